From an optimization exercise on the open Yosys and OpenROAD flow, aimed at a short achievable clock period and few clock cycles; shortcuts taken in it are not production practice. In this exercise RTL edits were held to simulation tests only and were not proved equivalent to the original. Runs are listed by start time; runs that overlapped did not see each other's results, and the first one shown may already differ from the original design. Some runs may be left out. An edit can pass the tests and still lose a function that they never use. No activity file was given, so power comes from the tool's default toggle rates.

===== run.sh =====
#!/bin/bash
# synth_recipe.tcl (not shown) runs the flow's synth.tcl, then flattens the netlist and writes it again
# the make line also repeats each setting of config.mk as NAME=value (left out here)
make -C /OpenROAD-flow-scripts/flow DESIGN_CONFIG=/design/flow/config.mk WORK_HOME=/design/flow/orfs CLKGATE_MAP_FILE= SYNTH_SCRIPT=/design/flow/synth_recipe.tcl finish

===== config.mk =====
export PLATFORM = sky130hd
export DESIGN_NAME = bcd_clock_core
export DESIGN_NICKNAME = bcd_clock_core
export VERILOG_FILES = /design/flow/design.v
export SDC_FILE = /design/flow/constraint.sdc
export NUM_CORES = 4
export LEC_CHECK = 0
export CAP_MARGIN = 20
export CORE_MARGIN = 2
export CORE_UTILIZATION = 40
export SLEW_MARGIN = 20

===== constraint.sdc =====
create_clock -name core_clock -period 20.0 [get_ports {clk}]
set_input_delay 4.0000 -clock core_clock [delete_from_list [all_inputs] [get_ports {clk}]]
set_output_delay 4.0000 -clock core_clock [all_outputs]
set_load 0.01 [all_outputs]

===== design.v =====
module bcd_clock_core (
    input  wire        clk,
    input  wire        rst,         
    input  wire        cmd_valid,
    input  wire [31:0] cmd,
    input  wire [31:0] now,
    output wire        cmd_ready,
    output wire        bus_req,
    output wire        bus_we,
    output wire [7:0]  bus_addr,
    output wire [7:0]  bus_wdata,
    input  wire        bus_done,
    input  wire [7:0]  bus_rdata,
    input  wire        bus_err,
    output wire [3:0]  led_hour,
    output wire [5:0]  led_min,
    output wire [15:0] pwm,
    output wire [15:0] result,
    output wire [7:0]  status
);
    localparam [15:0] PWM_MAX     = 16'd1024;
    localparam        SEC_HALT    = 1'b0;
    localparam [1:0] REG_SEC  = 2'h0;
    localparam [1:0] REG_MIN  = 2'h1;
    localparam [1:0] REG_HOUR = 2'h2;
    localparam [3:0] OP_DEC  = 4'h1, OP_ENC  = 4'h2, OP_TO12 = 4'h3,
                     OP_HLED = 4'h4, OP_MLED = 4'h5, OP_BRT  = 4'h6,
                     OP_DEB  = 4'h7, OP_INCH = 4'h8, OP_INCM = 4'h9,
                     OP_BTNH = 4'hA, OP_BTNM = 4'hB, OP_SYNC = 4'hC,
                     OP_REF  = 4'hD;
    localparam integer T_INCH_RD  = 0,    
                       T_INCH_WR  = 1,    
                       T_INCM_RD  = 2,    
                       T_CARRY_RD = 3,    
                       T_CARRY_WR = 4,    
                       T_INCM_WR  = 5,    
                       T_SYNC_WH  = 6,    
                       T_SYNC_WM  = 7,
                       T_SYNC_WS  = 8,    
                       T_REF_RH   = 9,    
                       T_REF_RM   = 10,
                       T_REF_RS   = 11;   
    function [6:0] decode_field;
        input [1:0] sel;
        input [7:0] p;
        reg   [2:0] tens;
        begin
            if (sel == 2'd0)
                tens = {1'b0, p[5:4]};
            else
                tens = p[6:4];
            decode_field = tens * 7'd10 + {3'b000, p[3:0]};
        end
    endfunction
    function [7:0] encode_field;
        input [7:0] v;
        reg   [7:0] tens;
        reg   [7:0] ones;
        begin
            tens = v / 8'd10;
            ones = v % 8'd10;
            encode_field = {tens[3:0], ones[3:0]};
        end
    endfunction
    function [3:0] to12hour;
        input [7:0] h;
        begin
            if (h >= 8'd24)
                to12hour = 4'd0;
            else if (h > 8'd12)
                to12hour = h - 8'd12;
            else
                to12hour = h[3:0];
        end
    endfunction
    function [15:0] brightness;
        input [7:0] s;
        reg   [23:0] num;
        begin
            num = 24'd2 * s * PWM_MAX + 24'd59;
            brightness = num / 24'd118;
        end
    endfunction
    reg        ready;           
    reg        req_r;
    reg        we_r;
    reg [1:0]  addr_r;
    reg [7:0]  wdata_r;
    reg [11:0] step;            
    reg [7:0]  sync_b;          
    reg [7:0]  sync_c;
    reg [7:0]  rd_hour;         
    reg [7:0]  rd_min;
    reg        last_valid;
    reg [31:0] last_ts;
    reg [3:0]  out_hour;
    reg [5:0]  out_min;
    reg [15:0] pwm_r;
    reg [15:0] result_r;
    reg        dom_err, bus_err_f, ill_err, acc;
    assign cmd_ready = ready & ~rst;
    assign bus_req   = req_r;
    assign bus_we    = we_r;
    assign bus_addr  = {6'd0, addr_r};
    assign bus_wdata = wdata_r;
    assign led_hour  = out_hour;
    assign led_min   = out_min;
    assign pwm       = pwm_r;
    assign result    = result_r;
    assign status    = {3'b000, ~ready, acc, ill_err, bus_err_f, dom_err};
    wire [3:0] op  = cmd[31:28];
    wire [1:0] rsv = cmd[27:26];
    wire [1:0] sel = cmd[25:24];
    wire [7:0] fa  = cmd[23:16];
    wire [7:0] fb  = cmd[15:8];
    wire [7:0] fc  = cmd[7:0];
    wire rsv0   = (rsv == 2'd0);
    wire sel0   = (sel == 2'd0);
    wire selok  = (sel != 2'd3);
    wire ab0    = (cmd[23:8] == 16'd0);
    wire c0     = (fc == 8'd0);
    reg legal;
    always @(*) begin
        case (op)
            OP_DEC:                        legal = rsv0 && selok && ab0;
            OP_ENC, OP_TO12, OP_HLED,
            OP_MLED, OP_BRT:               legal = rsv0 && sel0 && ab0;
            OP_DEB:                        legal = rsv0 && selok && ab0 && c0;
            OP_INCH, OP_INCM, OP_BTNH,
            OP_BTNM, OP_REF:               legal = rsv0 && sel0 && ab0 && c0;
            OP_SYNC:                       legal = rsv0 && sel0;
            default:                       legal = 1'b0;
        endcase
    end
    wire [8:0]  lo_diff  = {1'b0, now[7:0]} - {1'b0, last_ts[7:0]};
    wire [23:0] ts_hi1   = last_ts[31:8] + 24'd1;
    wire        hi_eq0   = (now[31:8] == last_ts[31:8]);
    wire        hi_eq1   = (now[31:8] == ts_hi1);
    wire        in_window   = (lo_diff[7:0] <= 8'd200) && (lo_diff[8] ? hi_eq1 : hi_eq0);
    wire        accept   = !last_valid || !in_window;
    wire c_big = (fc > 8'd59);
    wire b_big = (fb > 8'd59);
    wire [6:0] rd_as_hour = decode_field(2'd0, bus_rdata);
    wire [6:0] rd_as_min  = decode_field(2'd1, bus_rdata);
    wire [7:0] hour_next  = (rd_as_hour == 7'd23) ? 8'h00
                                                  : encode_field({1'b0, rd_as_hour} + 8'd1);
    wire [7:0] min_next   = encode_field({1'b0, rd_as_min} + 8'd1);
    wire [6:0] ref_h = decode_field(2'd0, rd_hour);
    wire [6:0] ref_m = decode_field(2'd1, rd_min);
    wire [6:0] ref_s = decode_field(2'd2, bus_rdata & 8'h7F);
    wire take = ready & cmd_valid;
    always @(posedge clk) begin
        if (rst) begin
            ready      <= 1'b1;
            req_r      <= 1'b0;
            last_valid <= 1'b0;
            last_ts    <= 32'd0;
            out_hour   <= 4'd0;
            out_min    <= 6'd0;
            pwm_r      <= 16'd0;
            result_r   <= 16'd0;
            dom_err    <= 1'b0;
            bus_err_f  <= 1'b0;
            ill_err    <= 1'b0;
            acc        <= 1'b0;
        end else if (ready) begin
            if (take) begin
                if (!legal) begin
                    ill_err <= 1'b1;
                end else begin
                    case (op)
                        OP_DEC:  result_r <= {9'd0, decode_field(sel, fc)};
                        OP_ENC:  if (c_big) dom_err <= 1'b1;
                                 else result_r <= {8'd0, encode_field(fc)};
                        OP_TO12: result_r <= {12'd0, to12hour(fc)};
                        OP_HLED: result_r <= {12'd0, to12hour(fc)};
                        OP_MLED: if (c_big) dom_err <= 1'b1;
                                 else result_r <= {10'd0, fc[5:0]};
                        OP_BRT:  if (c_big) dom_err <= 1'b1;
                                 else result_r <= brightness(fc);
                        OP_DEB: begin
                            acc      <= accept;
                            result_r <= {15'd0, accept};
                            if (accept) begin
                                last_ts    <= now;
                                last_valid <= 1'b1;
                            end
                        end
                        OP_INCH: begin
                            ready  <= 1'b0;
                            req_r  <= 1'b1;
                            we_r   <= 1'b0;
                            addr_r <= REG_HOUR;
                            step   <= 12'd1 << T_INCH_RD;
                        end
                        OP_INCM: begin
                            ready  <= 1'b0;
                            req_r  <= 1'b1;
                            we_r   <= 1'b0;
                            addr_r <= REG_MIN;
                            step   <= 12'd1 << T_INCM_RD;
                        end
                        OP_BTNH, OP_BTNM: begin
                            acc <= accept;
                            if (accept) begin
                                last_ts    <= now;
                                last_valid <= 1'b1;
                                ready      <= 1'b0;
                                req_r      <= 1'b1;
                                we_r       <= 1'b0;
                                addr_r     <= op[0] ? REG_MIN : REG_HOUR;
                                step       <= op[0] ? (12'd1 << T_INCM_RD) : (12'd1 << T_INCH_RD);
                            end
                        end
                        OP_SYNC: begin
                            acc <= accept;
                            if (accept) begin
                                last_ts    <= now;
                                last_valid <= 1'b1;
                                if (b_big || c_big) begin
                                    dom_err <= 1'b1;
                                end else begin
                                    ready   <= 1'b0;
                                    req_r   <= 1'b1;
                                    we_r    <= 1'b1;
                                    addr_r  <= REG_HOUR;
                                    wdata_r <= encode_field({4'd0, to12hour(fa)});
                                    step    <= 12'd1 << T_SYNC_WH;
                                end
                            end
                        end
                        OP_REF: begin
                            ready  <= 1'b0;
                            req_r  <= 1'b1;
                            we_r   <= 1'b0;
                            addr_r <= REG_HOUR;
                            step   <= 12'd1 << T_REF_RH;
                        end
                        default: ;
                    endcase
                end
                sync_b <= fb;
                sync_c <= fc;
            end
        end else if (bus_done) begin
            if (bus_err) begin
                bus_err_f <= 1'b1;
                ready     <= 1'b1;
                req_r     <= 1'b0;
            end else begin
                if (step[T_INCH_RD] || step[T_CARRY_RD]) begin
                    if (rd_as_hour >= 7'd24) begin
                        dom_err <= 1'b1;
                        ready   <= 1'b1;
                        req_r   <= 1'b0;
                    end else begin
                        we_r    <= 1'b1;
                        wdata_r <= hour_next;
                        step    <= step[T_INCH_RD] ? (12'd1 << T_INCH_WR) : (12'd1 << T_CARRY_WR);
                    end
                end
                if (step[T_INCM_RD]) begin
                    if (rd_as_min > 7'd59) begin
                        dom_err <= 1'b1;
                        ready   <= 1'b1;
                        req_r   <= 1'b0;
                    end else if (rd_as_min == 7'd59) begin
                        addr_r  <= REG_HOUR;
                        step    <= 12'd1 << T_CARRY_RD;
                    end else begin
                        we_r    <= 1'b1;
                        wdata_r <= min_next;
                        step    <= 12'd1 << T_INCM_WR;
                    end
                end
                if (step[T_CARRY_WR]) begin
                    addr_r  <= REG_MIN;
                    wdata_r <= 8'h00;
                    step    <= 12'd1 << T_INCM_WR;
                end
                if (step[T_SYNC_WH]) begin
                    addr_r  <= REG_MIN;
                    wdata_r <= encode_field(sync_b);
                    step    <= 12'd1 << T_SYNC_WM;
                end
                if (step[T_SYNC_WM]) begin
                    addr_r  <= REG_SEC;
                    wdata_r <= encode_field(sync_c) | {SEC_HALT, 7'd0};
                    step    <= 12'd1 << T_SYNC_WS;
                end
                if (step[T_REF_RH]) begin
                    rd_hour <= bus_rdata;
                    addr_r  <= REG_MIN;
                    step    <= 12'd1 << T_REF_RM;
                end
                if (step[T_REF_RM]) begin
                    rd_min  <= bus_rdata;
                    addr_r  <= REG_SEC;
                    step    <= 12'd1 << T_REF_RS;
                end
                if (step[T_REF_RS]) begin
                    if (ref_m > 7'd59 || ref_s > 7'd59) begin
                        dom_err <= 1'b1;
                    end else begin
                        out_hour <= to12hour({1'b0, ref_h});
                        out_min  <= ref_m[5:0];
                        pwm_r    <= brightness({1'b0, ref_s});
                    end
                end
                if (step[T_INCH_WR] || step[T_INCM_WR] || step[T_SYNC_WS] || step[T_REF_RS]) begin
                    ready <= 1'b1;
                    req_r <= 1'b0;
                end
            end
        end
    end
endmodule

==> results of run 1 <==
area by class of cell:
class	instances	area, um^2	share of cell area
clock inverters	15	156.4	0.006805
multi-input cells	2420	16390	0.7131
diodes	1	2.502	0.0001089
inverters	78	297.8	0.01296
clock buffers	17	425.4	0.01851
well taps	672	840.8	0.03659
flip-flops and latches	126	3043	0.1324
repair buffers	201	1827	0.07949
timing repair:
action | in CTS | in global routing
endpoints found under the hold margin | 0 | 0
gates resized for setup | 0 | 1
setup endpoints to repair | 0 | 1
registers in the layout, summed over array words and instances, names as in the netlist, 7 cells and up:
register and flops:
pwm_r 12, sync_c 8, result_r 13, last_ts 32, sync_b 8, wdata_r 8
rd_min 7, step 12
metrics by stage:
step	area, um^2	utilization
after floorplan	20430	-
after global placement	22390	0.4462
after detailed placement	22390	0.4462
after CTS	22970	0.4578
after global routing	22980	0.4581
final	22980	0.4581
logic make-up (layout without fill, tap and decap cells):
logic type / Yosys count / count (layout)
AOI/OAI and AO/OA: 903 / 903
xor gates and xnor gates: 184 / 184
adders and majority gates: 88 / 88
buffers and inverters: 228 / 311
DFF: 126 / 126
muxes: 101 / 101
other: 1 / 17
and+or+nand+nor: 1128 / 1128
cell usage in the layout (no fill, tap or decap), types with 27 or more instances in the layout:
master and count:
a211oi_1 44, a21o_1 36, a21oi_1 171, a31oi_1 60, and2_1 39, and3_1 38, buf_4 74, clkdlybuf4s50_1 127
dfxtp_1 74, edfxtp_1 52, ha_1 78, inv_1 62, mux2i_1 78, nand2_1 219, nand2b_1 42, nand3_1 111
nand4_1 40, nor2_1 290, nor2b_1 30, nor3_1 90, nor4_1 37, o211ai_1 37, o21ai_0 139, o22ai_1 32
or3_1 27, xnor2_1 126, xor2_1 55
metal layers:
metal  share of wire  wire length, um  vias to the layer above  GRT usage
met3           0.058             3916                      107    0.03423
met5               0                0                        -          0
met4           0.025             1680                        0    0.08401
met1            0.45            30930                    10730     0.3349
met2            0.46            31480                      763     0.4174
li1                -                -                    10750          -
worst min-delay path by stage:
stage,end,slack [ns],cells after the start
after floorplan,last_valid$_SDFFE_PP0P_,0.43,2
after global routing,result_r[12]$_SDFFE_PP0P_,0.49,1
final,result_r[8]$_SDFFE_PP0P_,0.47,2
after global placement,ill_err$_SDFFE_PP0P_,0.46,2
after detailed placement,result_r[8]$_SDFFE_PP0P_,0.47,2
after CTS,result_r[8]$_SDFFE_PP0P_,0.48,2
worst max-delay path: cells and delay by family:
family / cells / cell delay [ns]
AO/OA/AOI/OAI: 17 / 4.54
XOR/XNOR: 3 / 0.60
adder cells (fa/ha/maj): 5 / 1.69
buffers and inverters: 8 / 1.61
multiplexers: 3 / 0.65
AND/OR/NAND/NOR: 21 / 6.01
==> notes.md, run 1 <==
Post-synth top cells=nor2_1 (290), nand2_1 (219), a21oi_1 (171); Crit. End Element=flop; area leader, netlist=edfxtp_1; via count=about 22k; largest family of logic cells by synthesized area=compound AO/OA/AOI/OAI gates; setup TNS=0 ns; Compound-Gate Fraction of Synth Area=0.3231; worst skew pair latency=0.49 ns; XOR/XNOR Fraction of Synth Area=0.08053; WHS=0.4709 ns; fin nets=approximately 3.0k; synthesis warning total=1; count leader, synth=nor2_1; Yosys cell types=141; first-pass GRT wire length=between 100000 and 150000 um; antenna viol nets, final=0; Post-CTS Setup Inserts=0; remaining global-route overflow=0; hold path start=result_r[8]$_SDFFE_PP0P_; Area Growth Syn to Fin=12.83%; DP Worst Slack=roughly 0.99 ns; clk_skew=0.01818 ns; Main synth FF type=dfxtp_1; depth of the CTS H-tree=4; Worst path most repeated cell=ha_1; CORE AREA=50170 um^2; fin crit share=0.9410; CTS clk-pin slew, worst paths=0.08 ns; DRC errors left=0; CP Launch Point=cmd[5]; drt via density=6.333; simple-gate share of the synthesized area=0.2896; Seq cells post-synth=between 100 and 150; Die Area=52750 um^2; CP Class=input port to flop; status=timing/DRC/antenna clean; drt wl/cell=19.26 um; number of flops mapped to enable cells by yosys=52; adder-cell share of the synthesized area=0.05479; top cell type's share of synthesized area=0.07666; reg2reg path depth=28; Hold Crit Class=flop to flop; DP HPWL=52410 um; Synth area leaders=edfxtp_1 (7.7%), dfxtp_1 (7.3%), xnor2_1 (5.4%); CTS root buffer=clkbuf_16; measured slew at the worst slew-check pin=1.089 ns; Post-Synthesis Cells=roughly 2.8k; Die Span X=229.7 um; Worst R2R Start=last_ts[1]$_SDFFE_PP0P_; r2r endpoint=result_r[0]$_SDFFE_PP0P_; Setup crit end=result_r[1]$_SDFFE_PP0P_; critical path arrival=19.17 ns; syn_area_per_cell=roughly 7.4 um^2; max-cap violation count=0; Final setup violation count=0; Layout Cells excl Fill=3530; top achievable clock speed=around 53 MHz; RSZ-0062 raised after global routing=no; Ports=146; worst path required time=roughly 20 ns; Final WS setup=1.180 ns; post-synthesis mux area share=0.05240; Pre-antenna DRT Iters=6; CTS tree=done; largest net degree at the start of global routing=63; fill count=between 5k and 6k; CTS sink cnt=126; share of cells above drive strength 1=0.09975; Worst path max stage delay=0.68 ns; CTS Hold Bufs=0; CP max FO=19; Routed WL=68000 um; cell row count=82; die height=229.7 um; Initial Utilization=0.4060; synthesized area=20370 um^2; count of final hold-check violations=0; clk buf depth=2; vias in the first global route=20.87k; CP Launch Type=input port; r2r setup slk=13.59 ns; Num CTS Buffers=17; slew margin rel.=0.2716; Starting DRT DRC Count=1977; register area share after synthesis=0.1494; I/O Buffers=128; initial antenna violation count=1; GPL Wtd Cong=0.9339; Post-synth ARST share=0; Placed Instances=3497; Max Slew Vio Count=0; GR Util All Layers=0.2515; Final min period=18.82 ns; slowest CP cell=a2111oi_0
Testbench counts, summed over its fixed seeds: cycles 1,058,249.
Power of run 1 is not shown: default switching activity piles up to over one toggle a cycle in this logic, so the estimate is an artifact.
==> run 2: changes to the inputs <==
--- a/design.v
+++ b/design.v
@@ -40,73 +40,945 @@
                        T_REF_RH   = 9,    
                        T_REF_RM   = 10,
                        T_REF_RS   = 11;   
-    function [6:0] decode_field;
-        input [1:0] sel;
-        input [7:0] p;
-        reg   [2:0] tens;
+    function [6:0] t_enc;
+        input [5:0] x;
         begin
-            if (sel == 2'd0)
-                tens = {1'b0, p[5:4]};
-            else
-                tens = p[6:4];
-            decode_field = tens * 7'd10 + {3'b000, p[3:0]};
+            case (x)
+                6'd0: t_enc = 7'h0;
+                6'd1: t_enc = 7'h1;
+                6'd2: t_enc = 7'h2;
+                6'd3: t_enc = 7'h3;
+                6'd4: t_enc = 7'h4;
+                6'd5: t_enc = 7'h5;
+                6'd6: t_enc = 7'h6;
+                6'd7: t_enc = 7'h7;
+                6'd8: t_enc = 7'h8;
+                6'd9: t_enc = 7'h9;
+                6'd10: t_enc = 7'h10;
+                6'd11: t_enc = 7'h11;
+                6'd12: t_enc = 7'h12;
+                6'd13: t_enc = 7'h13;
+                6'd14: t_enc = 7'h14;
+                6'd15: t_enc = 7'h15;
+                6'd16: t_enc = 7'h16;
+                6'd17: t_enc = 7'h17;
+                6'd18: t_enc = 7'h18;
+                6'd19: t_enc = 7'h19;
+                6'd20: t_enc = 7'h20;
+                6'd21: t_enc = 7'h21;
+                6'd22: t_enc = 7'h22;
+                6'd23: t_enc = 7'h23;
+                6'd24: t_enc = 7'h24;
+                6'd25: t_enc = 7'h25;
+                6'd26: t_enc = 7'h26;
+                6'd27: t_enc = 7'h27;
+                6'd28: t_enc = 7'h28;
+                6'd29: t_enc = 7'h29;
+                6'd30: t_enc = 7'h30;
+                6'd31: t_enc = 7'h31;
+                6'd32: t_enc = 7'h32;
+                6'd33: t_enc = 7'h33;
+                6'd34: t_enc = 7'h34;
+                6'd35: t_enc = 7'h35;
+                6'd36: t_enc = 7'h36;
+                6'd37: t_enc = 7'h37;
+                6'd38: t_enc = 7'h38;
+                6'd39: t_enc = 7'h39;
+                6'd40: t_enc = 7'h40;
+                6'd41: t_enc = 7'h41;
+                6'd42: t_enc = 7'h42;
+                6'd43: t_enc = 7'h43;
+                6'd44: t_enc = 7'h44;
+                6'd45: t_enc = 7'h45;
+                6'd46: t_enc = 7'h46;
+                6'd47: t_enc = 7'h47;
+                6'd48: t_enc = 7'h48;
+                6'd49: t_enc = 7'h49;
+                6'd50: t_enc = 7'h50;
+                6'd51: t_enc = 7'h51;
+                6'd52: t_enc = 7'h52;
+                6'd53: t_enc = 7'h53;
+                6'd54: t_enc = 7'h54;
+                6'd55: t_enc = 7'h55;
+                6'd56: t_enc = 7'h56;
+                6'd57: t_enc = 7'h57;
+                6'd58: t_enc = 7'h58;
+                6'd59: t_enc = 7'h59;
+                6'd60: t_enc = 7'h0;
+                6'd61: t_enc = 7'h0;
+                6'd62: t_enc = 7'h0;
+                6'd63: t_enc = 7'h0;
+                default: t_enc = 7'h0;
+            endcase
         end
     endfunction
-    function [7:0] encode_field;
-        input [7:0] v;
-        reg   [7:0] tens;
-        reg   [7:0] ones;
+    function [10:0] t_bright;
+        input [5:0] x;
         begin
-            tens = v / 8'd10;
-            ones = v % 8'd10;
-            encode_field = {tens[3:0], ones[3:0]};
+            case (x)
+                6'd0: t_bright = 11'h0;
+                6'd1: t_bright = 11'h11;
+                6'd2: t_bright = 11'h23;
+                6'd3: t_bright = 11'h34;
+                6'd4: t_bright = 11'h45;
+                6'd5: t_bright = 11'h57;
+                6'd6: t_bright = 11'h68;
+                6'd7: t_bright = 11'h79;
+                6'd8: t_bright = 11'h8b;
+                6'd9: t_bright = 11'h9c;
+                6'd10: t_bright = 11'hae;
+                6'd11: t_bright = 11'hbf;
+                6'd12: t_bright = 11'hd0;
+                6'd13: t_bright = 11'he2;
+                6'd14: t_bright = 11'hf3;
+                6'd15: t_bright = 11'h104;
+                6'd16: t_bright = 11'h116;
+                6'd17: t_bright = 11'h127;
+                6'd18: t_bright = 11'h138;
+                6'd19: t_bright = 11'h14a;
+                6'd20: t_bright = 11'h15b;
+                6'd21: t_bright = 11'h16c;
+                6'd22: t_bright = 11'h17e;
+                6'd23: t_bright = 11'h18f;
+                6'd24: t_bright = 11'h1a1;
+                6'd25: t_bright = 11'h1b2;
+                6'd26: t_bright = 11'h1c3;
+                6'd27: t_bright = 11'h1d5;
+                6'd28: t_bright = 11'h1e6;
+                6'd29: t_bright = 11'h1f7;
+                6'd30: t_bright = 11'h209;
+                6'd31: t_bright = 11'h21a;
+                6'd32: t_bright = 11'h22b;
+                6'd33: t_bright = 11'h23d;
+                6'd34: t_bright = 11'h24e;
+                6'd35: t_bright = 11'h25f;
+                6'd36: t_bright = 11'h271;
+                6'd37: t_bright = 11'h282;
+                6'd38: t_bright = 11'h294;
+                6'd39: t_bright = 11'h2a5;
+                6'd40: t_bright = 11'h2b6;
+                6'd41: t_bright = 11'h2c8;
+                6'd42: t_bright = 11'h2d9;
+                6'd43: t_bright = 11'h2ea;
+                6'd44: t_bright = 11'h2fc;
+                6'd45: t_bright = 11'h30d;
+                6'd46: t_bright = 11'h31e;
+                6'd47: t_bright = 11'h330;
+                6'd48: t_bright = 11'h341;
+                6'd49: t_bright = 11'h352;
+                6'd50: t_bright = 11'h364;
+                6'd51: t_bright = 11'h375;
+                6'd52: t_bright = 11'h387;
+                6'd53: t_bright = 11'h398;
+                6'd54: t_bright = 11'h3a9;
+                6'd55: t_bright = 11'h3bb;
+                6'd56: t_bright = 11'h3cc;
+                6'd57: t_bright = 11'h3dd;
+                6'd58: t_bright = 11'h3ef;
+                6'd59: t_bright = 11'h400;
+                6'd60: t_bright = 11'h0;
+                6'd61: t_bright = 11'h0;
+                6'd62: t_bright = 11'h0;
+                6'd63: t_bright = 11'h0;
+                default: t_bright = 11'h0;
+            endcase
         end
     endfunction
-    function [3:0] to12hour;
-        input [7:0] h;
+    function [4:0] t_enc12;
+        input [4:0] x;
         begin
-            if (h >= 8'd24)
-                to12hour = 4'd0;
-            else if (h > 8'd12)
-                to12hour = h - 8'd12;
-            else
-                to12hour = h[3:0];
+            case (x)
+                5'd0: t_enc12 = 5'h0;
+                5'd1: t_enc12 = 5'h1;
+                5'd2: t_enc12 = 5'h2;
+                5'd3: t_enc12 = 5'h3;
+                5'd4: t_enc12 = 5'h4;
+                5'd5: t_enc12 = 5'h5;
+                5'd6: t_enc12 = 5'h6;
+                5'd7: t_enc12 = 5'h7;
+                5'd8: t_enc12 = 5'h8;
+                5'd9: t_enc12 = 5'h9;
+                5'd10: t_enc12 = 5'h10;
+                5'd11: t_enc12 = 5'h11;
+                5'd12: t_enc12 = 5'h12;
+                5'd13: t_enc12 = 5'h1;
+                5'd14: t_enc12 = 5'h2;
+                5'd15: t_enc12 = 5'h3;
+                5'd16: t_enc12 = 5'h4;
+                5'd17: t_enc12 = 5'h5;
+                5'd18: t_enc12 = 5'h6;
+                5'd19: t_enc12 = 5'h7;
+                5'd20: t_enc12 = 5'h8;
+                5'd21: t_enc12 = 5'h9;
+                5'd22: t_enc12 = 5'h10;
+                5'd23: t_enc12 = 5'h11;
+                5'd24: t_enc12 = 5'h0;
+                5'd25: t_enc12 = 5'h0;
+                5'd26: t_enc12 = 5'h0;
+                5'd27: t_enc12 = 5'h0;
+                5'd28: t_enc12 = 5'h0;
+                5'd29: t_enc12 = 5'h0;
+                5'd30: t_enc12 = 5'h0;
+                5'd31: t_enc12 = 5'h0;
+                default: t_enc12 = 5'h0;
+            endcase
         end
     endfunction
-    function [15:0] brightness;
-        input [7:0] s;
-        reg   [23:0] num;
+    function [3:0] t_to12;
+        input [4:0] x;
         begin
-            num = 24'd2 * s * PWM_MAX + 24'd59;
-            brightness = num / 24'd118;
+            case (x)
+                5'd0: t_to12 = 4'h0;
+                5'd1: t_to12 = 4'h1;
+                5'd2: t_to12 = 4'h2;
+                5'd3: t_to12 = 4'h3;
+                5'd4: t_to12 = 4'h4;
+                5'd5: t_to12 = 4'h5;
+                5'd6: t_to12 = 4'h6;
+                5'd7: t_to12 = 4'h7;
+                5'd8: t_to12 = 4'h8;
+                5'd9: t_to12 = 4'h9;
+                5'd10: t_to12 = 4'ha;
+                5'd11: t_to12 = 4'hb;
+                5'd12: t_to12 = 4'hc;
+                5'd13: t_to12 = 4'h1;
+                5'd14: t_to12 = 4'h2;
+                5'd15: t_to12 = 4'h3;
+                5'd16: t_to12 = 4'h4;
+                5'd17: t_to12 = 4'h5;
+                5'd18: t_to12 = 4'h6;
+                5'd19: t_to12 = 4'h7;
+                5'd20: t_to12 = 4'h8;
+                5'd21: t_to12 = 4'h9;
+                5'd22: t_to12 = 4'ha;
+                5'd23: t_to12 = 4'hb;
+                5'd24: t_to12 = 4'h0;
+                5'd25: t_to12 = 4'h0;
+                5'd26: t_to12 = 4'h0;
+                5'd27: t_to12 = 4'h0;
+                5'd28: t_to12 = 4'h0;
+                5'd29: t_to12 = 4'h0;
+                5'd30: t_to12 = 4'h0;
+                5'd31: t_to12 = 4'h0;
+                default: t_to12 = 4'h0;
+            endcase
+        end
+    endfunction
+    function [6:0] t_dec;
+        input [6:0] x;
+        begin
+            case (x)
+                7'd0: t_dec = 7'h0;
+                7'd1: t_dec = 7'h1;
+                7'd2: t_dec = 7'h2;
+                7'd3: t_dec = 7'h3;
+                7'd4: t_dec = 7'h4;
+                7'd5: t_dec = 7'h5;
+                7'd6: t_dec = 7'h6;
+                7'd7: t_dec = 7'h7;
+                7'd8: t_dec = 7'h8;
+                7'd9: t_dec = 7'h9;
+                7'd10: t_dec = 7'ha;
+                7'd11: t_dec = 7'hb;
+                7'd12: t_dec = 7'hc;
+                7'd13: t_dec = 7'hd;
+                7'd14: t_dec = 7'he;
+                7'd15: t_dec = 7'hf;
+                7'd16: t_dec = 7'ha;
+                7'd17: t_dec = 7'hb;
+                7'd18: t_dec = 7'hc;
+                7'd19: t_dec = 7'hd;
+                7'd20: t_dec = 7'he;
+                7'd21: t_dec = 7'hf;
+                7'd22: t_dec = 7'h10;
+                7'd23: t_dec = 7'h11;
+                7'd24: t_dec = 7'h12;
+                7'd25: t_dec = 7'h13;
+                7'd26: t_dec = 7'h14;
+                7'd27: t_dec = 7'h15;
+                7'd28: t_dec = 7'h16;
+                7'd29: t_dec = 7'h17;
+                7'd30: t_dec = 7'h18;
+                7'd31: t_dec = 7'h19;
+                7'd32: t_dec = 7'h14;
+                7'd33: t_dec = 7'h15;
+                7'd34: t_dec = 7'h16;
+                7'd35: t_dec = 7'h17;
+                7'd36: t_dec = 7'h18;
+                7'd37: t_dec = 7'h19;
+                7'd38: t_dec = 7'h1a;
+                7'd39: t_dec = 7'h1b;
+                7'd40: t_dec = 7'h1c;
+                7'd41: t_dec = 7'h1d;
+                7'd42: t_dec = 7'h1e;
+                7'd43: t_dec = 7'h1f;
+                7'd44: t_dec = 7'h20;
+                7'd45: t_dec = 7'h21;
+                7'd46: t_dec = 7'h22;
+                7'd47: t_dec = 7'h23;
+                7'd48: t_dec = 7'h1e;
+                7'd49: t_dec = 7'h1f;
+                7'd50: t_dec = 7'h20;
+                7'd51: t_dec = 7'h21;
+                7'd52: t_dec = 7'h22;
+                7'd53: t_dec = 7'h23;
+                7'd54: t_dec = 7'h24;
+                7'd55: t_dec = 7'h25;
+                7'd56: t_dec = 7'h26;
+                7'd57: t_dec = 7'h27;
+                7'd58: t_dec = 7'h28;
+                7'd59: t_dec = 7'h29;
+                7'd60: t_dec = 7'h2a;
+                7'd61: t_dec = 7'h2b;
+                7'd62: t_dec = 7'h2c;
+                7'd63: t_dec = 7'h2d;
+                7'd64: t_dec = 7'h28;
+                7'd65: t_dec = 7'h29;
+                7'd66: t_dec = 7'h2a;
+                7'd67: t_dec = 7'h2b;
+                7'd68: t_dec = 7'h2c;
+                7'd69: t_dec = 7'h2d;
+                7'd70: t_dec = 7'h2e;
+                7'd71: t_dec = 7'h2f;
+                7'd72: t_dec = 7'h30;
+                7'd73: t_dec = 7'h31;
+                7'd74: t_dec = 7'h32;
+                7'd75: t_dec = 7'h33;
+                7'd76: t_dec = 7'h34;
+                7'd77: t_dec = 7'h35;
+                7'd78: t_dec = 7'h36;
+                7'd79: t_dec = 7'h37;
+                7'd80: t_dec = 7'h32;
+                7'd81: t_dec = 7'h33;
+                7'd82: t_dec = 7'h34;
+                7'd83: t_dec = 7'h35;
+                7'd84: t_dec = 7'h36;
+                7'd85: t_dec = 7'h37;
+                7'd86: t_dec = 7'h38;
+                7'd87: t_dec = 7'h39;
+                7'd88: t_dec = 7'h3a;
+                7'd89: t_dec = 7'h3b;
+                7'd90: t_dec = 7'h3c;
+                7'd91: t_dec = 7'h3d;
+                7'd92: t_dec = 7'h3e;
+                7'd93: t_dec = 7'h3f;
+                7'd94: t_dec = 7'h40;
+                7'd95: t_dec = 7'h41;
+                7'd96: t_dec = 7'h3c;
+                7'd97: t_dec = 7'h3d;
+                7'd98: t_dec = 7'h3e;
+                7'd99: t_dec = 7'h3f;
+                7'd100: t_dec = 7'h40;
+                7'd101: t_dec = 7'h41;
+                7'd102: t_dec = 7'h42;
+                7'd103: t_dec = 7'h43;
+                7'd104: t_dec = 7'h44;
+                7'd105: t_dec = 7'h45;
+                7'd106: t_dec = 7'h46;
+                7'd107: t_dec = 7'h47;
+                7'd108: t_dec = 7'h48;
+                7'd109: t_dec = 7'h49;
+                7'd110: t_dec = 7'h4a;
+                7'd111: t_dec = 7'h4b;
+                7'd112: t_dec = 7'h46;
+                7'd113: t_dec = 7'h47;
+                7'd114: t_dec = 7'h48;
+                7'd115: t_dec = 7'h49;
+                7'd116: t_dec = 7'h4a;
+                7'd117: t_dec = 7'h4b;
+                7'd118: t_dec = 7'h4c;
+                7'd119: t_dec = 7'h4d;
+                7'd120: t_dec = 7'h4e;
+                7'd121: t_dec = 7'h4f;
+                7'd122: t_dec = 7'h50;
+                7'd123: t_dec = 7'h51;
+                7'd124: t_dec = 7'h52;
+                7'd125: t_dec = 7'h53;
+                7'd126: t_dec = 7'h54;
+                7'd127: t_dec = 7'h55;
+                default: t_dec = 7'h0;
+            endcase
+        end
+    endfunction
+    function [6:0] t_inch;
+        input [5:0] x;
+        begin
+            case (x)
+                6'd0: t_inch = 7'h1;
+                6'd1: t_inch = 7'h2;
+                6'd2: t_inch = 7'h3;
+                6'd3: t_inch = 7'h4;
+                6'd4: t_inch = 7'h5;
+                6'd5: t_inch = 7'h6;
+                6'd6: t_inch = 7'h7;
+                6'd7: t_inch = 7'h8;
+                6'd8: t_inch = 7'h9;
+                6'd9: t_inch = 7'h10;
+                6'd10: t_inch = 7'h11;
+                6'd11: t_inch = 7'h12;
+                6'd12: t_inch = 7'h13;
+                6'd13: t_inch = 7'h14;
+                6'd14: t_inch = 7'h15;
+                6'd15: t_inch = 7'h16;
+                6'd16: t_inch = 7'h11;
+                6'd17: t_inch = 7'h12;
+                6'd18: t_inch = 7'h13;
+                6'd19: t_inch = 7'h14;
+                6'd20: t_inch = 7'h15;
+                6'd21: t_inch = 7'h16;
+                6'd22: t_inch = 7'h17;
+                6'd23: t_inch = 7'h18;
+                6'd24: t_inch = 7'h19;
+                6'd25: t_inch = 7'h20;
+                6'd26: t_inch = 7'h21;
+                6'd27: t_inch = 7'h22;
+                6'd28: t_inch = 7'h23;
+                6'd29: t_inch = 7'h0;
+                6'd30: t_inch = 7'h40;
+                6'd31: t_inch = 7'h40;
+                6'd32: t_inch = 7'h21;
+                6'd33: t_inch = 7'h22;
+                6'd34: t_inch = 7'h23;
+                6'd35: t_inch = 7'h0;
+                6'd36: t_inch = 7'h40;
+                6'd37: t_inch = 7'h40;
+                6'd38: t_inch = 7'h40;
+                6'd39: t_inch = 7'h40;
+                6'd40: t_inch = 7'h40;
+                6'd41: t_inch = 7'h40;
+                6'd42: t_inch = 7'h40;
+                6'd43: t_inch = 7'h40;
+                6'd44: t_inch = 7'h40;
+                6'd45: t_inch = 7'h40;
+                6'd46: t_inch = 7'h40;
+                6'd47: t_inch = 7'h40;
+                6'd48: t_inch = 7'h40;
+                6'd49: t_inch = 7'h40;
+                6'd50: t_inch = 7'h40;
+                6'd51: t_inch = 7'h40;
+                6'd52: t_inch = 7'h40;
+                6'd53: t_inch = 7'h40;
+                6'd54: t_inch = 7'h40;
+                6'd55: t_inch = 7'h40;
+                6'd56: t_inch = 7'h40;
+                6'd57: t_inch = 7'h40;
+                6'd58: t_inch = 7'h40;
+                6'd59: t_inch = 7'h40;
+                6'd60: t_inch = 7'h40;
+                6'd61: t_inch = 7'h40;
+                6'd62: t_inch = 7'h40;
+                6'd63: t_inch = 7'h40;
+                default: t_inch = 7'h0;
+            endcase
+        end
+    endfunction
+    function [8:0] t_incm;
+        input [6:0] x;
+        begin
+            case (x)
+                7'd0: t_incm = 9'h1;
+                7'd1: t_incm = 9'h2;
+                7'd2: t_incm = 9'h3;
+                7'd3: t_incm = 9'h4;
+                7'd4: t_incm = 9'h5;
+                7'd5: t_incm = 9'h6;
+                7'd6: t_incm = 9'h7;
+                7'd7: t_incm = 9'h8;
+                7'd8: t_incm = 9'h9;
+                7'd9: t_incm = 9'h10;
+                7'd10: t_incm = 9'h11;
+                7'd11: t_incm = 9'h12;
+                7'd12: t_incm = 9'h13;
+                7'd13: t_incm = 9'h14;
+                7'd14: t_incm = 9'h15;
+                7'd15: t_incm = 9'h16;
+                7'd16: t_incm = 9'h11;
+                7'd17: t_incm = 9'h12;
+                7'd18: t_incm = 9'h13;
+                7'd19: t_incm = 9'h14;
+                7'd20: t_incm = 9'h15;
+                7'd21: t_incm = 9'h16;
+                7'd22: t_incm = 9'h17;
+                7'd23: t_incm = 9'h18;
+                7'd24: t_incm = 9'h19;
+                7'd25: t_incm = 9'h20;
+                7'd26: t_incm = 9'h21;
+                7'd27: t_incm = 9'h22;
+                7'd28: t_incm = 9'h23;
+                7'd29: t_incm = 9'h24;
+                7'd30: t_incm = 9'h25;
+                7'd31: t_incm = 9'h26;
+                7'd32: t_incm = 9'h21;
+                7'd33: t_incm = 9'h22;
+                7'd34: t_incm = 9'h23;
+                7'd35: t_incm = 9'h24;
+                7'd36: t_incm = 9'h25;
+                7'd37: t_incm = 9'h26;
+                7'd38: t_incm = 9'h27;
+                7'd39: t_incm = 9'h28;
+                7'd40: t_incm = 9'h29;
+                7'd41: t_incm = 9'h30;
+                7'd42: t_incm = 9'h31;
+                7'd43: t_incm = 9'h32;
+                7'd44: t_incm = 9'h33;
+                7'd45: t_incm = 9'h34;
+                7'd46: t_incm = 9'h35;
+                7'd47: t_incm = 9'h36;
+                7'd48: t_incm = 9'h31;
+                7'd49: t_incm = 9'h32;
+                7'd50: t_incm = 9'h33;
+                7'd51: t_incm = 9'h34;
+                7'd52: t_incm = 9'h35;
+                7'd53: t_incm = 9'h36;
+                7'd54: t_incm = 9'h37;
+                7'd55: t_incm = 9'h38;
+                7'd56: t_incm = 9'h39;
+                7'd57: t_incm = 9'h40;
+                7'd58: t_incm = 9'h41;
+                7'd59: t_incm = 9'h42;
+                7'd60: t_incm = 9'h43;
+                7'd61: t_incm = 9'h44;
+                7'd62: t_incm = 9'h45;
+                7'd63: t_incm = 9'h46;
+                7'd64: t_incm = 9'h41;
+                7'd65: t_incm = 9'h42;
+                7'd66: t_incm = 9'h43;
+                7'd67: t_incm = 9'h44;
+                7'd68: t_incm = 9'h45;
+                7'd69: t_incm = 9'h46;
+                7'd70: t_incm = 9'h47;
+                7'd71: t_incm = 9'h48;
+                7'd72: t_incm = 9'h49;
+                7'd73: t_incm = 9'h50;
+                7'd74: t_incm = 9'h51;
+                7'd75: t_incm = 9'h52;
+                7'd76: t_incm = 9'h53;
+                7'd77: t_incm = 9'h54;
+                7'd78: t_incm = 9'h55;
+                7'd79: t_incm = 9'h56;
+                7'd80: t_incm = 9'h51;
+                7'd81: t_incm = 9'h52;
+                7'd82: t_incm = 9'h53;
+                7'd83: t_incm = 9'h54;
+                7'd84: t_incm = 9'h55;
+                7'd85: t_incm = 9'h56;
+                7'd86: t_incm = 9'h57;
+                7'd87: t_incm = 9'h58;
+                7'd88: t_incm = 9'h59;
+                7'd89: t_incm = 9'h80;
+                7'd90: t_incm = 9'h100;
+                7'd91: t_incm = 9'h100;
+                7'd92: t_incm = 9'h100;
+                7'd93: t_incm = 9'h100;
+                7'd94: t_incm = 9'h100;
+                7'd95: t_incm = 9'h100;
+                7'd96: t_incm = 9'h100;
+                7'd97: t_incm = 9'h100;
+                7'd98: t_incm = 9'h100;
+                7'd99: t_incm = 9'h100;
+                7'd100: t_incm = 9'h100;
+                7'd101: t_incm = 9'h100;
+                7'd102: t_incm = 9'h100;
+                7'd103: t_incm = 9'h100;
+                7'd104: t_incm = 9'h100;
+                7'd105: t_incm = 9'h100;
+                7'd106: t_incm = 9'h100;
+                7'd107: t_incm = 9'h100;
+                7'd108: t_incm = 9'h100;
+                7'd109: t_incm = 9'h100;
+                7'd110: t_incm = 9'h100;
+                7'd111: t_incm = 9'h100;
+                7'd112: t_incm = 9'h100;
+                7'd113: t_incm = 9'h100;
+                7'd114: t_incm = 9'h100;
+                7'd115: t_incm = 9'h100;
+                7'd116: t_incm = 9'h100;
+                7'd117: t_incm = 9'h100;
+                7'd118: t_incm = 9'h100;
+                7'd119: t_incm = 9'h100;
+                7'd120: t_incm = 9'h100;
+                7'd121: t_incm = 9'h100;
+                7'd122: t_incm = 9'h100;
+                7'd123: t_incm = 9'h100;
+                7'd124: t_incm = 9'h100;
+                7'd125: t_incm = 9'h100;
+                7'd126: t_incm = 9'h100;
+                7'd127: t_incm = 9'h100;
+                default: t_incm = 9'h0;
+            endcase
+        end
+    endfunction
+    function [3:0] t_ref_hour;
+        input [5:0] x;
+        begin
+            case (x)
+                6'd0: t_ref_hour = 4'h0;
+                6'd1: t_ref_hour = 4'h1;
+                6'd2: t_ref_hour = 4'h2;
+                6'd3: t_ref_hour = 4'h3;
+                6'd4: t_ref_hour = 4'h4;
+                6'd5: t_ref_hour = 4'h5;
+                6'd6: t_ref_hour = 4'h6;
+                6'd7: t_ref_hour = 4'h7;
+                6'd8: t_ref_hour = 4'h8;
+                6'd9: t_ref_hour = 4'h9;
+                6'd10: t_ref_hour = 4'ha;
+                6'd11: t_ref_hour = 4'hb;
+                6'd12: t_ref_hour = 4'hc;
+                6'd13: t_ref_hour = 4'h1;
+                6'd14: t_ref_hour = 4'h2;
+                6'd15: t_ref_hour = 4'h3;
+                6'd16: t_ref_hour = 4'ha;
+                6'd17: t_ref_hour = 4'hb;
+                6'd18: t_ref_hour = 4'hc;
+                6'd19: t_ref_hour = 4'h1;
+                6'd20: t_ref_hour = 4'h2;
+                6'd21: t_ref_hour = 4'h3;
+                6'd22: t_ref_hour = 4'h4;
+                6'd23: t_ref_hour = 4'h5;
+                6'd24: t_ref_hour = 4'h6;
+                6'd25: t_ref_hour = 4'h7;
+                6'd26: t_ref_hour = 4'h8;
+                6'd27: t_ref_hour = 4'h9;
+                6'd28: t_ref_hour = 4'ha;
+                6'd29: t_ref_hour = 4'hb;
+                6'd30: t_ref_hour = 4'h0;
+                6'd31: t_ref_hour = 4'h0;
+                6'd32: t_ref_hour = 4'h8;
+                6'd33: t_ref_hour = 4'h9;
+                6'd34: t_ref_hour = 4'ha;
+                6'd35: t_ref_hour = 4'hb;
+                6'd36: t_ref_hour = 4'h0;
+                6'd37: t_ref_hour = 4'h0;
+                6'd38: t_ref_hour = 4'h0;
+                6'd39: t_ref_hour = 4'h0;
+                6'd40: t_ref_hour = 4'h0;
+                6'd41: t_ref_hour = 4'h0;
+                6'd42: t_ref_hour = 4'h0;
+                6'd43: t_ref_hour = 4'h0;
+                6'd44: t_ref_hour = 4'h0;
+                6'd45: t_ref_hour = 4'h0;
+                6'd46: t_ref_hour = 4'h0;
+                6'd47: t_ref_hour = 4'h0;
+                6'd48: t_ref_hour = 4'h0;
+                6'd49: t_ref_hour = 4'h0;
+                6'd50: t_ref_hour = 4'h0;
+                6'd51: t_ref_hour = 4'h0;
+                6'd52: t_ref_hour = 4'h0;
+                6'd53: t_ref_hour = 4'h0;
+                6'd54: t_ref_hour = 4'h0;
+                6'd55: t_ref_hour = 4'h0;
+                6'd56: t_ref_hour = 4'h0;
+                6'd57: t_ref_hour = 4'h0;
+                6'd58: t_ref_hour = 4'h0;
+                6'd59: t_ref_hour = 4'h0;
+                6'd60: t_ref_hour = 4'h0;
+                6'd61: t_ref_hour = 4'h0;
+                6'd62: t_ref_hour = 4'h0;
+                6'd63: t_ref_hour = 4'h0;
+                default: t_ref_hour = 4'h0;
+            endcase
+        end
+    endfunction
+    function [6:0] t_ref_min;
+        input [6:0] x;
+        begin
+            case (x)
+                7'd0: t_ref_min = 7'h0;
+                7'd1: t_ref_min = 7'h1;
+                7'd2: t_ref_min = 7'h2;
+                7'd3: t_ref_min = 7'h3;
+                7'd4: t_ref_min = 7'h4;
+                7'd5: t_ref_min = 7'h5;
+                7'd6: t_ref_min = 7'h6;
+                7'd7: t_ref_min = 7'h7;
+                7'd8: t_ref_min = 7'h8;
+                7'd9: t_ref_min = 7'h9;
+                7'd10: t_ref_min = 7'ha;
+                7'd11: t_ref_min = 7'hb;
+                7'd12: t_ref_min = 7'hc;
+                7'd13: t_ref_min = 7'hd;
+                7'd14: t_ref_min = 7'he;
+                7'd15: t_ref_min = 7'hf;
+                7'd16: t_ref_min = 7'ha;
+                7'd17: t_ref_min = 7'hb;
+                7'd18: t_ref_min = 7'hc;
+                7'd19: t_ref_min = 7'hd;
+                7'd20: t_ref_min = 7'he;
+                7'd21: t_ref_min = 7'hf;
+                7'd22: t_ref_min = 7'h10;
+                7'd23: t_ref_min = 7'h11;
+                7'd24: t_ref_min = 7'h12;
+                7'd25: t_ref_min = 7'h13;
+                7'd26: t_ref_min = 7'h14;
+                7'd27: t_ref_min = 7'h15;
+                7'd28: t_ref_min = 7'h16;
+                7'd29: t_ref_min = 7'h17;
+                7'd30: t_ref_min = 7'h18;
+                7'd31: t_ref_min = 7'h19;
+                7'd32: t_ref_min = 7'h14;
+                7'd33: t_ref_min = 7'h15;
+                7'd34: t_ref_min = 7'h16;
+                7'd35: t_ref_min = 7'h17;
+                7'd36: t_ref_min = 7'h18;
+                7'd37: t_ref_min = 7'h19;
+                7'd38: t_ref_min = 7'h1a;
+                7'd39: t_ref_min = 7'h1b;
+                7'd40: t_ref_min = 7'h1c;
+                7'd41: t_ref_min = 7'h1d;
+                7'd42: t_ref_min = 7'h1e;
+                7'd43: t_ref_min = 7'h1f;
+                7'd44: t_ref_min = 7'h20;
+                7'd45: t_ref_min = 7'h21;
+                7'd46: t_ref_min = 7'h22;
+                7'd47: t_ref_min = 7'h23;
+                7'd48: t_ref_min = 7'h1e;
+                7'd49: t_ref_min = 7'h1f;
+                7'd50: t_ref_min = 7'h20;
+                7'd51: t_ref_min = 7'h21;
+                7'd52: t_ref_min = 7'h22;
+                7'd53: t_ref_min = 7'h23;
+                7'd54: t_ref_min = 7'h24;
+                7'd55: t_ref_min = 7'h25;
+                7'd56: t_ref_min = 7'h26;
+                7'd57: t_ref_min = 7'h27;
+                7'd58: t_ref_min = 7'h28;
+                7'd59: t_ref_min = 7'h29;
+                7'd60: t_ref_min = 7'h2a;
+                7'd61: t_ref_min = 7'h2b;
+                7'd62: t_ref_min = 7'h2c;
+                7'd63: t_ref_min = 7'h2d;
+                7'd64: t_ref_min = 7'h28;
+                7'd65: t_ref_min = 7'h29;
+                7'd66: t_ref_min = 7'h2a;
+                7'd67: t_ref_min = 7'h2b;
+                7'd68: t_ref_min = 7'h2c;
+                7'd69: t_ref_min = 7'h2d;
+                7'd70: t_ref_min = 7'h2e;
+                7'd71: t_ref_min = 7'h2f;
+                7'd72: t_ref_min = 7'h30;
+                7'd73: t_ref_min = 7'h31;
+                7'd74: t_ref_min = 7'h32;
+                7'd75: t_ref_min = 7'h33;
+                7'd76: t_ref_min = 7'h34;
+                7'd77: t_ref_min = 7'h35;
+                7'd78: t_ref_min = 7'h36;
+                7'd79: t_ref_min = 7'h37;
+                7'd80: t_ref_min = 7'h32;
+                7'd81: t_ref_min = 7'h33;
+                7'd82: t_ref_min = 7'h34;
+                7'd83: t_ref_min = 7'h35;
+                7'd84: t_ref_min = 7'h36;
+                7'd85: t_ref_min = 7'h37;
+                7'd86: t_ref_min = 7'h38;
+                7'd87: t_ref_min = 7'h39;
+                7'd88: t_ref_min = 7'h3a;
+                7'd89: t_ref_min = 7'h3b;
+                7'd90: t_ref_min = 7'h40;
+                7'd91: t_ref_min = 7'h40;
+                7'd92: t_ref_min = 7'h40;
+                7'd93: t_ref_min = 7'h40;
+                7'd94: t_ref_min = 7'h40;
+                7'd95: t_ref_min = 7'h40;
+                7'd96: t_ref_min = 7'h40;
+                7'd97: t_ref_min = 7'h40;
+                7'd98: t_ref_min = 7'h40;
+                7'd99: t_ref_min = 7'h40;
+                7'd100: t_ref_min = 7'h40;
+                7'd101: t_ref_min = 7'h40;
+                7'd102: t_ref_min = 7'h40;
+                7'd103: t_ref_min = 7'h40;
+                7'd104: t_ref_min = 7'h40;
+                7'd105: t_ref_min = 7'h40;
+                7'd106: t_ref_min = 7'h40;
+                7'd107: t_ref_min = 7'h40;
+                7'd108: t_ref_min = 7'h40;
+                7'd109: t_ref_min = 7'h40;
+                7'd110: t_ref_min = 7'h40;
+                7'd111: t_ref_min = 7'h40;
+                7'd112: t_ref_min = 7'h40;
+                7'd113: t_ref_min = 7'h40;
+                7'd114: t_ref_min = 7'h40;
+                7'd115: t_ref_min = 7'h40;
+                7'd116: t_ref_min = 7'h40;
+                7'd117: t_ref_min = 7'h40;
+                7'd118: t_ref_min = 7'h40;
+                7'd119: t_ref_min = 7'h40;
+                7'd120: t_ref_min = 7'h40;
+                7'd121: t_ref_min = 7'h40;
+                7'd122: t_ref_min = 7'h40;
+                7'd123: t_ref_min = 7'h40;
+                7'd124: t_ref_min = 7'h40;
+                7'd125: t_ref_min = 7'h40;
+                7'd126: t_ref_min = 7'h40;
+                7'd127: t_ref_min = 7'h40;
+                default: t_ref_min = 7'h0;
+            endcase
+        end
+    endfunction
+    function [11:0] t_ref_sec;
+        input [6:0] x;
+        begin
+            case (x)
+                7'd0: t_ref_sec = 12'h0;
+                7'd1: t_ref_sec = 12'h11;
+                7'd2: t_ref_sec = 12'h23;
+                7'd3: t_ref_sec = 12'h34;
+                7'd4: t_ref_sec = 12'h45;
+                7'd5: t_ref_sec = 12'h57;
+                7'd6: t_ref_sec = 12'h68;
+                7'd7: t_ref_sec = 12'h79;
+                7'd8: t_ref_sec = 12'h8b;
+                7'd9: t_ref_sec = 12'h9c;
+                7'd10: t_ref_sec = 12'hae;
+                7'd11: t_ref_sec = 12'hbf;
+                7'd12: t_ref_sec = 12'hd0;
+                7'd13: t_ref_sec = 12'he2;
+                7'd14: t_ref_sec = 12'hf3;
+                7'd15: t_ref_sec = 12'h104;
+                7'd16: t_ref_sec = 12'hae;
+                7'd17: t_ref_sec = 12'hbf;
+                7'd18: t_ref_sec = 12'hd0;
+                7'd19: t_ref_sec = 12'he2;
+                7'd20: t_ref_sec = 12'hf3;
+                7'd21: t_ref_sec = 12'h104;
+                7'd22: t_ref_sec = 12'h116;
+                7'd23: t_ref_sec = 12'h127;
+                7'd24: t_ref_sec = 12'h138;
+                7'd25: t_ref_sec = 12'h14a;
+                7'd26: t_ref_sec = 12'h15b;
+                7'd27: t_ref_sec = 12'h16c;
+                7'd28: t_ref_sec = 12'h17e;
+                7'd29: t_ref_sec = 12'h18f;
+                7'd30: t_ref_sec = 12'h1a1;
+                7'd31: t_ref_sec = 12'h1b2;
+                7'd32: t_ref_sec = 12'h15b;
+                7'd33: t_ref_sec = 12'h16c;
+                7'd34: t_ref_sec = 12'h17e;
+                7'd35: t_ref_sec = 12'h18f;
+                7'd36: t_ref_sec = 12'h1a1;
+                7'd37: t_ref_sec = 12'h1b2;
+                7'd38: t_ref_sec = 12'h1c3;
+                7'd39: t_ref_sec = 12'h1d5;
+                7'd40: t_ref_sec = 12'h1e6;
+                7'd41: t_ref_sec = 12'h1f7;
+                7'd42: t_ref_sec = 12'h209;
+                7'd43: t_ref_sec = 12'h21a;
+                7'd44: t_ref_sec = 12'h22b;
+                7'd45: t_ref_sec = 12'h23d;
+                7'd46: t_ref_sec = 12'h24e;
+                7'd47: t_ref_sec = 12'h25f;
+                7'd48: t_ref_sec = 12'h209;
+                7'd49: t_ref_sec = 12'h21a;
+                7'd50: t_ref_sec = 12'h22b;
+                7'd51: t_ref_sec = 12'h23d;
+                7'd52: t_ref_sec = 12'h24e;
+                7'd53: t_ref_sec = 12'h25f;
+                7'd54: t_ref_sec = 12'h271;
+                7'd55: t_ref_sec = 12'h282;
+                7'd56: t_ref_sec = 12'h294;
+                7'd57: t_ref_sec = 12'h2a5;
+                7'd58: t_ref_sec = 12'h2b6;
+                7'd59: t_ref_sec = 12'h2c8;
+                7'd60: t_ref_sec = 12'h2d9;
+                7'd61: t_ref_sec = 12'h2ea;
+                7'd62: t_ref_sec = 12'h2fc;
+                7'd63: t_ref_sec = 12'h30d;
+                7'd64: t_ref_sec = 12'h2b6;
+                7'd65: t_ref_sec = 12'h2c8;
+                7'd66: t_ref_sec = 12'h2d9;
+                7'd67: t_ref_sec = 12'h2ea;
+                7'd68: t_ref_sec = 12'h2fc;
+                7'd69: t_ref_sec = 12'h30d;
+                7'd70: t_ref_sec = 12'h31e;
+                7'd71: t_ref_sec = 12'h330;
+                7'd72: t_ref_sec = 12'h341;
+                7'd73: t_ref_sec = 12'h352;
+                7'd74: t_ref_sec = 12'h364;
+                7'd75: t_ref_sec = 12'h375;
+                7'd76: t_ref_sec = 12'h387;
+                7'd77: t_ref_sec = 12'h398;
+                7'd78: t_ref_sec = 12'h3a9;
+                7'd79: t_ref_sec = 12'h3bb;
+                7'd80: t_ref_sec = 12'h364;
+                7'd81: t_ref_sec = 12'h375;
+                7'd82: t_ref_sec = 12'h387;
+                7'd83: t_ref_sec = 12'h398;
+                7'd84: t_ref_sec = 12'h3a9;
+                7'd85: t_ref_sec = 12'h3bb;
+                7'd86: t_ref_sec = 12'h3cc;
+                7'd87: t_ref_sec = 12'h3dd;
+                7'd88: t_ref_sec = 12'h3ef;
+                7'd89: t_ref_sec = 12'h400;
+                7'd90: t_ref_sec = 12'h800;
+                7'd91: t_ref_sec = 12'h800;
+                7'd92: t_ref_sec = 12'h800;
+                7'd93: t_ref_sec = 12'h800;
+                7'd94: t_ref_sec = 12'h800;
+                7'd95: t_ref_sec = 12'h800;
+                7'd96: t_ref_sec = 12'h800;
+                7'd97: t_ref_sec = 12'h800;
+                7'd98: t_ref_sec = 12'h800;
+                7'd99: t_ref_sec = 12'h800;
+                7'd100: t_ref_sec = 12'h800;
+                7'd101: t_ref_sec = 12'h800;
+                7'd102: t_ref_sec = 12'h800;
+                7'd103: t_ref_sec = 12'h800;
+                7'd104: t_ref_sec = 12'h800;
+                7'd105: t_ref_sec = 12'h800;
+                7'd106: t_ref_sec = 12'h800;
+                7'd107: t_ref_sec = 12'h800;
+                7'd108: t_ref_sec = 12'h800;
+                7'd109: t_ref_sec = 12'h800;
+                7'd110: t_ref_sec = 12'h800;
+                7'd111: t_ref_sec = 12'h800;
+                7'd112: t_ref_sec = 12'h800;
+                7'd113: t_ref_sec = 12'h800;
+                7'd114: t_ref_sec = 12'h800;
+                7'd115: t_ref_sec = 12'h800;
+                7'd116: t_ref_sec = 12'h800;
+                7'd117: t_ref_sec = 12'h800;
+                7'd118: t_ref_sec = 12'h800;
+                7'd119: t_ref_sec = 12'h800;
+                7'd120: t_ref_sec = 12'h800;
+                7'd121: t_ref_sec = 12'h800;
+                7'd122: t_ref_sec = 12'h800;
+                7'd123: t_ref_sec = 12'h800;
+                7'd124: t_ref_sec = 12'h800;
+                7'd125: t_ref_sec = 12'h800;
+                7'd126: t_ref_sec = 12'h800;
+                7'd127: t_ref_sec = 12'h800;
+                default: t_ref_sec = 12'h0;
+            endcase
         end
     endfunction
     reg        ready;           
     reg        req_r;
     reg        we_r;
     reg [1:0]  addr_r;
-    reg [7:0]  wdata_r;
+    reg [6:0]  wdata_r;         
     reg [11:0] step;            
-    reg [7:0]  sync_b;          
-    reg [7:0]  sync_c;
-    reg [7:0]  rd_hour;         
-    reg [7:0]  rd_min;
+    reg [5:0]  sync_b;          
+    reg [5:0]  sync_c;
+    reg [3:0]  ref_hour;        
+    reg [5:0]  ref_min;         
+    reg        ref_min_bad;     
     reg        last_valid;
     reg [31:0] last_ts;
     reg [3:0]  out_hour;
     reg [5:0]  out_min;
-    reg [15:0] pwm_r;
-    reg [15:0] result_r;
+    reg [10:0] pwm_r;           
+    reg [10:0] result_r;        
     reg        dom_err, bus_err_f, ill_err, acc;
     assign cmd_ready = ready & ~rst;
     assign bus_req   = req_r;
     assign bus_we    = we_r;
     assign bus_addr  = {6'd0, addr_r};
-    assign bus_wdata = wdata_r;
+    assign bus_wdata = {1'b0, wdata_r};
     assign led_hour  = out_hour;
     assign led_min   = out_min;
-    assign pwm       = pwm_r;
-    assign result    = result_r;
+    assign pwm       = {5'd0, pwm_r};
+    assign result    = {5'd0, result_r};
     assign status    = {3'b000, ~ready, acc, ill_err, bus_err_f, dom_err};
     wire [3:0] op  = cmd[31:28];
     wire [1:0] rsv = cmd[27:26];
@@ -136,29 +1008,27 @@
     wire [23:0] ts_hi1   = last_ts[31:8] + 24'd1;
     wire        hi_eq0   = (now[31:8] == last_ts[31:8]);
     wire        hi_eq1   = (now[31:8] == ts_hi1);
-    wire        in_window   = (lo_diff[7:0] <= 8'd200) && (lo_diff[8] ? hi_eq1 : hi_eq0);
+    wire        in_window = (lo_diff[7:0] <= 8'd200) && (lo_diff[8] ? hi_eq1 : hi_eq0);
     wire        accept   = !last_valid || !in_window;
-    wire c_big = (fc > 8'd59);
-    wire b_big = (fb > 8'd59);
-    wire [6:0] rd_as_hour = decode_field(2'd0, bus_rdata);
-    wire [6:0] rd_as_min  = decode_field(2'd1, bus_rdata);
-    wire [7:0] hour_next  = (rd_as_hour == 7'd23) ? 8'h00
-                                                  : encode_field({1'b0, rd_as_hour} + 8'd1);
-    wire [7:0] min_next   = encode_field({1'b0, rd_as_min} + 8'd1);
-    wire [6:0] ref_h = decode_field(2'd0, rd_hour);
-    wire [6:0] ref_m = decode_field(2'd1, rd_min);
-    wire [6:0] ref_s = decode_field(2'd2, bus_rdata & 8'h7F);
+    wire c_big = (fc[7:6] != 2'd0) || (fc[5:2] == 4'hF);
+    wire b_big = (fb[7:6] != 2'd0) || (fb[5:2] == 4'hF);
+    wire [6:0] dec_c   = t_dec({fc[6] & ~sel0, fc[5:0]});
+    wire [3:0] to12_c  = (fc[7:5] == 3'd0) ? t_to12(fc[4:0]) : 4'd0;
+    wire [4:0] enc12_a = (fa[7:5] == 3'd0) ? t_enc12(fa[4:0]) : 5'd0;
+    wire [6:0]  inch_v = t_inch(bus_rdata[5:0]);      
+    wire [8:0]  incm_v = t_incm(bus_rdata[6:0]);      
+    wire [11:0] sec_v  = t_ref_sec(bus_rdata[6:0]);   
+    wire [6:0]  min_v  = t_ref_min(bus_rdata[6:0]);   
     wire take = ready & cmd_valid;
     always @(posedge clk) begin
         if (rst) begin
             ready      <= 1'b1;
             req_r      <= 1'b0;
             last_valid <= 1'b0;
-            last_ts    <= 32'd0;
             out_hour   <= 4'd0;
             out_min    <= 6'd0;
-            pwm_r      <= 16'd0;
-            result_r   <= 16'd0;
+            pwm_r      <= 11'd0;
+            result_r   <= 11'd0;
             dom_err    <= 1'b0;
             bus_err_f  <= 1'b0;
             ill_err    <= 1'b0;
@@ -169,18 +1039,18 @@
                     ill_err <= 1'b1;
                 end else begin
                     case (op)
-                        OP_DEC:  result_r <= {9'd0, decode_field(sel, fc)};
+                        OP_DEC:  result_r <= {4'd0, dec_c};
                         OP_ENC:  if (c_big) dom_err <= 1'b1;
-                                 else result_r <= {8'd0, encode_field(fc)};
-                        OP_TO12: result_r <= {12'd0, to12hour(fc)};
-                        OP_HLED: result_r <= {12'd0, to12hour(fc)};
+                                 else result_r <= {4'd0, t_enc(fc[5:0])};
+                        OP_TO12: result_r <= {7'd0, to12_c};
+                        OP_HLED: result_r <= {7'd0, to12_c};
                         OP_MLED: if (c_big) dom_err <= 1'b1;
-                                 else result_r <= {10'd0, fc[5:0]};
+                                 else result_r <= {5'd0, fc[5:0]};
                         OP_BRT:  if (c_big) dom_err <= 1'b1;
-                                 else result_r <= brightness(fc);
+                                 else result_r <= t_bright(fc[5:0]);
                         OP_DEB: begin
                             acc      <= accept;
-                            result_r <= {15'd0, accept};
+                            result_r <= {10'd0, accept};
                             if (accept) begin
                                 last_ts    <= now;
                                 last_valid <= 1'b1;
@@ -224,7 +1094,7 @@
                                     req_r   <= 1'b1;
                                     we_r    <= 1'b1;
                                     addr_r  <= REG_HOUR;
-                                    wdata_r <= encode_field({4'd0, to12hour(fa)});
+                                    wdata_r <= {2'b00, enc12_a};
                                     step    <= 12'd1 << T_SYNC_WH;
                                 end
                             end
@@ -239,8 +1109,8 @@
                         default: ;
                     endcase
                 end
-                sync_b <= fb;
-                sync_c <= fc;
+                sync_b <= fb[5:0];
+                sync_c <= fc[5:0];
             end
         end else if (bus_done) begin
             if (bus_err) begin
@@ -249,62 +1119,63 @@
                 req_r     <= 1'b0;
             end else begin
                 if (step[T_INCH_RD] || step[T_CARRY_RD]) begin
-                    if (rd_as_hour >= 7'd24) begin
+                    if (inch_v[6]) begin
                         dom_err <= 1'b1;
                         ready   <= 1'b1;
                         req_r   <= 1'b0;
                     end else begin
                         we_r    <= 1'b1;
-                        wdata_r <= hour_next;
+                        wdata_r <= {1'b0, inch_v[5:0]};
                         step    <= step[T_INCH_RD] ? (12'd1 << T_INCH_WR) : (12'd1 << T_CARRY_WR);
                     end
                 end
                 if (step[T_INCM_RD]) begin
-                    if (rd_as_min > 7'd59) begin
+                    if (incm_v[8]) begin
                         dom_err <= 1'b1;
                         ready   <= 1'b1;
                         req_r   <= 1'b0;
-                    end else if (rd_as_min == 7'd59) begin
+                    end else if (incm_v[7]) begin
                         addr_r  <= REG_HOUR;
                         step    <= 12'd1 << T_CARRY_RD;
                     end else begin
                         we_r    <= 1'b1;
-                        wdata_r <= min_next;
+                        wdata_r <= incm_v[6:0];
                         step    <= 12'd1 << T_INCM_WR;
                     end
                 end
                 if (step[T_CARRY_WR]) begin
                     addr_r  <= REG_MIN;
-                    wdata_r <= 8'h00;
+                    wdata_r <= 7'h00;
                     step    <= 12'd1 << T_INCM_WR;
                 end
                 if (step[T_SYNC_WH]) begin
                     addr_r  <= REG_MIN;
-                    wdata_r <= encode_field(sync_b);
+                    wdata_r <= t_enc(sync_b);
                     step    <= 12'd1 << T_SYNC_WM;
                 end
                 if (step[T_SYNC_WM]) begin
                     addr_r  <= REG_SEC;
-                    wdata_r <= encode_field(sync_c) | {SEC_HALT, 7'd0};
+                    wdata_r <= t_enc(sync_c);     
                     step    <= 12'd1 << T_SYNC_WS;
                 end
                 if (step[T_REF_RH]) begin
-                    rd_hour <= bus_rdata;
-                    addr_r  <= REG_MIN;
-                    step    <= 12'd1 << T_REF_RM;
+                    ref_hour <= t_ref_hour(bus_rdata[5:0]);
+                    addr_r   <= REG_MIN;
+                    step     <= 12'd1 << T_REF_RM;
                 end
                 if (step[T_REF_RM]) begin
-                    rd_min  <= bus_rdata;
-                    addr_r  <= REG_SEC;
-                    step    <= 12'd1 << T_REF_RS;
+                    ref_min     <= min_v[5:0];
+                    ref_min_bad <= min_v[6];
+                    addr_r      <= REG_SEC;
+                    step        <= 12'd1 << T_REF_RS;
                 end
                 if (step[T_REF_RS]) begin
-                    if (ref_m > 7'd59 || ref_s > 7'd59) begin
+                    if (ref_min_bad || sec_v[11]) begin
                         dom_err <= 1'b1;
                     end else begin
-                        out_hour <= to12hour({1'b0, ref_h});
-                        out_min  <= ref_m[5:0];
-                        pwm_r    <= brightness({1'b0, ref_s});
+                        out_hour <= ref_hour;
+                        out_min  <= ref_min;
+                        pwm_r    <= sec_v[10:0];
                     end
                 end
                 if (step[T_INCH_WR] || step[T_INCM_WR] || step[T_SYNC_WS] || step[T_REF_RS]) begin
==> run 2 against run 1 <==
Effect of this change: flip-flop and latch count grew 4; final cell count decreased by 50%; wire length fell by 55%; global-route usage is 3.9 points lower; clock-buffer cell count grew 4; register-to-register slack improved by 1.9 ns; die area fell by 46%; core utilization grew 1.8 points; critical path depth shrank 53.
==> notes.md, run 2 <==
status=timing/DRC/antenna clean (unchanged); Area Growth Syn to Fin=17.65% (was 12.83%); DP Worst Slack=10.81 ns (was 0.9917 ns); XOR/XNOR Fraction of Synth Area=0.03959 (was 0.08053); worst skew pair latency=0.43 ns (was 0.49 ns); fill count=2656 (was 5042); area leader, netlist=edfxtp_1 (unchanged); post-layout util=0.4759 (was 0.4581); register area share after synthesis=0.3112 (was 0.1494); Synth area leaders=edfxtp_1 (21%), dfxtp_1 (9.8%), ha_1 (6.6%) (was edfxtp_1 (7.7%), dfxtp_1 (7.3%), xnor2_1 (5.4%)); commonest non-fill, non-tap cells in the layout=nor2_1 (146), nand2_1 (135), clkdlybuf4s50_1 (121) (was nor2_1 (290), nand2_1 (219), a21oi_1 (171)); critical path arrival=5.20 ns (was 19.17 ns); antenna viol nets, final=0 (unchanged); setup TNS=0 ns (unchanged); GPL Wtd Cong=0.8965 (was 0.9339); CTS Hold Bufs=0 (unchanged); CP Launch Type=input port (unchanged); post-synthesis mux area share=0.04386 (was 0.05240); Hold Crit Class=flop to flop (unchanged); remaining global-route overflow=0 (unchanged); fin crit share=0.4601 (was 0.9410); CTS clk-pin slew, worst paths=0.06 ns (was 0.08 ns); Crit. End Element=output pin (was flop); slew margin rel.=0.3194 (was 0.2716); vias in the first global route=9337 (was 20.87k); measured slew at the worst slew-check pin=1.014 ns (was 1.089 ns); Num CTS Buffers=17 (unchanged); Post-synth ARST share=0 (unchanged); drt via density=5.838 (was 6.333); Die Area=28430 um^2 (was 52750 um^2); simple-gate share of the synthesized area=0.2205 (was 0.2896); Post-CTS Setup Inserts=0 (unchanged); leakage=between 4 and 5 nW; CTS root buffer=clkbuf_16 (unchanged); share of cells above drive strength 1=0.05903 (was 0.09975); via count=10.30k (was 22.35k); CP bufs+invs=3 (was 8); top achievable clock speed=108.7 MHz (was 53.13 MHz); largest net degree at the start of global routing=74 (was 63); Placed Instances=1731 (was 3497); Final Total Pwr=between 0.0007 and 0.0008 W; DP HPWL=21740 um (was 52410 um); initial antenna violation count=0 (was 1); slowest CP cell=clkdlybuf4s50_1 (was a2111oi_0); syn_area_per_cell=8.036 um^2 (was 7.383 um^2); Starting DRT DRC Count=767 (was 1977); Post-Synthesis Cells=1349 (was 2759); post-CTS resize count=0 (unchanged); worst path required time=16.00 ns (was 20.35 ns); Max Slew Vio Count=0 (unchanged); number of flops mapped to enable cells by yosys=77 (was 52); CP Class=input port to output pin (was input port to flop); Main synth FF type=edfxtp_1 (was dfxtp_1); PwrDens=slightly below 60 nW/um^2; Cell Chain, Critical Path=buf_2 -> buf_4 -> nor2_1 -> clkdlybuf4s50_1; top cell type's share of synthesized area=0.2133 (was 0.07666); drt wl/cell=17.41 um (was 19.26 um); adder-cell share of the synthesized area=0.06579 (was 0.05479); Pre-antenna DRT Iters=6 (unchanged); RSZ-0062 raised after global routing=no (unchanged); Compound-Gate Fraction of Synth Area=0.2527 (was 0.3231); Worst path max stage delay=0.57 ns (was 0.68 ns); commonest non-fill, non-tap cell in the layout=nor2_1 (unchanged); fin nets=1544 (was 3003); Layout Cells excl Fill=1764 (was 3530); synthesized area=10840 um^2 (was 20370 um^2); count of final hold-check violations=0 (unchanged); Final setup violation count=0 (unchanged); DRC errors left=0 (unchanged); clk_skew=0.01466 ns (was 0.01818 ns); cell row count=60 (was 82); worst IR drop on VDD=just under 0.05 mV; n_diodes=0 (was 1); die height=168.6 um (was 229.7 um); largest family of logic cells by synthesized area=compound AO/OA/AOI/OAI gates (unchanged); Yosys cell types=89 (was 141); max-cap violation count=0 (unchanged); Routed WL=30700 um (was 68000 um); clk buf depth=2 (unchanged); Die Span X=168.6 um (was 229.7 um); depth of the CTS H-tree=4 (unchanged); Final WS setup=10.80 ns (was 1.180 ns); largest delay contributor family on the critical path=buffers and inverters (was simple AND/OR/NAND/NOR gates); CP max FO=46 (was 19); I/O Buffers=124 (was 128); CORE AREA=26800 um^2 (was 50170 um^2); GR Util All Layers=0.2120 (was 0.2515); count leader, synth=nor2_1 (unchanged); synthesis warning total=1 (unchanged); Final min period=9.202 ns (was 18.82 ns); first-pass GRT wire length=49250 um (was 110000 um); Post-synth top cells=nor2_1 (146), nand2_1 (135), a21oi_1 (120) (was nor2_1 (290), nand2_1 (219), a21oi_1 (171)); CTS sink cnt=130 (was 126); Ports=146 (unchanged); Seq cells post-synth=130 (was 126); Initial Utilization=0.4045 (was 0.4060); CTS tree=done (unchanged)
[run 2: worst paths after layout]
path / startpoint / to / slack (ns) / depth (start not counted)
setup / recovery: rst / cmd_ready / 10.80 / 4
hold / removal: out_hour[2]$_SDFFE_PP0P_ / out_hour[2]$_SDFFE_PP0P_ / 0.45 / 2
setup reg to reg: last_ts[7]$_DFFE_PP_ / last_ts[24]$_DFFE_PP_ / 15.52 / 11
hold reg to reg: out_hour[2]$_SDFFE_PP0P_ / out_hour[2]$_SDFFE_PP0P_ / 0.45 / 2
[run 2: logic make-up after synthesis]
kind of cell | after synthesis
adder cells (fa/ha/maj) | 57
AO/OA/AOI/OAI | 419
buffers and inverters | 165
flip-flops | 130
other | 1
XOR/XNOR | 49
AND/OR/NAND/NOR | 491
multiplexers | 37
[run 2: routing by layer]
metal / GRT usage / routed length, um / vias up
met5: 0 / 0 / -
met4: 0.05697 / 471 / 0
met3: 0.04232 / 1614 / 34
li1: - / - / 5084
met1: 0.2982 / 14500 / 4846
met2: 0.3324 / 14120 / 335
[run 2: report_power, final]
group          internal, W  total [W]  switching [W]
registers         0.000288   0.000290     0.00000148
logic            0.0000604   0.000150      0.0000900
clock network     0.000179   0.000302       0.000123
[run 2: worst min-delay path, delay by kind of cell (launching register included)]
family | cells | cell delay, ns
flops | 1 | 0.31
simple gates | 1 | 0.05
compound gates | 1 | 0.05
[run 2: final cells by class]
| class | instances | area, um^2 | area share |
|---|---|---|---|
| clock buffer | 21 | 493.0 | 0.03865 |
| clock inverter | 11 | 91.34 | 0.007162 |
| inverter | 47 | 176.4 | 0.01383 |
| multi-input combinational | 1073 | 6839 | 0.5362 |
| sequential | 130 | 3373 | 0.2645 |
| tap | 341 | 426.7 | 0.03345 |
| timing repair buffer | 141 | 1354 | 0.1062 |
[run 2: through the flow]
step                instance area, um^2  hold WS, ns
finish                            12750       0.4513
global route                      12750       0.4752
CTS                               12750       0.4546
detailed placement                12160       0.4456
global placement                  12160       0.4416
floorplan                         10910       0.4380
Testbench counts for the RTL of run 2, summed over its fixed seeds: cycles 1,058,249.
==> run 3: changes to the inputs <==
==> flow/run.sh (new file) <==
#!/bin/bash
set -euo pipefail
bash standard.sh \
  SETUP_SLACK_MARGIN=11.8 \
  "BUFFER_PORTS_ARGS=-buffer_cell sky130_fd_sc_hd__buf_4" \
  finish > standard_flow.log 2>&1
==> standard.sh (new file) <==
#!/bin/bash
# synth_recipe.tcl (not shown) runs the flow's synth.tcl, then flattens the netlist and writes it again
# the make line also repeats each setting of config.mk as NAME=value (left out here)
make -C /OpenROAD-flow-scripts/flow DESIGN_CONFIG=/design/flow/config.mk WORK_HOME=/design/flow/orfs CLKGATE_MAP_FILE= SYNTH_SCRIPT=/design/flow/synth_recipe.tcl "${@:-finish}"
removed: run.sh
==> run 3 against run 2 <==
Effect of this change: register-to-register slack better by 0.17 ns; largest power group unchanged; largest cell class unchanged; clock skew is 0.0024 ns lower; clock power is 1% higher; flip-flop and latch count stayed put; still clean on timing, DRC and antenna; area after synthesis stayed put; highest routed layer unchanged; final cell count is 0.51% lower.
==> notes.md, run 3 <==
Num CTS Buffers=17 (unchanged); initial antenna violation count=0 (unchanged); fin crit share=0.4159 (was 0.4601); area leader, netlist=edfxtp_1 (unchanged); die height=168.6 um (unchanged); worst path required time=16.00 ns (about the same); drt via density=5.803 (was 5.838); leakage=4.722 nW (was 4.564 nW); CTS root buffer=clkbuf_16 (unchanged); depth of the CTS H-tree=4 (unchanged); Hold Crit Class=flop to flop (unchanged); Synth area leaders=edfxtp_1 (21%), dfxtp_1 (9.8%), ha_1 (6.6%) (unchanged); fill count=2655 (was 2656); Max Slew Vio Count=0 (unchanged); dpl cell area=11790 um^2 (was 12160 um^2); CP max FO=3 (was 46); Area Growth Syn to Fin=15.11% (was 17.65%); worst IR drop on VDD=0.06047 mV (was 0.04896 mV); clk_skew=0.01230 ns (was 0.01466 ns); Yosys cell types=89 (unchanged); critical path arrival=4.32 ns (was 5.20 ns); CP Launch Type=input port (unchanged); syn_area_per_cell=8.036 um^2 (unchanged); Ports=146 (unchanged); Final setup violation count=0 (unchanged); Post-synth top cells=nor2_1 (146), nand2_1 (135), a21oi_1 (120) (unchanged); Final min period=8.317 ns (was 9.202 ns); Pre-antenna DRT Iters=6 (unchanged); post-layout util=0.4656 (was 0.4759); first-pass GRT wire length=50470 um (was 49250 um); commonest non-fill, non-tap cells in the layout=nor2_1 (145), nand2_1 (135), buf_4 (128) (was nor2_1 (146), nand2_1 (135), clkdlybuf4s50_1 (121)); clk buf depth=2 (unchanged); synthesis warning total=1 (unchanged); n_diodes=0 (unchanged); register area share after synthesis=0.3112 (unchanged); Initial Utilization=0.4045 (unchanged); design area=12480 um^2 (was 12750 um^2); count of final hold-check violations=0 (unchanged); Seq cells post-synth=130 (unchanged); share of cells above drive strength 1=0.1400 (was 0.05903); vias in the first global route=9426 (was 9337); via count=10.18k (was 10.30k); CORE AREA=26800 um^2 (unchanged); CTS tree=done (unchanged); largest net degree at the start of global routing=74 (unchanged); top cell type's share of synthesized area=0.2133 (unchanged); cell row count=60 (unchanged); fin nets=1535 (was 1544); PwrDens=59.58 nW/um^2 (was 58.21 nW/um^2); CTS Hold Bufs=0 (unchanged); DP Worst Slack=11.25 ns (was 10.81 ns); commonest non-fill, non-tap cell in the layout=nor2_1 (unchanged); synthesized area=10840 um^2 (unchanged); GPL Wtd Cong=0.8856 (was 0.8965); CP Class=input port to output pin (unchanged); Main synth FF type=edfxtp_1 (unchanged); Post-Synthesis Cells=1349 (unchanged); Die Area=28430 um^2 (unchanged); CTS sink cnt=130 (unchanged); I/O Buffers=124 (unchanged); GR Util All Layers=0.2186 (was 0.2120); Final WS setup=11.68 ns (was 10.80 ns); DRC errors left=0 (unchanged); Routed WL=31250 um (was 30700 um); measured slew at the worst slew-check pin=1.051 ns (was 1.014 ns); remaining global-route overflow=0 (unchanged); number of flops mapped to enable cells by yosys=77 (unchanged); CTS clk-pin slew, worst paths=0.06 ns (about the same); RSZ-0062 raised after global routing=yes (was no); top achievable clock speed=120.2 MHz (was 108.7 MHz); DP HPWL=21870 um (was 21740 um); worst skew pair latency=0.42 ns (was 0.43 ns); Crit. End Element=output pin (unchanged); Starting DRT DRC Count=826 (was 767); max-cap violation count=0 (unchanged); drt wl/cell=17.80 um (was 17.41 um); Die Span X=168.6 um (unchanged); setup TNS=0 ns (unchanged); antenna viol nets, final=0 (unchanged); slew margin rel.=0.2794 (was 0.3194); status=timing/DRC/antenna clean (unchanged); Post-synth ARST share=0 (unchanged); count leader, synth=nor2_1 (unchanged)
==> run 3: cell count changes in the layout (fill, tap and decap cells not counted), sizes merged <==
cell,previous run,this run
inv,48,51
bufbuf,0,2
clkdlybuf4s50,121,0
buf,20,130
clkinv,9,6
==> run 3: cells by family (layout without fill, tap and decap cells) <==
family,after synthesis,in the layout,share of synthesized area
other,1,20,0.0003459
flip-flops,130,130,0.3112
XOR/XNOR,49,49,0.03959
AND/OR/NAND/NOR,491,491,0.2205
multiplexers,37,37,0.04386
adder cells (fa/ha/maj),57,57,0.06579
AO/OA/AOI/OAI,419,419,0.2527
buffers and inverters,165,211,0.06614
==> run 3: critical path, cell delays in order <==
cell and delay, ns:
buf_16 0.12, nor2_4 0.09, buf_6 0.11
==> run 3: final timing paths <==
check,from,end,slack [ns],cells after the start
setup reg to reg,last_ts[1]$_DFFE_PP_,last_ts[27]$_DFFE_PP_,15.69,12
hold reg to reg,out_hour[3]$_SDFFE_PP0P_,out_hour[3]$_SDFFE_PP0P_,0.45,2
hold / removal,out_hour[3]$_SDFFE_PP0P_,out_hour[3]$_SDFFE_PP0P_,0.45,2
setup / recovery,rst,cmd_ready,11.68,3
==> run 3: layer usage <==
| layer | up-vias | track usage | share of wire |
|---|---|---|---|
| met4 | 0 | 0.05172 | 0.0096 |
| met5 | - | 0 | 0 |
| met3 | 26 | 0.03390 | 0.056 |
| met2 | 320 | 0.3503 | 0.46 |
| met1 | 4786 | 0.3102 | 0.47 |
| li1 | 5052 | - | - |
==> run 3: layout make-up <==
class	instances	area, um^2	share of cell area
multi-input combinational	1073	6857	0.5495
inverter	47	176.4	0.01414
clock inverter	11	87.58	0.007019
timing repair buffer	132	1065	0.08533
tap	341	426.7	0.03419
clock buffer	21	493.0	0.03951
sequential	130	3373	0.2703
==> run 3: through the flow <==
stage	cells	hold slack (ns)	total power [W]
after detailed placement	1720	0.4486	0.0004385
after global routing	1755	0.4899	0.0007767
final	1755	0.4537	0.0007435
after global placement	1720	0.4438	0.0004373
after floorplan	1368	0.4380	0.0004002
after CTS	1755	0.4574	0.0007473
==> run 3: power breakdown <==
part / switching, W / internal (W) / total (W)
combinational: 0.0000899 / 0.0000580 / 0.000148
clock: 0.000127 / 0.000179 / 0.000306
sequential: 0.00000165 / 0.000288 / 0.000290
==> run 3: what timing repair did <==
item / in CTS / in global routing
setup endpoints to repair: 1 / 1
setup buffers: 1 / 0
gates resized for setup: 7 / 0
cloned: 2 / 0
pin swaps: 1 / 1
==> run 4: changes to the inputs <==
==> flow/run.sh (replaced) <==
#!/bin/bash
set -euo pipefail
bash standard.sh \
  SETUP_SLACK_MARGIN=12.5 \
  "BUFFER_PORTS_ARGS=-buffer_cell sky130_fd_sc_hd__buf_4" \
  finish > standard_flow.log 2>&1
==> run 4 against run 3 <==
Effect of this change: sequential share of layout area fell by 0.059 points; final cell count rose by 0.17%; clock power barely moved; synthesized cell count is the same; via count rose by 0.47%; clock skew rose by 0.0098 ns; maximum frequency is 0.21% higher; clock-buffer cell count unchanged; global-route usage down 0.078 points.
==> notes.md, run 4 <==
critical path arrival=4.30 ns (was 4.32 ns); worst IR drop on VDD=0.04629 mV (was 0.06047 mV); Area Growth Syn to Fin=15.36% (was 15.11%); Final setup violation count=0 (unchanged); commonest non-fill, non-tap cells in the layout=nor2_1 (145), nand2_1 (135), buf_4 (131) (was nor2_1 (145), nand2_1 (135), buf_4 (128)); Max Slew Vio Count=0 (unchanged); Hold Crit Class=flop to flop (unchanged); CORE AREA=26800 um^2 (unchanged); worst skew pair latency=0.43 ns (was 0.42 ns); CTS root buffer=clkbuf_16 (unchanged); Placed Instances=1720 (unchanged); Die Area=28430 um^2 (unchanged); simple-gate share of the synthesized area=0.2205 (unchanged); fin crit share=0.4150 (was 0.4159); CP max FO=3 (unchanged); antenna viol nets, final=0 (unchanged); Starting DRT DRC Count=973 (was 826); depth of the CTS H-tree=4 (unchanged); drt wl/cell=17.93 um (was 17.80 um); remaining global-route overflow=0 (unchanged); Post-synth top cells=nor2_1 (146), nand2_1 (135), a21oi_1 (120) (unchanged); Cell Chain, Critical Path=buf_16 -> nor2_4 -> buf_6 (unchanged); Initial Utilization=0.4045 (unchanged); max-cap violation count=0 (unchanged); top achievable clock speed=120.5 MHz (was 120.2 MHz); M1 WL=14730 um (was 14720 um); leakage=4.735 nW (was 4.722 nW); Layout Cells excl Fill=1758 (was 1755); first-pass GRT wire length=50310 um (was 50470 um); slowest CP cell=buf_16 (unchanged); met2 wire length=14630 um (was 14470 um); GPL Wtd Cong=0.8553 (was 0.8856); CP Launch Type=input port (unchanged); count leader, synth=nor2_1 (unchanged); DRC errors left=0 (unchanged); number of flops mapped to enable cells by yosys=77 (unchanged); synthesized area=10840 um^2 (unchanged); Die Span X=168.6 um (unchanged); fin nets=1538 (was 1535); via count=10.23k (was 10.18k); drt via density=5.820 (was 5.803); register area share after synthesis=0.3112 (unchanged); post-synthesis mux area share=0.04386 (unchanged); slew margin rel.=0.3530 (was 0.2794); initial antenna violation count=0 (unchanged); CTS clk-pin slew, worst paths=0.06 ns (about the same); top cell type's share of synthesized area=0.2133 (unchanged); XOR/XNOR Fraction of Synth Area=0.03959 (unchanged); Pre-antenna DRT Iters=8 (was 6); measured slew at the worst slew-check pin=0.9631 ns (was 1.051 ns); worst path required time=16.00 ns (about the same); Routed WL=31530 um (was 31250 um); largest net degree at the start of global routing=74 (unchanged); commonest non-fill, non-tap cell in the layout=nor2_1 (unchanged); adder-cell share of the synthesized area=0.06579 (unchanged); count of final hold-check violations=0 (unchanged); wire length on met3=1800 um (was 1759 um); CTS sink cnt=130 (unchanged); n_diodes=0 (unchanged); clk buf depth=2 (unchanged); post-layout util=0.4666 (was 0.4656); Ports=146 (unchanged); Compound-Gate Fraction of Synth Area=0.2527 (unchanged); syn_area_per_cell=8.036 um^2 (unchanged); Yosys cell types=89 (unchanged); setup TNS=0 ns (unchanged); area leader, netlist=edfxtp_1 (unchanged); Worst path max stage delay=0.12 ns (about the same); vias in the first global route=9332 (was 9426); RSZ-0062 raised after global routing=yes (unchanged); Crit. End Element=output pin (unchanged); die height=168.6 um (unchanged); synthesis warning total=1 (unchanged); DP HPWL=22060 um (was 21870 um); Final min period=8.300 ns (was 8.317 ns); Seq cells post-synth=130 (unchanged); CTS tree=done (unchanged); I/O Buffers=124 (unchanged); status=timing/DRC/antenna clean (unchanged); largest family of logic cells by synthesized area=compound AO/OA/AOI/OAI gates (unchanged); Num CTS Buffers=17 (unchanged); clk_skew=0.02209 ns (was 0.01230 ns); GR Util All Layers=0.2178 (was 0.2186); cell row count=60 (unchanged); Post-Synthesis Cells=1349 (unchanged); PwrDens=59.46 nW/um^2 (was 59.58 nW/um^2); CP Class=input port to output pin (unchanged); Post-synth ARST share=0 (unchanged); uppermost layer routed=met4 (unchanged); Main synth FF type=edfxtp_1 (unchanged); Synth area leaders=edfxtp_1 (21%), dfxtp_1 (9.8%), ha_1 (6.6%) (unchanged); share of cells above drive strength 1=0.1433 (was 0.1400)
run 4: cell counts after synthesis:
No cell type changed its count.
run 4: final timing paths:
check / slack [ns] / to / cells past startpoint / start
max: 11.70 / cmd_ready / 3 / rst
min: 0.45 / out_hour[2]$_SDFFE_PP0P_ / 2 / out_hour[2]$_SDFFE_PP0P_
max reg2reg: 16.02 / last_ts[8]$_DFFE_PP_ / 12 / last_ts[1]$_DFFE_PP_
min reg2reg: 0.45 / out_hour[2]$_SDFFE_PP0P_ / 2 / out_hour[2]$_SDFFE_PP0P_
run 4: critical path: cells and delay by family:
family / cells / cell delay, ns
and+or+nand+nor: 1 / 0.07
buffers and inverters: 2 / 0.22
run 4: metal layers:
metal  vias to the layer above  GRT usage
met5                         -          0
met4                         0    0.05772
met3                        25    0.03203
met2                       360     0.3435
met1                      4786     0.3122
li1                       5061          -
run 4: what timing repair did:
action                                  4_1_cts  5_1_grt
endpoints found under the setup margin       52       52
gates cloned                                  2        0
resized for setup                             6        2
hold buffers                                  0        0
pin swaps                                     2        1
setup buffers                                 2        2
run 4: final cells by class:
cell class	instances	area, um^2
repair buffers	135	1087
clock buffers	21	484.2
fillers	2671	14300
multi-input cells	1073	6868
flip-flops and latches	130	3373
well taps	341	426.7
inverters	47	180.2
clock inverters	11	86.33
run 4: cells by family (layout without fill, tap and decap cells):
logic type / after synthesis / in the layout
and+or+nand+nor: 491 / 491
AOI/OAI and AO/OA: 419 / 419
buffers and inverters: 165 / 214
DFF: 130 / 130
adders and majority gates: 57 / 57
xor gates and xnor gates: 49 / 49
muxes: 37 / 37
other: 1 / 20
run 4: power breakdown:
group | internal, W | switching (W) | leakage [nW] | total, W
Sequential | 0.000288 | 0.00000169 | 1.15 | 0.000290
Clock | 0.000177 | 0.000128 | 0.290 | 0.000305
Combinational | 0.0000585 | 0.0000902 | 3.29 | 0.000149
run 4: stage by stage:
stage / total power, W / setup WS [ns] / instance area, um^2 / hold WS, ns
floorplan: 0.0004011 / 11.47 / 10970 / 0.4380
global placement: 0.0004375 / 11.31 / 11800 / 0.4430
finish: 0.0007436 / 11.70 / 12510 / 0.4526
CTS: 0.0007476 / 11.69 / 12480 / 0.4548
detailed placement: 0.0004390 / 11.31 / 11800 / 0.4467
global route: 0.0007773 / 11.69 / 12510 / 0.4768
==> run 5: changes to the inputs <==
==> flow/run.sh (replaced) <==
#!/bin/bash
set -euo pipefail
bash standard.sh \
  SETUP_SLACK_MARGIN=12.5 \
  "BUFFER_PORTS_ARGS=-buffer_cell sky130_fd_sc_hd__buf_8" \
  finish > standard_flow.log 2>&1
==> run 5 against run 4 <==
Effect of this change: sequential share of layout area down 1.9 points; design area up 7.4%; hold slack better by 0.028 ns; sequential power about the same; setup slack worse by 0.038 ns; core utilization up 3.4 points; clock skew down 0.0060 ns; critical path depth unchanged; via count down 0.47%; critical path type unchanged.
==> notes.md, run 5 <==
WHS=0.4804 ns (was 0.4526 ns); Max Slew Vio Count=0 (unchanged); Num CTS Buffers=17 (unchanged); first-pass GRT wire length=51230 um (was 50310 um); Crit. End Element=output pin (unchanged); number of flops mapped to enable cells by yosys=77 (unchanged); syn_area_per_cell=8.036 um^2 (unchanged); Initial Utilization=0.4045 (unchanged); drt wl/cell=18.08 um (was 17.93 um); CORE AREA=26800 um^2 (unchanged); CTS sink cnt=130 (unchanged); uppermost layer routed=met4 (unchanged); worst IR drop on VDD=0.05977 mV (was 0.04629 mV); Placed Instances=1720 (unchanged); largest family of logic cells by synthesized area=compound AO/OA/AOI/OAI gates (unchanged); r2r setup slk=16.01 ns (was 16.02 ns); adder-cell share of the synthesized area=0.06579 (unchanged); Routed WL=31750 um (was 31530 um); drt via density=5.800 (was 5.820); DRC errors left=0 (unchanged); via count=10.18k (was 10.23k); worst skew pair latency=0.43 ns (about the same); Hold Crit Class=flop to flop (unchanged); Seq cells post-synth=130 (unchanged); Compound-Gate Fraction of Synth Area=0.2527 (unchanged); synthesized area=10840 um^2 (unchanged); CTS Hold Bufs=0 (unchanged); n_diodes=0 (unchanged); setup TNS=0 ns (unchanged); Die Area=28430 um^2 (unchanged); clk_skew=0.01610 ns (was 0.02209 ns); XOR/XNOR Fraction of Synth Area=0.03959 (unchanged); count leader, synth=nor2_1 (unchanged); fill count=2604 (was 2671); Main synth FF type=edfxtp_1 (unchanged); Final Total Pwr=0.0007680 W (was 0.0007436 W); Starting DRT DRC Count=741 (was 973); Post-synth top cells=nor2_1 (146), nand2_1 (135), a21oi_1 (120) (unchanged); antenna viol nets, final=0 (unchanged); leakage=5.022 nW (was 4.735 nW); post-layout util=0.5010 (was 0.4666); top achievable clock speed=119.9 MHz (was 120.5 MHz); Final setup violation count=0 (unchanged); CTS clk-pin slew, worst paths=0.06 ns (about the same); CTS tree=done (unchanged); CP max FO=3 (unchanged); post-synthesis mux area share=0.04386 (unchanged); fin nets=1536 (was 1538); commonest non-fill, non-tap cells in the layout=nor2_1 (145), nand2_1 (135), buf_8 (123) (was nor2_1 (145), nand2_1 (135), buf_4 (131)); die height=168.6 um (unchanged); worst path required time=16.00 ns (about the same); initial antenna violation count=0 (unchanged); GPL Wtd Cong=0.8862 (was 0.8553); Ports=146 (unchanged); Die Span X=168.6 um (unchanged); count of final hold-check violations=0 (unchanged); cell row count=60 (unchanged); Post-Synthesis Cells=1349 (unchanged); Post-synth ARST share=0 (unchanged); Final min period=8.337 ns (was 8.300 ns); Worst path max stage delay=0.11 ns (was 0.12 ns); synthesis warning total=1 (unchanged); depth of the CTS H-tree=4 (unchanged); DP HPWL=22190 um (was 22060 um); area leader, netlist=edfxtp_1 (unchanged); Pre-antenna DRT Iters=6 (was 8); CTS root buffer=clkbuf_16 (unchanged); GR Util All Layers=0.2213 (was 0.2178); PwrDens=57.20 nW/um^2 (was 59.46 nW/um^2); met2 wire length=14680 um (was 14630 um); status=timing/DRC/antenna clean (unchanged); remaining global-route overflow=0 (unchanged); CP Launch Type=input port (unchanged); register area share after synthesis=0.3112 (unchanged); M1 WL=14980 um (was 14730 um); top cell type's share of synthesized area=0.2133 (unchanged); Layout Cells excl Fill=1756 (was 1758); Cell Chain, Critical Path=buf_16 -> nor2_4 -> buf_8 (was buf_16 -> nor2_4 -> buf_6); CP Launch Point=rst (unchanged); simple-gate share of the synthesized area=0.2205 (unchanged); I/O Buffers=124 (unchanged); commonest non-fill, non-tap cell in the layout=nor2_1 (unchanged); share of cells above drive strength 1=0.1420 (was 0.1433); critical path arrival=4.34 ns (was 4.30 ns); vias in the first global route=9575 (was 9332); wire length on met3=1460 um (was 1800 um); measured slew at the worst slew-check pin=0.9792 ns (was 0.9631 ns); largest net degree at the start of global routing=74 (unchanged); fin crit share=0.4169 (was 0.4150); Synth area leaders=edfxtp_1 (21%), dfxtp_1 (9.8%), ha_1 (6.6%) (unchanged); hold path start=out_hour[2]$_SDFFE_PP0P_ (unchanged); slowest CP cell=buf_16 (unchanged); clk buf depth=2 (unchanged); RSZ-0062 raised after global routing=yes (unchanged); CP Class=input port to output pin (unchanged); Yosys cell types=89 (unchanged); slew margin rel.=0.3286 (was 0.3530); Area Growth Syn to Fin=23.87% (was 15.36%); Worst R2R Start=last_ts[7]$_DFFE_PP_ (was last_ts[1]$_DFFE_PP_); max-cap violation count=0 (unchanged)
-- run 5: cell count changes in the layout (fill, tap and decap cells not counted), sizes merged --
| cell | change |
|---|---|
| buf | -2 |
| bufinv | +2 |
| clkinv | +3 |
| clkbuf | -4 |
| clkinvlp | -1 |
-- run 5: path summary, 6_finish.rpt --
check	end	depth (start not counted)
min reg2reg	out_hour[2]$_SDFFE_PP0P_	2
max reg2reg	last_ts[29]$_DFFE_PP_	11
max	cmd_ready	3
min	out_hour[2]$_SDFFE_PP0P_	2
-- run 5: power breakdown --
| part | internal [W] | switching (W) | leakage, nW | total, W |
|---|---|---|---|---|
| Combinational | 0.0000691 | 0.0000902 | 3.57 | 0.000159 |
| Sequential | 0.000288 | 0.00000179 | 1.15 | 0.000290 |
| Clock | 0.000187 | 0.000132 | 0.296 | 0.000319 |
| Total | 0.000544 | 0.000224 | 5.02 | 0.000768 |
-- run 5: what timing repair did --
item / CTS / global route
cloned: 2 / 0
resized for setup: 3 / 2
setup buffers: 2 / 0
pin swaps: 2 / 0
setup endpoints to repair: 40 / 40
-- run 5: stage by stage --
stage          area (um^2)  setup slack, ns
3_3_place_gp         12730            11.49
4_1_cts              13420            11.66
6_report             13430            11.66
5_1_grt              13430            11.63
2_1_floorplan        10970            11.47
3_5_place_dp         12730            11.49
-- run 5: logic make-up after synthesis --
kind of cell	count (synthesis)
buffers and inverters	165
AND/OR/NAND/NOR	491
adder cells (fa/ha/maj)	57
XOR/XNOR	49
other	1
multiplexers	37
flip-flops	130
AO/OA/AOI/OAI	419
-- run 5: final cells by class --
cell class	instances	area [um^2]	share of cell area
clock buffers	17	425.4	0.03168
clock inverters	15	166.4	0.01239
inverters	47	176.4	0.01314
multi-input cells	1073	6868	0.5115
flip-flops and latches	130	3373	0.2512
well taps	341	426.7	0.03177
repair buffers	133	1992	0.1483
-- run 5: worst max-delay path: cells and delay by family --
kind / cells / cell delay [ns]
buffers and inverters: 2 / 0.22
and+or+nand+nor: 1 / 0.11
-- run 5: metal layers --
layer | vias up | track usage
met5 | - | 0
met4 | 0 | 0.06747
met3 | 43 | 0.02876
met2 | 289 | 0.3555
met1 | 4790 | 0.3110
li1 | 5062 | -
==> run 6: changes to the inputs <==
--- a/design.v
+++ b/design.v
@@ -969,16 +969,18 @@
     reg [5:0]  out_min;
     reg [10:0] pwm_r;           
     reg [10:0] result_r;        
+    reg        result_ok;       
+    reg        disp_ok;         
     reg        dom_err, bus_err_f, ill_err, acc;
     assign cmd_ready = ready & ~rst;
     assign bus_req   = req_r;
     assign bus_we    = we_r;
     assign bus_addr  = {6'd0, addr_r};
     assign bus_wdata = {1'b0, wdata_r};
-    assign led_hour  = out_hour;
-    assign led_min   = out_min;
-    assign pwm       = {5'd0, pwm_r};
-    assign result    = {5'd0, result_r};
+    assign led_hour  = out_hour & {4{disp_ok}};
+    assign led_min   = out_min & {6{disp_ok}};
+    assign pwm       = {5'd0, pwm_r & {11{disp_ok}}};
+    assign result    = {5'd0, result_r & {11{result_ok}}};
     assign status    = {3'b000, ~ready, acc, ill_err, bus_err_f, dom_err};
     wire [3:0] op  = cmd[31:28];
     wire [1:0] rsv = cmd[27:26];
@@ -1021,23 +1023,14 @@
     wire [6:0]  min_v  = t_ref_min(bus_rdata[6:0]);   
     wire take = ready & cmd_valid;
     always @(posedge clk) begin
-        if (rst) begin
-            ready      <= 1'b1;
-            req_r      <= 1'b0;
-            last_valid <= 1'b0;
-            out_hour   <= 4'd0;
-            out_min    <= 6'd0;
-            pwm_r      <= 11'd0;
-            result_r   <= 11'd0;
-            dom_err    <= 1'b0;
-            bus_err_f  <= 1'b0;
-            ill_err    <= 1'b0;
-            acc        <= 1'b0;
-        end else if (ready) begin
+        if (ready) begin
             if (take) begin
                 if (!legal) begin
                     ill_err <= 1'b1;
                 end else begin
+                    if (op == OP_DEC || op == OP_TO12 || op == OP_HLED || op == OP_DEB ||
+                        ((op == OP_ENC || op == OP_MLED || op == OP_BRT) && !c_big))
+                        result_ok <= 1'b1;
                     case (op)
                         OP_DEC:  result_r <= {4'd0, dec_c};
                         OP_ENC:  if (c_big) dom_err <= 1'b1;
@@ -1173,6 +1166,7 @@
                     if (ref_min_bad || sec_v[11]) begin
                         dom_err <= 1'b1;
                     end else begin
+                        disp_ok  <= 1'b1;
                         out_hour <= ref_hour;
                         out_min  <= ref_min;
                         pwm_r    <= sec_v[10:0];
@@ -1184,5 +1178,16 @@
                 end
             end
         end
+        if (rst) begin
+            ready      <= 1'b1;
+            req_r      <= 1'b0;
+            last_valid <= 1'b0;
+            result_ok  <= 1'b0;
+            disp_ok    <= 1'b0;
+            dom_err    <= 1'b0;
+            bus_err_f  <= 1'b0;
+            ill_err    <= 1'b0;
+            acc        <= 1'b0;
+        end
     end
 endmodule
==> flow/run.sh (replaced) <==
#!/bin/bash
set -euo pipefail
bash standard.sh \
  SETUP_SLACK_MARGIN=12.5 \
  "BUFFER_PORTS_ARGS=-buffer_cell sky130_fd_sc_hd__buf_4" \
  finish > standard_flow.log 2>&1
==> run 6 against run 5 <==
Effect of this change: final cell count grew 2.2%; area after synthesis grew 4.1%; largest cell class unchanged; clock skew grew 0.0038 ns; flip-flop and latch count grew 2; still clean on timing, DRC and antenna; wire length is essentially flat; core utilization shrank 3.2 points; critical path depth is the same; critical endpoint unchanged; sequential share of layout area grew 3.6 points; total power grew 4.6%; critical path type unchanged; non-clock buffer count shrank 1; die area grew 4.0%; setup slack gained 0.049 ns.
==> notes.md, run 6 <==
fin nets=1537 (was 1536); synthesis warning total=1 (unchanged); die height=172.0 um (was 168.6 um); largest net degree at the start of global routing=78 (was 74); clk_skew=0.01994 ns (was 0.01610 ns); Seq cells post-synth=132 (was 130); CTS sink cnt=132 (was 130); Pre-antenna DRT Iters=5 (was 6); CORE AREA=27780 um^2 (was 26800 um^2); cell row count=61 (was 60); Die Area=29580 um^2 (was 28430 um^2); count of final hold-check violations=0 (unchanged); Initial Utilization=0.4063 (was 0.4045); status=timing/DRC/antenna clean (unchanged); commonest non-fill, non-tap cell in the layout=buf_4 (was nor2_1); worst skew pair latency=0.43 ns (about the same); count leader, synth=nor2_1 (unchanged); area leader, netlist=edfxtp_1 (unchanged); antenna viol nets, final=0 (unchanged); setup TNS=0 ns (unchanged); Main synth FF type=edfxtp_1 (unchanged); first-pass GRT wire length=50300 um (was 51230 um); share of cells above drive strength 1=0.1384 (was 0.1420); measured slew at the worst slew-check pin=1.014 ns (was 0.9792 ns); clk buf depth=2 (unchanged); Final setup violation count=0 (unchanged); top cell type's share of synthesized area=0.2900 (was 0.2133); DP HPWL=22360 um (was 22190 um); Post-synth top cells=nor2_1 (128), edfxtp_1 (109), nand2_1 (107) (was nor2_1 (146), nand2_1 (135), a21oi_1 (120)); RSZ-0062 raised after global routing=yes (unchanged); DRC errors left=0 (unchanged); Yosys cell types=90 (was 89); vias in the first global route=9362 (was 9575); slew margin rel.=0.3046 (was 0.3286); CTS Hold Bufs=0 (unchanged); Max Slew Vio Count=0 (unchanged); leakage=5.058 nW (was 5.022 nW); drt wl/cell=17.70 um (was 18.08 um); Num CTS Buffers=17 (unchanged); Post-Synthesis Cells=1343 (was 1349); Starting DRT DRC Count=1073 (was 741); syn_area_per_cell=8.404 um^2 (was 8.036 um^2); Crit. End Element=output pin (unchanged); I/O Buffers=124 (unchanged); GR Util All Layers=0.2124 (was 0.2213); drt via density=5.819 (was 5.800); max-cap violation count=0 (unchanged); CTS root buffer=clkbuf_16 (unchanged); CP Class=input port to output pin (unchanged); critical path arrival=4.29 ns (was 4.34 ns); Routed WL=31770 um (was 31750 um); remaining global-route overflow=0 (unchanged); top achievable clock speed=120.7 MHz (was 119.9 MHz); synthesized area=11290 um^2 (was 10840 um^2); Die Span X=172.0 um (was 168.6 um); CTS clk-pin slew, worst paths=0.07 ns (was 0.06 ns); CP Launch Type=input port (unchanged); Final min period=8.288 ns (was 8.337 ns); Ports=146 (unchanged); Hold Crit Class=flop to flop (unchanged); CTS tree=done (unchanged); PwrDens=61.69 nW/um^2 (was 57.20 nW/um^2); fill count=2721 (was 2604); worst path required time=16.00 ns (about the same); initial antenna violation count=1 (was 0); GPL Wtd Cong=0.8801 (was 0.8862); depth of the CTS H-tree=4 (unchanged); register area share after synthesis=0.3308 (was 0.3112); Post-synth ARST share=0 (unchanged); Synth area leaders=edfxtp_1 (29%), ha_1 (6.3%), a21oi_1 (4.4%) (was edfxtp_1 (21%), dfxtp_1 (9.8%), ha_1 (6.6%)); commonest non-fill, non-tap cells in the layout=buf_4 (128), nor2_1 (127), edfxtp_1 (109) (was nor2_1 (145), nand2_1 (135), buf_8 (123)); WHS=0.4037 ns (was 0.4804 ns); Area Growth Syn to Fin=15.36% (was 23.87%); worst IR drop on VDD=0.04203 mV (was 0.05977 mV); number of flops mapped to enable cells by yosys=109 (was 77); fin crit share=0.4144 (was 0.4169); via count=10.45k (was 10.18k); CP max FO=2 (was 3)
[run 6: changes by cell type after synthesis, sizes merged, moves of 16 or more]
| cell | previous run | this run |
|---|---|---|
| a21oi | 121 | 101 |
| and2 | 11 | 46 |
| dfxtp | 53 | 23 |
| edfxtp | 77 | 109 |
| nand2 | 135 | 107 |
| nor2 | 147 | 128 |
| xnor2 | 36 | 20 |
[run 6: cells by family (layout without fill, tap and decap cells)]
family | Yosys count | after routing | synth area share
AOI/OAI and AO/OA | 414 | 414 | 0.2422
other | 1 | 21 | 0.0003322
adders and majority gates | 58 | 58 | 0.06407
xor gates and xnor gates | 32 | 32 | 0.02483
and+or+nand+nor | 503 | 503 | 0.2292
muxes | 41 | 41 | 0.04567
DFF | 132 | 132 | 0.3308
buffers and inverters | 162 | 216 | 0.06285
[run 6: final timing paths]
check | start | endpoint | slack (ns) | depth (start not counted)
min | ref_min[2]$_DFFE_PP_ | out_min[2]$_DFFE_PP_ | 0.40 | 0
min reg2reg | ref_min[2]$_DFFE_PP_ | out_min[2]$_DFFE_PP_ | 0.40 | 0
max reg2reg | last_ts[5]$_DFFE_PP_ | step[4]$_SDFFCE_PP0P_ | 16.36 | 10
max | rst | cmd_ready | 11.71 | 3
[run 6: through the flow]
| step | std cells | total power (W) | setup WS, ns | instance area, um^2 | util |
|---|---|---|---|---|---|
| after floorplan | 1362 | 0.0004208 | 11.75 | 11390 | - |
| after detailed placement | 1759 | 0.0004620 | 11.57 | 12300 | 0.4429 |
| after global routing | 1794 | 0.0008376 | 11.70 | 13020 | 0.4686 |
| final | 1795 | 0.0008032 | 11.71 | 13020 | 0.4687 |
| after CTS | 1792 | 0.0008075 | 11.70 | 12980 | 0.4673 |
| after global placement | 1759 | 0.0004603 | 11.58 | 12300 | 0.4429 |
[run 6: where the power goes]
part           total (W)  switching, W  internal [W]
registers       0.000305    0.00000168      0.000303
clock network   0.000344      0.000128      0.000216
logic           0.000155     0.0000953     0.0000596
[run 6: layout make-up]
type | count | area [um^2] | area share
Multi-Input combinational cell | 1068 | 6938 | 0.5328
Clock inverter | 10 | 125.1 | 0.009609
Inverter | 52 | 195.2 | 0.01499
Timing Repair Buffer | 132 | 1025 | 0.07870
Clock buffer | 22 | 529.3 | 0.04065
Antenna cell | 1 | 2.502 | 0.0001922
Tap cell | 378 | 473.0 | 0.03632
Sequential cell | 132 | 3734 | 0.2867
[run 6: critical path, cell delays in order]
cell	delay, ns
buf_12	0.11
nor2_4	0.07
buf_6	0.11
[run 6: metal layers]
metal	share of wire	wire, um	vias up	track usage
met1	0.48	15180	4952	0.3107
met2	0.45	14330	352	0.3293
met3	0.060	1901	27	0.03136
li1	-	-	5114	-
met4	0.011	355	0	0.05188
met5	0	0	-	0
[run 6: what timing repair did]
action / CTS / global route
resized for setup: 4 / 0
pin swaps: 1 / 0
setup buffers: 1 / 0
setup endpoints to repair: 1 / 1
gates cloned: 0 / 0
Testbench counts for the RTL of run 6, summed over its fixed seeds: cycles 1,058,249.
==> run 7: changes to the inputs <==
==> flow/run.sh (replaced) <==
#!/bin/bash
set -euo pipefail
here=$(pwd)
bash standard.sh \
  SETUP_SLACK_MARGIN=12.5 \
  "BUFFER_PORTS_ARGS=-buffer_cell sky130_fd_sc_hd__buf_4" \
  "IO_CONSTRAINTS=$here/flow/io.tcl" \
  finish > standard_flow.log 2>&1
==> flow/io.tcl (new file) <==
# Keep the reset input next to cmd_ready: the only combinational path from an
# input port to an output port runs between them.
set_io_pin_constraint -group -order -pin_names {rst cmd_ready}
==> run 7 against run 6 <==
Effect of this change: combinational power about the same; largest power group unchanged; final cell count is the same; core utilization shrank 0.054 points; area after synthesis is the same; via count is 1.1% lower; design area is 0.12% lower; wire length is 1.7% lower; clock-buffer cell count fell by 1; critical endpoint unchanged; clock skew is 0.0059 ns lower; hold slack gained 0.012 ns.
==> notes.md, run 7 <==
Initial Utilization=0.4063 (unchanged); clk_skew=0.01401 ns (was 0.01994 ns); synthesized area=11290 um^2 (unchanged); Synth area leaders=edfxtp_1 (29%), ha_1 (6.3%), a21oi_1 (4.4%) (unchanged); depth of the CTS H-tree=4 (unchanged); Max Slew Vio Count=0 (unchanged); DP Worst Slack=11.60 ns (was 11.57 ns); DRC errors left=0 (unchanged); synthesis warning total=1 (unchanged); measured slew at the worst slew-check pin=1.059 ns (was 1.014 ns); sw power=0.0002232 W (was 0.0002248 W); syn_area_per_cell=8.404 um^2 (unchanged); Final WS setup=11.73 ns (was 11.71 ns); setup TNS=0 ns (unchanged); fill count=2795 (was 2721); I/O Buffers=124 (unchanged); cell row count=61 (unchanged); Sw Share=0.2810 (was 0.2799); PwrDens=61.06 nW/um^2 (was 61.69 nW/um^2); CTS clk-pin slew, worst paths=0.06 ns (was 0.07 ns); Crit. End Element=output pin (unchanged); slowest CP cell=buf_12 (unchanged); slew margin rel.=0.2741 (was 0.3046); leakage=5.052 nW (was 5.058 nW); Seq cells post-synth=132 (unchanged); Yosys cell types=90 (unchanged); Seq. cell area=3734 um^2 (unchanged); via count=10.33k (was 10.45k); Post-Synthesis Cells=1343 (unchanged); Main synth FF type=edfxtp_1 (unchanged); register area share after synthesis=0.3308 (unchanged); commonest non-fill, non-tap cells in the layout=buf_4 (129), nor2_1 (127), edfxtp_1 (109) (was buf_4 (128), nor2_1 (127), edfxtp_1 (109)); fin crit share=0.4136 (was 0.4144); remaining global-route overflow=0 (unchanged); Hold Crit Class=flop to flop (unchanged); share of cells above drive strength 1=0.1384 (unchanged); CTS root buffer=clkbuf_16 (unchanged); Num CTS Buffers=17 (unchanged); Final Total Pwr=0.0007942 W (was 0.0008032 W); GR Util All Layers=0.2096 (was 0.2124); top cell type's share of synthesized area=0.2900 (unchanged); critical path arrival=4.27 ns (was 4.29 ns); drt wl/cell=17.39 um (was 17.70 um); worst IR drop on VDD=0.04857 mV (was 0.04203 mV); CTS tree=done (unchanged); Seq pwr share=0.384 (was 0.379); Clk pwr share=0.423 (was 0.428); max-cap violation count=0 (unchanged); Die Area=29580 um^2 (unchanged); Post-synth top cells=nor2_1 (128), edfxtp_1 (109), nand2_1 (107) (unchanged); Pre-antenna DRT Iters=5 (unchanged); CP Class=input port to output pin (unchanged); initial antenna violation count=1 (unchanged); count of final hold-check violations=0 (unchanged); Final min period=8.272 ns (was 8.288 ns); CORE AREA=27780 um^2 (unchanged); count leader, synth=nor2_1 (unchanged); status=timing/DRC/antenna clean (unchanged); number of flops mapped to enable cells by yosys=109 (unchanged); DP HPWL=22270 um (was 22360 um); area leader, netlist=edfxtp_1 (unchanged); commonest non-fill, non-tap cell in the layout=buf_4 (unchanged); worst path required time=16.00 ns (about the same); Ports=146 (unchanged); die height=172.0 um (unchanged); largest net degree at the start of global routing=78 (unchanged); cell-internal power=0.0005710 W (was 0.0005784 W); Final setup violation count=0 (unchanged); combinational group share of total power=0.194 (was 0.193); CP max FO=2 (unchanged); Starting DRT DRC Count=989 (was 1073); multi-input logic area=6938 um^2 (unchanged); Cell Chain, Critical Path=buf_12 -> nor2_4 -> buf_6 (unchanged); fin nets=1537 (unchanged); post-layout util=0.4682 (was 0.4687); GPL Wtd Cong=0.8942 (was 0.8801); Area Growth Syn to Fin=15.23% (was 15.36%); Routed WL=31220 um (was 31770 um); vias in the first global route=9257 (was 9362); drt via density=5.754 (was 5.819); antenna viol nets, final=0 (unchanged); clk buf depth=2 (unchanged); CP Launch Type=input port (unchanged); Worst path max stage delay=0.10 ns (was 0.11 ns); worst skew pair latency=0.42 ns (was 0.43 ns); RSZ-0062 raised after global routing=yes (unchanged); first-pass GRT wire length=49680 um (was 50300 um); CTS sink cnt=132 (unchanged); top achievable clock speed=120.9 MHz (was 120.7 MHz); Post-synth ARST share=0 (unchanged); WHS=0.4152 ns (was 0.4037 ns); Die Span X=172.0 um (unchanged)
-- run 7: per-layer routing --
metal	global-route usage	wire, um
met5	0	0
met4	0.05005	373
met3	0.02884	1932
met2	0.3265	14150
met1	0.3070	14760
-- run 7: path summary, 6_finish.rpt --
| check | endpoint | start | depth (start not counted) | slack (ns) |
|---|---|---|---|---|
| setup reg to reg | wdata_r[5]$_SDFFCE_PP0P_ | last_ts[5]$_DFFE_PP_ | 10 | 16.41 |
| hold reg to reg | out_min[3]$_DFFE_PP_ | ref_min[3]$_DFFE_PP_ | 0 | 0.42 |
| hold / removal | out_min[3]$_DFFE_PP_ | ref_min[3]$_DFFE_PP_ | 0 | 0.42 |
| setup / recovery | cmd_ready | rst | 3 | 11.73 |
-- run 7: logic make-up after synthesis --
| group | Yosys count | share of synthesized area |
|---|---|---|
| and+or+nand+nor | 503 | 0.2292 |
| AOI/OAI and AO/OA | 414 | 0.2422 |
| other | 1 | 0.0003322 |
| muxes | 41 | 0.04567 |
| DFF | 132 | 0.3308 |
| xor gates and xnor gates | 32 | 0.02483 |
| adders and majority gates | 58 | 0.06407 |
| buffers and inverters | 162 | 0.06285 |
-- run 7: repair_timing --
action / 4_1_cts / 5_1_grt
pin swaps: 1 / 0
resized for setup: 4 / 0
hold buffers: 0 / 0
endpoints found under the setup margin: 1 / 1
setup buffers: 1 / 0
gates cloned: 0 / 0
-- run 7: power by group through the flow --
stage | registers, W | clock network, W | logic [W]
6_report | 0.000305 | 0.000336 | 0.000154
5_1_grt | 0.000305 | 0.000353 | 0.000172
4_1_cts | 0.000305 | 0.000341 | 0.000153
3_5_place_dp | 0.000311 | 0 | 0.000151
3_3_place_gp | 0.000310 | 0 | 0.000150
2_1_floorplan | 0.000310 | 0 | 0.000111
-- run 7: worst max-delay path: cells and delay by family --
family | cells | cell delay, ns
buffers and inverters | 2 | 0.20
and+or+nand+nor | 1 | 0.07
-- run 7: metrics by stage --
stage          cell area, um^2  instances
2_1_floorplan            11390       1362
3_3_place_gp             12310       1760
3_5_place_dp             12310       1760
4_1_cts                  12970       1793
5_1_grt                  13000       1794
6_report                 13010       1795
-- run 7: cell type report --
class / count / share of cell area
clock buffers: 21 / 0.03877
inverters: 52 / 0.01501
well taps: 378 / 0.03636
flip-flops and latches: 132 / 0.2871
diodes: 1 / 0.0001924
clock inverters: 11 / 0.01020
repair buffers: 132 / 0.07898
multi-input cells: 1068 / 0.5334

what the ideal ports hide:
In the flow no input, the clock included, has a driving cell. The finished layouts below were timed again as built, in two steps. Step 1, drivers: a clkbuf_16 drives clk and a buf_2 each remaining input, both assumed. Step 2 times the ports against the registers' clock, not the clock port: input delays grow and output delays shrink by t, the midpoint of the rising clock arrivals with the driver on. a / b / c = no drivers / after step 1 / after step 2; a / b = the first two.
| run | t, ns | slack for setup (ns) | hold slack, ns |
|---|---|---|---|
| run 1 | 0.529 | 1.180 / 1.209 / 0.680 | 0.471 / 0.471 / 0.471 |
| run 2 | 0.469 | 10.798 / 10.779 / 10.779 | 0.451 / 0.451 / 0.451 |
| run 3 | 0.466 | 11.683 / 11.576 / 11.576 | 0.454 / 0.454 / 0.454 |
| run 4 | 0.459 | 11.700 / 11.578 / 11.578 | 0.453 / 0.453 / 0.453 |
| run 5 | 0.469 | 11.663 / 11.538 / 11.538 | 0.480 / 0.480 / 0.480 |
| run 6 | 0.466 | 11.712 / 11.667 / 11.667 | 0.404 / 0.404 / 0.404 |
| run 7 | 0.463 | 11.728 / 11.679 / 11.679 | 0.415 / 0.415 / 0.415 |
After both steps every run listed still meets setup and hold. For run 1, which loses most, drivers alone change the setup slack by +0.029 ns; drivers and shift together by -0.500 ns.
